Background: an optimization exercise with open tools, aiming at small area. Do not read the settings as production practice. At most, simulation tests tie the RTL to the original design; equivalence was not proved. The runs stand in the order in which they began. Some may have run side by side, so a run need not build on the results above it, and the first need not be the original design. Not every run is shown, and edits may drop behaviour that the tests do not exercise. No functional check of the RTL was part of run 3.

**flow/config.mk**
```make
export PLATFORM = sky130hd
export DESIGN_NAME = bqcore
export DESIGN_NICKNAME = bqcore
export VERILOG_FILES = /design/flow/design.v
export SDC_FILE = /design/flow/constraint.sdc
export NUM_CORES = 4
export LEC_CHECK = 0
export CAP_MARGIN = 20
export CORE_MARGIN = 2
export CORE_UTILIZATION = 30
export PLACE_DENSITY = 0.5
export SLEW_MARGIN = 20
```
**flow/constraint.sdc**
```tcl
create_clock -name core_clock -period 10.0 [get_ports {clk}]
set_input_delay 2.0000 -clock core_clock [delete_from_list [all_inputs] [get_ports {clk}]]
set_output_delay 2.0000 -clock core_clock [all_outputs]
set_load 0.01 [all_outputs]
```
**flow/design.v**
```verilog
module bqcore_csum (
    input  wire [255:0] blk,       
    output wire [7:0]   checksum   
);
    reg [7:0] sum;
    integer i;
    always @* begin
        sum = 8'd0;
        for (i = 0; i < 32; i = i + 1)
            sum = sum + blk[8*i +: 8];
    end
    assign checksum = ~sum;
endmodule
module bqcore_xcodec (
    input  wire [31:0] xdec_in,     
    output wire [63:0] xdec_out,    
    input  wire [63:0] xenc_in,     
    output reg  [31:0] xenc_out,    
    output reg         xenc_domain,  
    output reg         xenc_range    
);
    wire [10:0] dec_exp = {3'b000, xdec_in[31:24]} + 11'd894;
    assign xdec_out = {xdec_in[23], dec_exp, xdec_in[22:0], 29'd0};
    wire        s   = xenc_in[63];
    wire [10:0] E   = xenc_in[62:52];
    wire [51:0] T   = xenc_in[51:0];
    wire        gt1 = (E > 11'd1023) || ((E == 11'd1023) && (T != 52'd0));
    wire [11:0] ebias = {1'b0, E} + {11'd0, gt1};    
    wire [52:0] sig = {1'b1, T};
    wire [24:0] mant = gt1 ? {1'b0, sig[52:29]} : sig[52:28];
    wire [11:0] efield = ebias - 12'd895;
    always @* begin
        xenc_domain = ((E == 11'd0) && (T == 52'd0)) || (E == 11'h7FF);
        xenc_range  = (E == 11'd0) || (ebias < 12'd895) || (ebias > 12'd1150);
        xenc_out    = {efield[7:0], s, mant[22:0]};
    end
endmodule
module bqcore (
    input  wire        clk,
    input  wire        rst,           
    input  wire        host_valid,
    input  wire        host_we,
    input  wire        host_size,     
    input  wire [6:0]  host_addr,
    input  wire [31:0] host_wdata,
    output reg         host_ack,
    output reg         host_err,
    output reg  [31:0] host_rdata,
    output wire        treq_valid,
    output reg  [1:0]  treq_kind,     
    output wire [6:0]  treq_dev,
    output reg  [1:0]  treq_len,      
    output reg  [23:0] treq_data,     
    output reg  [15:0] treq_ms,       
    input  wire        trsp_valid,
    input  wire [1:0]  trsp_kind,     
    input  wire [15:0] trsp_data,     
    output wire        irq
);
    localparam [31:0] P_KEYS_RESET = 32'h36720414;
    localparam [6:0]  P_DEV_ADDR   = 7'h55;
    localparam [3:0] E_ILLEGAL = 4'd1, E_DOMAIN = 4'd2, E_RANGE = 4'd3,
                     E_BUS = 4'd4, E_TIMEOUT = 4'd5, E_ABORTED = 4'd6;
    localparam [7:0] PH_IDLE = 8'h00, PH_UNSEAL1 = 8'h01, PH_UNSEAL2 = 8'h02,
                     PH_EN_CALEN = 8'h10, PH_EN_ENTER = 8'h11, PH_EN_WAIT = 8'h12, PH_EN_POLL = 8'h13,
                     PH_EX_EXIT = 8'h20, PH_EX_WAIT = 8'h21, PH_EX_POLL = 8'h22,
                     PH_EX_SETTLE1 = 8'h23, PH_EX_RESET = 8'h24, PH_EX_SETTLE2 = 8'h25,
                     PH_OF_CMD = 8'h30, PH_OF_WAIT1 = 8'h31, PH_OF_POLL1 = 8'h32,
                     PH_OF_WAIT2 = 8'h33, PH_OF_POLL2 = 8'h34, PH_OF_SAVE = 8'h35;
    localparam [1:0] K_WRITE = 2'd0, K_READ = 2'd1, K_SLEEP = 2'd2;
    reg        st_busy, st_done, st_err, st_ovr;
    reg [3:0]  st_errcode;
    reg [7:0]  st_phase;
    reg [1:0]  st_sub;
    reg [3:0]  st_op;
    reg        abort_pending, req_out;
    reg [31:0] opa_lo, opa_hi, res_lo, res_hi;
    reg [15:0] ctrl_maxpoll;
    reg        ctrl_ie;
    reg [15:0] csw;
    reg [31:0] keys;
    reg [15:0] loopcnt;
    reg [15:0] lat_maxpoll;
    reg [31:0] lat_keys;
    reg [255:0] blk;
    wire [7:0]  csum;
    wire [63:0] xdec_res;
    wire [31:0] xenc_res;
    wire        xenc_domain, xenc_range;
    bqcore_csum u_csum (.blk(blk), .checksum(csum));
    bqcore_xcodec u_xcodec (
        .xdec_in(opa_lo), .xdec_out(xdec_res),
        .xenc_in({opa_hi, opa_lo}), .xenc_out(xenc_res),
        .xenc_domain(xenc_domain), .xenc_range(xenc_range));
    reg        ph_subcmd;      
    reg        ph_poll;        
    reg        ph_sleep;
    reg [15:0] ph_code;        
    always @* begin
        ph_subcmd = 1'b0;
        ph_poll   = 1'b0;
        ph_sleep  = 1'b0;
        ph_code   = 16'h0000;
        case (st_phase)
            PH_UNSEAL1:    ph_code = lat_keys[15:0];
            PH_UNSEAL2:    ph_code = lat_keys[31:16];
            PH_EN_CALEN:   begin ph_subcmd = 1'b1; ph_code = 16'h002D; end
            PH_EN_ENTER:   begin ph_subcmd = 1'b1; ph_code = 16'h0081; end
            PH_EN_WAIT:    begin ph_sleep = 1'b1;  ph_code = 16'd1000; end
            PH_EN_POLL:    begin ph_subcmd = 1'b1; ph_poll = 1'b1; end
            PH_EX_EXIT:    begin ph_subcmd = 1'b1; ph_code = 16'h0080; end
            PH_EX_WAIT:    begin ph_sleep = 1'b1;  ph_code = 16'd1000; end
            PH_EX_POLL:    begin ph_subcmd = 1'b1; ph_poll = 1'b1; end
            PH_EX_SETTLE1: begin ph_sleep = 1'b1;  ph_code = 16'd150; end
            PH_EX_RESET:   begin ph_subcmd = 1'b1; ph_code = 16'h0041; end
            PH_EX_SETTLE2: begin ph_sleep = 1'b1;  ph_code = 16'd150; end
            PH_OF_CMD:     begin ph_subcmd = 1'b1; ph_code = (st_op == 4'hB) ? 16'h0009 : 16'h000A; end
            PH_OF_WAIT1:   begin ph_sleep = 1'b1;  ph_code = 16'd1000; end
            PH_OF_POLL1:   begin ph_subcmd = 1'b1; ph_poll = 1'b1; end
            PH_OF_WAIT2:   begin ph_sleep = 1'b1;  ph_code = 16'd1000; end
            PH_OF_POLL2:   begin ph_subcmd = 1'b1; ph_poll = 1'b1; end
            PH_OF_SAVE:    begin ph_subcmd = 1'b1; ph_code = 16'h000B; end
            default: ;
        endcase
    end
    assign treq_valid = req_out;
    assign treq_dev   = P_DEV_ADDR;
    always @* begin
        treq_kind = K_WRITE;
        treq_len  = 2'd3;
        treq_data = {ph_code[15:8], ph_code[7:0], 8'h00};
        treq_ms   = 16'd0;
        if (ph_sleep) begin
            treq_kind = K_SLEEP;
            treq_len  = 2'd0;
            treq_data = 24'd0;
            treq_ms   = ph_code;
        end else if (ph_subcmd && st_sub == 2'd1) begin
            treq_len  = 2'd1;
            treq_data = 24'd0;
        end else if (ph_subcmd && st_sub == 2'd2) begin
            treq_kind = K_READ;
            treq_len  = 2'd2;
            treq_data = 24'd0;
        end
    end
    assign irq = st_done & ctrl_ie;
    reg        n_busy, n_done, n_err, n_ovr;
    reg [3:0]  n_errcode;
    reg [7:0]  n_phase;
    reg [1:0]  n_sub;
    reg [3:0]  n_op;
    reg        n_abort_pending, n_req_out;
    reg [31:0] n_opa_lo, n_opa_hi, n_res_lo, n_res_hi;
    reg [15:0] n_ctrl_maxpoll;
    reg        n_ctrl_ie;
    reg [15:0] n_csw;
    reg [31:0] n_keys;
    reg [15:0] n_loopcnt;
    reg [15:0] n_lat_maxpoll;
    reg [31:0] n_lat_keys;
    reg [255:0] n_blk;
    reg        n_host_ack, n_host_err;
    reg [31:0] n_host_rdata;
    reg        rsp_ok, cond, active;
    reg [15:0] cnt_inc;
    reg [31:0] cmd_w;
    reg        legal, illegal_cmd;
    integer    k;
    always @* begin
        n_busy = st_busy; n_done = st_done; n_err = st_err; n_ovr = st_ovr;
        n_errcode = st_errcode; n_phase = st_phase; n_sub = st_sub; n_op = st_op;
        n_abort_pending = abort_pending; n_req_out = req_out;
        n_opa_lo = opa_lo; n_opa_hi = opa_hi; n_res_lo = res_lo; n_res_hi = res_hi;
        n_ctrl_maxpoll = ctrl_maxpoll; n_ctrl_ie = ctrl_ie; n_csw = csw; n_keys = keys;
        n_loopcnt = loopcnt; n_lat_maxpoll = lat_maxpoll; n_lat_keys = lat_keys;
        n_blk = blk;
        n_host_ack = 1'b0; n_host_err = 1'b0; n_host_rdata = 32'd0;
        rsp_ok = 1'b0; cond = 1'b0; active = 1'b0; cnt_inc = 16'd0;
        cmd_w = host_wdata; legal = 1'b0; illegal_cmd = 1'b0;
        if (st_busy) begin
            if (!req_out) begin
                if (abort_pending) begin
                    n_err = 1'b1; n_errcode = E_ABORTED;
                    n_busy = 1'b0; n_done = 1'b1;
                    n_abort_pending = 1'b0; n_req_out = 1'b0;
                end else begin
                    n_req_out = 1'b1;
                end
            end else if (trsp_valid) begin
                n_req_out = 1'b0;
                if (ph_subcmd && st_sub == 2'd2)
                    rsp_ok = (trsp_kind == 2'd1);
                else
                    rsp_ok = (trsp_kind == 2'd0);
                if (!rsp_ok) begin
                    n_err = 1'b1; n_errcode = E_BUS;
                    n_busy = 1'b0; n_done = 1'b1;
                    n_abort_pending = 1'b0;
                end else if (ph_subcmd && st_sub != 2'd2) begin
                    n_sub = st_sub + 2'd1;
                end else begin
                    n_sub = 2'd0;
                    if (ph_poll)
                        n_csw = trsp_data;
                    cnt_inc = (loopcnt == 16'hFFFF) ? 16'hFFFF : loopcnt + 16'd1;
                    active  = (st_op == 4'hB) ? (trsp_data[11:10] != 2'b00) : trsp_data[11];
                    case (st_phase)
                        PH_UNSEAL1:    n_phase = PH_UNSEAL2;
                        PH_UNSEAL2:    n_phase = PH_EN_CALEN;
                        PH_EN_CALEN:   n_phase = PH_EN_ENTER;
                        PH_EN_ENTER:   n_phase = PH_EN_WAIT;
                        PH_EN_WAIT:    n_phase = PH_EN_POLL;
                        PH_EN_POLL:    cond = trsp_data[12];
                        PH_EX_EXIT:    n_phase = PH_EX_WAIT;
                        PH_EX_WAIT:    n_phase = PH_EX_POLL;
                        PH_EX_POLL:    cond = !trsp_data[12];
                        PH_EX_SETTLE1: n_phase = PH_EX_RESET;
                        PH_EX_RESET:   n_phase = PH_EX_SETTLE2;
                        PH_OF_CMD:     n_phase = PH_OF_WAIT1;
                        PH_OF_WAIT1:   n_phase = PH_OF_POLL1;
                        PH_OF_POLL1:   cond = active;
                        PH_OF_WAIT2:   n_phase = PH_OF_POLL2;
                        PH_OF_POLL2:   cond = !active;
                        PH_OF_SAVE:    begin n_loopcnt = 16'd0; n_phase = PH_EX_EXIT; end
                        default: ;
                    endcase
                    if (ph_poll) begin
                        if (cond) begin
                            case (st_phase)
                                PH_EN_POLL:
                                    if (st_op == 4'h8) begin
                                        n_phase = PH_IDLE;    
                                    end else begin
                                        n_loopcnt = 16'd0; n_phase = PH_OF_CMD;
                                    end
                                PH_EX_POLL:  n_phase = PH_EX_SETTLE1;
                                PH_OF_POLL1: begin n_loopcnt = 16'd0; n_phase = PH_OF_WAIT2; end
                                default:     n_phase = PH_OF_SAVE;    
                            endcase
                        end else begin
                            n_loopcnt = cnt_inc;
                            if (lat_maxpoll != 16'd0 && cnt_inc >= lat_maxpoll) begin
                                n_sub = st_sub;     
                                n_err = 1'b1; n_errcode = E_TIMEOUT;
                                n_busy = 1'b0; n_done = 1'b1;
                                n_abort_pending = 1'b0;
                            end else begin
                                case (st_phase)
                                    PH_EN_POLL:  n_phase = PH_EN_CALEN;
                                    PH_EX_POLL:  n_phase = PH_EX_EXIT;
                                    PH_OF_POLL1: n_phase = PH_OF_CMD;
                                    default:     n_phase = PH_OF_WAIT2;   
                                endcase
                            end
                        end
                    end else if (st_phase == PH_EX_SETTLE2) begin
                        n_phase = PH_IDLE;    
                    end
                    if (n_busy && n_phase == PH_IDLE) begin
                        n_res_lo = {16'd0, n_csw};
                        n_res_hi = 32'd0;
                        n_busy = 1'b0; n_done = 1'b1;
                        n_abort_pending = 1'b0;
                    end
                end
            end
        end
        if (host_valid) begin
            legal = host_size ? (host_addr[1:0] == 2'b00)
                              : (host_addr[6:5] == 2'b10);
            n_host_ack = 1'b1;
            n_host_err = !legal;
            if (legal && !host_we) begin
                if (!host_size) begin
                    n_host_rdata = {24'd0, n_blk[8*host_addr[4:0] +: 8]};
                end else begin
                    case (host_addr[6:2])
                        5'h01: n_host_rdata = {4'd0, n_op, 4'd0, n_req_out, n_abort_pending,
                                               n_sub, n_phase, n_errcode, n_ovr, n_err, n_done, n_busy};
                        5'h02: n_host_rdata = n_opa_lo;
                        5'h03: n_host_rdata = n_opa_hi;
                        5'h04: n_host_rdata = n_res_lo;
                        5'h05: n_host_rdata = n_res_hi;
                        5'h06: n_host_rdata = {15'd0, n_ctrl_ie, n_ctrl_maxpoll};
                        5'h07: n_host_rdata = {16'd0, n_csw};
                        5'h08: n_host_rdata = n_keys;
                        5'h09: n_host_rdata = {16'd0, n_loopcnt};
                        default:
                            if (host_addr[6:5] == 2'b10)
                                n_host_rdata = n_blk[32*host_addr[4:2] +: 32];
                            else
                                n_host_rdata = 32'd0;    
                    endcase
                end
            end else if (legal && host_we) begin
                if (!host_size) begin
                    n_blk[8*host_addr[4:0] +: 8] = host_wdata[7:0];
                end else begin
                    case (host_addr[6:2])
                        5'h00: begin
                            if (n_busy) begin
                                if (cmd_w == 32'h0000000F) n_abort_pending = 1'b1;
                                else                       n_ovr = 1'b1;
                            end else if (cmd_w != 32'h0000000F) begin
                                n_done = 1'b0; n_err = 1'b0; n_errcode = 4'd0;
                                n_op = cmd_w[3:0];
                                illegal_cmd = (cmd_w[31:4] != 28'd0);
                                case (cmd_w[3:0])
                                    4'h1: begin
                                        n_res_lo = {24'd0, csum}; n_res_hi = 32'd0;
                                        n_done = 1'b1;
                                    end
                                    4'h2: begin
                                        n_res_lo = {16'd0, csum, 7'd0, (csum == opa_lo[7:0])};
                                        n_res_hi = 32'd0;
                                        n_done = 1'b1;
                                    end
                                    4'h3: begin
                                        n_res_lo = xdec_res[31:0]; n_res_hi = xdec_res[63:32];
                                        n_done = 1'b1;
                                    end
                                    4'h4: begin
                                        n_done = 1'b1;
                                        if (!xenc_domain && !xenc_range) begin
                                            n_res_lo = xenc_res; n_res_hi = 32'd0;
                                        end
                                    end
                                    4'h8, 4'h9, 4'hA, 4'hB: begin
                                        n_lat_maxpoll = ctrl_maxpoll;
                                        n_lat_keys = keys;
                                        n_loopcnt = 16'd0;
                                        n_abort_pending = 1'b0;
                                        n_req_out = 1'b0;
                                        n_busy = 1'b1;
                                        n_phase = (cmd_w[3:0] == 4'h9) ? PH_EX_EXIT : PH_UNSEAL1;
                                        n_sub = 2'd0;
                                    end
                                    default: illegal_cmd = 1'b1;
                                endcase
                                if (illegal_cmd) begin
                                    n_res_lo = res_lo; n_res_hi = res_hi;
                                    n_lat_maxpoll = lat_maxpoll; n_lat_keys = lat_keys;
                                    n_loopcnt = loopcnt; n_busy = 1'b0;
                                    n_phase = st_phase; n_sub = st_sub;
                                    n_err = 1'b1; n_errcode = E_ILLEGAL; n_done = 1'b1;
                                end else if (cmd_w[3:0] == 4'h4 && xenc_domain) begin
                                    n_err = 1'b1; n_errcode = E_DOMAIN;
                                end else if (cmd_w[3:0] == 4'h4 && xenc_range) begin
                                    n_err = 1'b1; n_errcode = E_RANGE;
                                end
                            end
                        end
                        5'h01: begin
                            if (host_wdata[1]) n_done = 1'b0;
                            if (host_wdata[3]) n_ovr = 1'b0;
                        end
                        5'h02: n_opa_lo = host_wdata;
                        5'h03: n_opa_hi = host_wdata;
                        5'h06: begin
                            n_ctrl_maxpoll = host_wdata[15:0];
                            n_ctrl_ie = host_wdata[16];
                        end
                        5'h08: n_keys = host_wdata;
                        default:
                            if (host_addr[6:5] == 2'b10)
                                n_blk[32*host_addr[4:2] +: 32] = host_wdata;
                    endcase
                end
            end
        end
    end
    always @(posedge clk) begin
        if (rst) begin
            st_busy <= 1'b0; st_done <= 1'b0; st_err <= 1'b0; st_ovr <= 1'b0;
            st_errcode <= 4'd0; st_phase <= PH_IDLE; st_sub <= 2'd0; st_op <= 4'd0;
            abort_pending <= 1'b0; req_out <= 1'b0;
            opa_lo <= 32'd0; opa_hi <= 32'd0; res_lo <= 32'd0; res_hi <= 32'd0;
            ctrl_maxpoll <= 16'd0; ctrl_ie <= 1'b0; csw <= 16'd0;
            keys <= P_KEYS_RESET; loopcnt <= 16'd0;
            lat_maxpoll <= 16'd0; lat_keys <= P_KEYS_RESET;
            blk <= 256'd0;
            host_ack <= 1'b0; host_err <= 1'b0; host_rdata <= 32'd0;
        end else begin
            st_busy <= n_busy; st_done <= n_done; st_err <= n_err; st_ovr <= n_ovr;
            st_errcode <= n_errcode; st_phase <= n_phase; st_sub <= n_sub; st_op <= n_op;
            abort_pending <= n_abort_pending; req_out <= n_req_out;
            opa_lo <= n_opa_lo; opa_hi <= n_opa_hi; res_lo <= n_res_lo; res_hi <= n_res_hi;
            ctrl_maxpoll <= n_ctrl_maxpoll; ctrl_ie <= n_ctrl_ie; csw <= n_csw;
            keys <= n_keys; loopcnt <= n_loopcnt;
            lat_maxpoll <= n_lat_maxpoll; lat_keys <= n_lat_keys;
            blk <= n_blk;
            host_ack <= n_host_ack; host_err <= n_host_err; host_rdata <= n_host_rdata;
        end
    end
endmodule
```
**flow/run.sh**
```bash
#!/bin/bash
# synth_recipe.tcl (not shown) runs the flow's synth.tcl, then flattens the netlist and writes it again
# the make line also repeats each setting of config.mk as NAME=value (left out here)
make -C /OpenROAD-flow-scripts/flow DESIGN_CONFIG=/design/flow/config.mk WORK_HOME=/design/flow/orfs CLKGATE_MAP_FILE= SYNTH_SCRIPT=/design/flow/synth_recipe.tcl finish
```
==> results of run 1 <==
==> cells in the mapped netlist (all sizes together) (6+ instances only) <==
cell | count | share of area
a32o | 33 | 0.0086
clkbuf | 305 | 0.030
buf | 84 | 0.012
a32oi | 97 | 0.022
mux2i | 108 | 0.028
a31oi | 19 | 0.0031
ha | 57 | 0.019
a21oi | 435 | 0.057
or2 | 8 | 0.0013
or3 | 11 | 0.0018
a22o | 25 | 0.0057
nand3 | 74 | 0.0096
and2 | 22 | 0.0036
inv | 321 | 0.031
xnor2 | 73 | 0.017
nand4 | 30 | 0.0053
nor4 | 37 | 0.0066
fa | 183 | 0.095
a211oi | 43 | 0.0088
and3 | 25 | 0.0041
mux2 | 18 | 0.0053
a221o | 7 | 0.0018
nand2 | 676 | 0.066
a22oi | 158 | 0.031
xor2 | 27 | 0.0061
a2111oi | 8 | 0.0030
nor3 | 49 | 0.0064
a222oi | 14 | 0.0036
nor2b | 31 | 0.0050
dfxtp | 571 | 0.30
o22ai | 47 | 0.0076
o32ai | 12 | 0.0027
o21a | 11 | 0.0021
nor2 | 510 | 0.050
nor4b | 7 | 0.0016
o211ai | 11 | 0.0023
mux4 | 144 | 0.084
nand3b | 6 | 0.0012
o31ai | 7 | 0.0014
o221ai | 15 | 0.0034
a21o | 10 | 0.0020
a221oi | 45 | 0.010
nand2b | 22 | 0.0036
o21ai | 153 | 0.020
==> stage by stage <==
step                 util  cell area [um^2]
floorplan               -             38600
global placement    0.324             41300
detailed placement  0.324             41300
CTS                 0.342             43700
global route        0.343             43700
finish              0.343             43700
==> worst reg2reg max path: cells and delay by family, from the launching register on <==
family,cells,cell delay [ns]
flops,1,0.42
compound gates,3,0.56
simple gates,4,0.85
fa+ha+maj,10,4.80
xor+xnor,2,0.36
buf+inv,4,0.26
==> area by class of cell <==
cell class,count,area (um^2),area share
diodes,3,7.51,0.000172
clock buffers,98,2040,0.0467
clock inverters,27,345,0.00790
inverters,323,1210,0.0277
multi-input cells,3346,24500,0.560
flip-flops and latches,571,11400,0.262
well taps,1662,2080,0.0476
repair buffers,238,2120,0.0485
==> per-layer routing <==
metal / GRT usage / part of all wire / wire length, um / vias up
met5: 0 / 0.000059 / 11 / -
met4: 0.170 / 0.075 / 13900 / 2
met3: 0.0655 / 0.097 / 17900 / 504
met2: 0.425 / 0.44 / 81600 / 2114
met1: 0.347 / 0.39 / 72000 / 18322
li1: - / - / - / 16175
==> registers in the layout, indices dropped and copies added (netlist names), 32 cells and up <==
name	cells
opa_hi	32
opa_lo	32
lat_keys	32
keys	32
res_lo	32
host_rdata	32
blk	256
res_hi	32
==> cells by family after synthesis <==
| group | share of synthesized area |
|---|---|
| simple gates | 0.171 |
| compound gates | 0.204 |
| mux | 0.118 |
| fa+ha+maj | 0.114 |
| other cells | 0.000195 |
| buf+inv | 0.0736 |
| flops | 0.297 |
| xor+xnor | 0.0233 |
==> cell usage in the layout (no fill, tap or decap), drive strengths merged, types with 27 or more instances in the layout <==
cell type / netlist / routed
xor2: 27 / 27
nand2: 676 / 676
nor2: 510 / 510
clkbuf: 305 / 98
xnor2: 73 / 73
a211oi: 43 / 43
nor3: 49 / 49
fa: 183 / 183
nand3: 74 / 74
mux2i: 108 / 108
inv: 321 / 324
a221oi: 45 / 45
a32oi: 97 / 97
nand4: 30 / 30
a22oi: 158 / 158
o22ai: 47 / 47
dfxtp: 571 / 571
nor4: 37 / 37
o21ai: 153 / 153
clkdlybuf4s50: 0 / 119
nor2b: 31 / 31
buf: 84 / 119
a21oi: 435 / 435
a32o: 33 / 33
mux4: 144 / 144
ha: 57 / 57
==> worst min-delay path by stage <==
stage                                 to  slack, ns
3_3_place_gp    lat_keys[1]$_SDFFE_PP0P_       0.44
5_1_grt         lat_keys[6]$_SDFFE_PP0P_       0.47
4_1_cts        lat_keys[14]$_SDFFE_PP0P_       0.45
2_1_floorplan  lat_keys[16]$_SDFFE_PP0P_       0.43
3_5_place_dp   lat_keys[14]$_SDFFE_PP0P_       0.44
6_report        lat_keys[8]$_SDFFE_PP0P_       0.45
==> impl_metrics.toml, run 1 <==
[clock_tree]
cts_hold_buf = 0
htree_levels = 3
post-cts-setup-buffers = 0
cts_sinks = 571
cts_buffers = 71
cts-root-buf = "clkbuf_16"
cts_buffer_depth = 3
worstSkewPairLatency_ns = 0.68
ctsResizeCount = 0
tritoncts = "built"
cts.clk_slew.worst_paths_ns = 0.06

[critical_path]
cp.required_ns = 10.57
critPathMaxFanout = 5
arrival_ns = 7.94
start_kind = "register"
end_kind = "register"
cp_top_family = "adder cells"
r2r-start = "blk[26]$_SDFFE_PP0P_"
crit_top_cell = "fa_1"
cp.depth = 23
cp_slowest_stage_delay_ns = 0.63
reg2reg_slack_ns = 2.63
critPathBufInv = 4
crit_path_start = "blk[26]$_SDFFE_PP0P_"
critPathKind = "register to register"
reg2reg_to = "res_lo[0]$_SDFFE_PP0P_"
crit_slowest_cell = "fa_1"
cp_cell_sequence = "inv_1 > fa_1 > inv_1 > fa_1 > fa_1 > fa_1 > fa_1 > fa_1 > inv_1 > fa_1 > inv_1 > fa_1 > ha_1 > fa_1 > a21oi_1 > nor2_1 > nor2_1 > xnor2_1 > xnor2_1 > or4_1 > nor3_1 > o21ai_0 > a311oi_1"
crit_end = "res_lo[0]$_SDFFE_PP0P_"
worst_r2r_path_depth = 23

[floorplan]
core_area_um2 = 128000
die_y_um = 362
die_x_um = 362
start_util = 0.302
die-area_um2 = 131000
ios = 150
rows = 131

[yosys]
synth.distinct_cells = 95
synth_edf_count = 0
synth_area_um2 = 38500
syn_area_per_cell_um2 = 8.35
ys_ff_latch = 571
synthArstFlopShare = 0
syn_inst = 4609
ys_seq_area_frac = 0.297
yosys_warnings = 3
synth_top_flop_cell = "dfxtp_1"

[cells_and_area]
fillCellCount = 13392
drive_above_1_share = 0.0969
layout.nets = 4854
final_cells = 6268
syn2layout_area_growth_pct = 13.5

[sta]
fmax_mhz = 136
rsz0062_at_grt = "no"
hold_slack_ns = 0.450
slew_headroom = 0.153
worst_pin_slew_ns = 1.26
skew_ns = 0.0321
hold_viol_final = 0
timing_max_transition_violations_final = 0
worst_slack_ns = 2.63
finalCritPeriodShare = 0.737
fin_setup_tns_ns = 0
finalCriticalPeriod_ns = 7.37
setup_violations = 0

[place]
io_buffers = 127
dp_hpwl_mm = 133
gp_congestion = 0.983
dpl_worst_slack_ns = 2.72
dp_cells = 6140

[hold_path]
min-delay-start = "lat_keys[8]$_SDFFE_PP0P_"
hold_path_depth = 2
hp-class = "register to register"

[routing]
drc = 0
wl_per_cell_um = 29.6
dr.first_iter.drc_count = 5100
wirelength_mm = 185
ant_nets = 0
viasPerCell = 5.92
drt_pass1_iterations = 7
vias = 37117

[global_route]
gr-total-overflow = 0
grt_pass1_vias = 35054
gr-usage-all-layers = 0.275
antenna_found_initial = 5
grt_pass1_wl_mm = 262
grt_start_max_net_pins = 171

[job]
cap_violations = 0

[run_status]
outcome = "timing/DRC/antenna clean"
Power of run 1 is not shown: the default activity estimate is doubtful for this run.
==> run 2: changes to the inputs <==
==> flow/design.v (replaced) <==
module bqcore_csum (
    input  wire [7:0]  acc,        
    input  wire [31:0] old_word,   
    input  wire [7:0]  old_byte,   
    input  wire [31:0] wdata,
    input  wire        size,       
    output wire [7:0]  acc_next    
);
    wire [7:0] n1 = size ? wdata[15:8]    : 8'd0;
    wire [7:0] n2 = size ? wdata[23:16]   : 8'd0;
    wire [7:0] n3 = size ? wdata[31:24]   : 8'd0;
    wire [7:0] o0 = size ? old_word[7:0]  : old_byte;
    wire [7:0] o1 = size ? old_word[15:8]  : 8'd0;
    wire [7:0] o2 = size ? old_word[23:16] : 8'd0;
    wire [7:0] o3 = size ? old_word[31:24] : 8'd0;
    assign acc_next = acc + wdata[7:0] + n1 + n2 + n3 - o0 - o1 - o2 - o3;
endmodule
module bqcore_xcodec (
    input  wire [63:0] xenc_in,     
    output wire [31:0] xenc_out,    
    output wire        xenc_domain,  
    output wire        xenc_range    
);
    wire        s   = xenc_in[63];
    wire [10:0] E   = xenc_in[62:52];
    wire [51:0] T   = xenc_in[51:0];
    wire        tnz = |T;
    wire        gt1 = E[10] || (E[9:0] == 10'h3FF && tnz);
    assign xenc_domain = (E == 11'd0 && !tnz) || (&E);
    assign xenc_range  = gt1 ? (E > 11'd1149) : (E < 11'd895);
    wire [7:0]  efield = E[7:0] + {7'd0, gt1} + 8'h81;
    assign xenc_out = {efield, s, gt1 ? T[51:29] : T[50:28]};
endmodule
module bqcore (
    input  wire        clk,
    input  wire        rst,           
    input  wire        host_valid,
    input  wire        host_we,
    input  wire        host_size,     
    input  wire [6:0]  host_addr,
    input  wire [31:0] host_wdata,
    output reg         host_ack,
    output reg         host_err,
    output reg  [31:0] host_rdata,
    output wire        treq_valid,
    output reg  [1:0]  treq_kind,     
    output wire [6:0]  treq_dev,
    output reg  [1:0]  treq_len,      
    output wire [23:0] treq_data,     
    output wire [15:0] treq_ms,       
    input  wire        trsp_valid,
    input  wire [1:0]  trsp_kind,     
    input  wire [15:0] trsp_data,     
    output wire        irq
);
    localparam [31:0] P_KEYS_RESET = 32'h36720414;
    localparam [6:0]  P_DEV_ADDR   = 7'h55;
    localparam [2:0] E_ILLEGAL = 3'd1, E_DOMAIN = 3'd2, E_RANGE = 3'd3,
                     E_BUS = 3'd4, E_TIMEOUT = 3'd5, E_ABORTED = 3'd6;
    reg        st_busy, st_done, st_ovr;
    reg [2:0]  st_errcode;
    reg [1:0]  ph_hi;           
    reg [2:0]  ph_lo;           
    reg [1:0]  st_sub;
    reg [3:0]  st_op;
    reg        abort_pending, req_out;
    reg [31:0] opa_lo, opa_hi;
    reg [31:0] res_p;
    reg        res_x;
    reg [15:0] ctrl_maxpoll;
    reg        ctrl_ie;
    reg [15:0] csw;
    reg [31:0] keys;
    reg [15:0] loopcnt;
    reg [15:0] lat_maxpoll;
    reg [31:0] lat_keys;
    reg [255:0] blk;
    reg [7:0]  bsum;
    wire [7:0]  csum = ~bsum;
    wire [31:0] xenc_res;
    wire        xenc_domain, xenc_range;
    bqcore_xcodec u_xcodec (
        .xenc_in({opa_hi, opa_lo}), .xenc_out(xenc_res),
        .xenc_domain(xenc_domain), .xenc_range(xenc_range));
    reg  [31:0] blk_word;
    reg  [7:0]  blk_byte;
    integer k;
    always @* begin
        blk_word = 32'd0;
        for (k = 0; k < 8; k = k + 1)
            blk_word = blk_word | (blk[32*k +: 32] & {32{host_addr[4:2] == k[2:0]}});
        blk_byte = 8'd0;
        for (k = 0; k < 4; k = k + 1)
            blk_byte = blk_byte | (blk_word[8*k +: 8] & {8{host_addr[1:0] == k[1:0]}});
    end
    wire [7:0] bsum_next;
    bqcore_csum u_csum (
        .acc(bsum), .old_word(blk_word), .old_byte(blk_byte),
        .wdata(host_wdata), .size(host_size), .acc_next(bsum_next));
    wire [10:0] rx_exp = {3'b000, res_p[31:24]} + 11'd894;
    wire [5:0] ph = {ph_hi, 1'b0, ph_lo};    
    reg        ph_subcmd;      
    reg        ph_poll;        
    reg        ph_sleep;
    reg [15:0] ph_code;        
    always @* begin
        ph_subcmd = 1'b0;
        ph_poll   = 1'b0;
        ph_sleep  = 1'b0;
        ph_code   = 16'h0000;
        case (ph)
            6'h01: ph_code = lat_keys[15:0];
            6'h02: ph_code = lat_keys[31:16];
            6'h10: begin ph_subcmd = 1'b1; ph_code = 16'h002D; end
            6'h11: begin ph_subcmd = 1'b1; ph_code = 16'h0081; end
            6'h12: ph_sleep = 1'b1;
            6'h13: begin ph_subcmd = 1'b1; ph_poll = 1'b1; end
            6'h20: begin ph_subcmd = 1'b1; ph_code = 16'h0080; end
            6'h21: ph_sleep = 1'b1;
            6'h22: begin ph_subcmd = 1'b1; ph_poll = 1'b1; end
            6'h23: ph_sleep = 1'b1;
            6'h24: begin ph_subcmd = 1'b1; ph_code = 16'h0041; end
            6'h25: ph_sleep = 1'b1;
            6'h30: begin ph_subcmd = 1'b1; ph_code = (st_op == 4'hB) ? 16'h0009 : 16'h000A; end
            6'h31: ph_sleep = 1'b1;
            6'h32: begin ph_subcmd = 1'b1; ph_poll = 1'b1; end
            6'h33: ph_sleep = 1'b1;
            6'h34: begin ph_subcmd = 1'b1; ph_poll = 1'b1; end
            6'h35: begin ph_subcmd = 1'b1; ph_code = 16'h000B; end
            default: ;
        endcase
    end
    wire sub1 = ph_subcmd && st_sub == 2'd1;
    wire sub2 = ph_subcmd && st_sub == 2'd2;
    assign treq_valid = req_out;
    assign treq_dev   = P_DEV_ADDR;
    assign treq_data  = {ph_code, 8'h00};
    assign treq_ms    = (ph_hi == 2'd2 && ph_lo[2:1] != 2'b00) ? 16'd150 : 16'd1000;
    always @* begin
        if (ph_sleep)  begin treq_kind = 2'd2; treq_len = 2'd0; end
        else if (sub1) begin treq_kind = 2'd0; treq_len = 2'd1; end
        else if (sub2) begin treq_kind = 2'd1; treq_len = 2'd2; end
        else           begin treq_kind = 2'd0; treq_len = 2'd3; end
    end
    assign irq = st_done & ctrl_ie;
    wire step_abort = st_busy && !req_out && abort_pending;
    wire step_issue = st_busy && !req_out && !abort_pending;
    wire step_rsp   = st_busy && req_out && trsp_valid;
    wire rsp_ok     = sub2 ? (trsp_kind == 2'd1) : (trsp_kind == 2'd0);
    wire bus_err    = step_rsp && !rsp_ok;
    wire adv_sub    = step_rsp && rsp_ok && ph_subcmd && st_sub != 2'd2;
    wire last       = step_rsp && rsp_ok && !(ph_subcmd && st_sub != 2'd2);
    wire poll_done  = last && ph_poll;         
    wire active = (st_op == 4'hB) ? (trsp_data[11:10] != 2'b00) : trsp_data[11];
    reg  cond;
    always @* begin
        case (ph_hi)
            2'd1:    cond = trsp_data[12];
            2'd2:    cond = !trsp_data[12];
            default: cond = ph_lo[2] ? !active : active;
        endcase
    end
    wire pass = poll_done && cond;
    wire fail = poll_done && !cond;
    wire [15:0] cnt_inc = (loopcnt == 16'hFFFF) ? 16'hFFFF : loopcnt + 16'd1;
    wire timeout  = fail && cnt_inc == lat_maxpoll;
    wire complete = (pass && ph == 6'h13 && st_op == 4'h8) || (last && !ph_poll && ph == 6'h25);
    wire lc_clear = (pass && ph == 6'h13 && st_op != 4'h8) || (pass && ph == 6'h32)
                 || (last && !ph_poll && ph == 6'h35);
    wire seq_end  = step_abort || bus_err || timeout || complete;
    reg [1:0] nx_hi;
    reg [2:0] nx_lo;
    always @* begin
        nx_hi = ph_hi;
        nx_lo = ph_lo + 3'd1;
        if (ph_poll) begin
            if (cond) begin
                case (ph_hi)
                    2'd1:    begin nx_hi = 2'd3; nx_lo = 3'd0; end    
                    2'd2:    nx_lo = 3'd3;                            
                    default: nx_lo = ph_lo[2] ? 3'd5 : 3'd3;          
                endcase
            end else begin
                nx_lo = (ph == 6'h34) ? 3'd3 : 3'd0;
            end
        end else begin
            case (ph)
                6'h02: begin nx_hi = 2'd1; nx_lo = 3'd0; end
                6'h35: begin nx_hi = 2'd2; nx_lo = 3'd0; end
                default: ;
            endcase
        end
        if (complete) begin nx_hi = 2'd0; nx_lo = 3'd0; end
    end
    wire        s_busy    = st_busy && !seq_end;
    wire        s_done    = st_done || seq_end;
    wire        s_abrtp   = abort_pending && !seq_end;
    wire        s_req     = step_issue || (req_out && !step_rsp);
    wire [2:0]  s_errcode = step_abort ? E_ABORTED : bus_err ? E_BUS
                          : timeout ? E_TIMEOUT : st_errcode;
    wire        s_move    = last && !timeout;
    wire [1:0]  s_sub     = adv_sub ? st_sub + 2'd1 : s_move ? 2'd0 : st_sub;
    wire [1:0]  s_ph_hi   = s_move ? nx_hi : ph_hi;
    wire [2:0]  s_ph_lo   = s_move ? nx_lo : ph_lo;
    wire [15:0] s_csw     = poll_done ? trsp_data : csw;
    wire [15:0] s_loopcnt = lc_clear ? 16'd0 : fail ? cnt_inc : loopcnt;
    wire        s_res_x   = complete ? 1'b0 : res_x;
    wire [31:0] s_res_p   = complete ? {16'd0, s_csw} : res_p;
    wire legal  = host_size ? (host_addr[1:0] == 2'b00) : (host_addr[6:5] == 2'b10);
    wire wr     = host_valid && host_we && legal;
    wire wr_w   = wr && host_size;
    wire [4:0] wa = host_addr[6:2];
    wire blk_wr = wr && host_addr[6:5] == 2'b10;
    wire [3:0] cop    = host_wdata[3:0];
    wire cmd_wr       = wr_w && wa == 5'h00;
    wire cmd_f        = host_wdata == 32'h0000000F;
    wire accept       = cmd_wr && !s_busy && !cmd_f;
    wire op_ok        = (cop[3:2] == 2'b10) || (cop != 4'h0 && cop <= 4'h4);    
    wire ill          = accept && (host_wdata[31:4] != 28'd0 || !op_ok);
    wire acc_ok       = accept && !ill;
    wire cal_acc      = acc_ok && cop[3:2] == 2'b10;
    wire xe           = cop[2];                  
    wire xe_dom       = acc_ok && xe && xenc_domain;
    wire xe_rng       = acc_ok && xe && !xenc_domain && xenc_range;
    wire cmd_res_we   = acc_ok && cop[3] == 1'b0 && !xe_dom && !xe_rng;
    wire st_w1c       = wr_w && wa == 5'h01;
    reg [31:0] cmd_res;
    always @* begin
        case (cop[1:0])
            2'd1:    cmd_res = {24'd0, csum};
            2'd2:    cmd_res = {16'd0, csum, 7'd0, (csum == opa_lo[7:0])};
            2'd3:    cmd_res = opa_lo;
            default: cmd_res = xenc_res;
        endcase
    end
    wire res_we = cmd_res_we || (complete && !ill);
    wire lc_we  = cal_acc || lc_clear || (fail && !ill);
    wire rd_w   = !host_we && host_size && host_addr[1:0] == 2'b00;
    wire rd_blk = !host_we && host_addr[6:5] == 2'b10;
    wire [15:0] sel;
    genvar g;
    generate for (g = 0; g < 16; g = g + 1) begin : g_sel
        assign sel[g] = rd_w && wa == g;
    end endgenerate
    wire [31:0] st_word = {4'd0, st_op, 4'd0, s_req, s_abrtp, s_sub,
                           2'b00, s_ph_hi, 1'b0, s_ph_lo, 1'b0, s_errcode, st_ovr,
                           (s_errcode != 3'd0), s_done, s_busy};
    wire [31:0] rd_word =
          (st_word                              & {32{sel[1]}})
        | (opa_lo                               & {32{sel[2]}})
        | (opa_hi                               & {32{sel[3]}})
        | (s_res_p                              & {32{sel[4] && !s_res_x}})
        | ({s_res_p[2:0], 29'd0}                & {32{sel[4] && s_res_x}})
        | ({s_res_p[23], rx_exp, s_res_p[22:3]} & {32{sel[5] && s_res_x}})
        | ({15'd0, ctrl_ie, ctrl_maxpoll}       & {32{sel[6]}})
        | ({16'd0, s_csw}                       & {32{sel[7]}})
        | (keys                                 & {32{sel[8]}})
        | ({16'd0, s_loopcnt}                   & {32{sel[9]}})
        | (blk_word & {32{rd_blk && rd_w}})
        | ({24'd0, blk_byte} & {32{rd_blk && !host_size}});
    wire [31:0] wd0   = rst ? 32'd0 : host_wdata;
    wire [31:0] wdk   = rst ? P_KEYS_RESET : host_wdata;
    wire [31:0] wdblk = rst ? 32'd0 : (host_size ? host_wdata : {4{host_wdata[7:0]}});
    integer i;
    always @(posedge clk) begin
        host_err   <= !legal;
        host_rdata <= rd_word;
        if (cal_acc) begin
            lat_maxpoll <= ctrl_maxpoll;
            lat_keys    <= keys;
        end
        if (rst || (wr_w && wa == 5'h02)) opa_lo <= wd0;
        if (rst || (wr_w && wa == 5'h03)) opa_hi <= wd0;
        if (rst || (wr_w && wa == 5'h06)) begin
            ctrl_maxpoll <= wd0[15:0];
            ctrl_ie <= wd0[16];
        end
        if (rst || (wr_w && wa == 5'h08)) keys <= wdk;
        for (i = 0; i < 32; i = i + 1)
            if (rst || (blk_wr && (host_size ? (host_addr[4:2] == i[4:2])
                                             : (host_addr[4:0] == i[4:0]))))
                blk[8*i +: 8] <= wdblk[8*i[1:0] +: 8];
        if (rst || blk_wr) bsum <= rst ? 8'd0 : bsum_next;
        if (rst || poll_done) csw <= rst ? 16'd0 : trsp_data;
        if (rst || res_we) begin
            res_p <= rst ? 32'd0 : cmd_res_we ? cmd_res : {16'd0, s_csw};
            res_x <= !rst && cmd_res_we && cop[1:0] == 2'd3;
        end
        if (rst || lc_we) loopcnt <= (rst || cal_acc || lc_clear) ? 16'd0 : cnt_inc;
        if (rst) begin
            st_busy <= 1'b0; st_done <= 1'b0; st_ovr <= 1'b0;
            st_errcode <= 3'd0; ph_hi <= 2'd0; ph_lo <= 3'd0; st_sub <= 2'd0; st_op <= 4'd0;
            abort_pending <= 1'b0; req_out <= 1'b0;
            host_ack <= 1'b0;
        end else begin
            host_ack <= host_valid;
            st_busy <= s_busy || cal_acc;
            st_done <= accept ? !cal_acc : (st_w1c && host_wdata[1]) ? 1'b0 : s_done;
            st_ovr  <= (cmd_wr && s_busy && !cmd_f) ? 1'b1
                     : (st_w1c && host_wdata[3]) ? 1'b0 : st_ovr;
            st_errcode <= !accept ? s_errcode : ill ? E_ILLEGAL
                        : xe_dom ? E_DOMAIN : xe_rng ? E_RANGE : 3'd0;
            if (accept) st_op <= cop;
            abort_pending <= s_abrtp || (cmd_wr && s_busy && cmd_f);
            req_out <= s_req;
            if (cal_acc) begin
                ph_hi  <= (cop[1:0] == 2'b01) ? 2'd2 : 2'd0;    
                ph_lo  <= (cop[1:0] == 2'b01) ? 3'd0 : 3'd1;    
                st_sub <= 2'd0;
            end else if (!ill) begin
                ph_hi  <= s_ph_hi;
                ph_lo  <= s_ph_lo;
                st_sub <= s_sub;
            end
        end
    end
endmodule
--- a/flow/config.mk
+++ b/flow/config.mk
@@ -7,6 +7,7 @@
 export LEC_CHECK = 0
 export CAP_MARGIN = 20
 export CORE_MARGIN = 2
-export CORE_UTILIZATION = 30
-export PLACE_DENSITY = 0.5
+export CORE_UTILIZATION = 60
+export CTS_BUF_LIST = sky130_fd_sc_hd__clkbuf_4 sky130_fd_sc_hd__clkbuf_8
+export PLACE_DENSITY = 0.75
 export SLEW_MARGIN = 20
==> run 2 against run 1 <==
First-iteration DRC count fell by 29%. Via count fell by 43%. Cell area fell by 30%. Critical path depth fell by 3. Die area fell by 64%. Fmax fell by 9.5%. Critical path type is now input port to register. Sequential cell count fell by 28. Critical endpoint is now bsum[7]$_SDFFCE_PP0P_. Clock skew rose by 0.016 ns. Cell count fell by 51%. Hold slack improved by 0.0047 ns. Global-route usage rose by 13 points. Utilization rose by 35 points.
==> impl_metrics.toml, run 2 <==
[sta]
slew_headroom = 0.190
worst_pin_slew_ns = 1.21
fin_setup_tns_ns = 0
rsz0062_at_grt = "no"
skew_ns = 0.0480
fmax_mhz = 123
finalCriticalPeriod_ns = 8.14
finalCritPeriodShare = 0.814
hold_viol_final = 0
setup_violations = 0
timing_max_transition_violations_final = 0

[clock_tree]
cts-root-buf = "clkbuf_8"
cts_buffer_depth = 3
worstSkewPairLatency_ns = 0.73
cts_buffers = 87
cts_sinks = 543
ctsResizeCount = 0
htree_levels = 3
post-cts-setup-buffers = 0
cts_hold_buf = 0
tritoncts = "built"
cts.clk_slew.worst_paths_ns = 0.06

[global_route]
gr-usage-all-layers = 0.404
antenna_found_initial = 4
grt_pass1_vias = 20081
grt_start_max_net_pins = 77
grt_pass1_wl_mm = 136
gr-total-overflow = 0

[cells_and_area]
regMostFlops = "blk"
syn2layout_area_growth_pct = 12.9
mostFrequentLayoutCell = "edfxtp_1"
layout.nets = 2538
fillCellCount = 3235
final_cell_mix = "490 x edfxtp_1, 247 x nand2_1, 124 x a21oi_1, 124 x clkdlybuf4s50_1, 116 x nor2_1"
largest_reg_flops = 256
regArea_um2 = 15800
drive_above_1_share = 0.108
multi_input_area_um2 = 10300

[routing]
wirelength_mm = 94.6
ant_nets = 0
vias = 21216
viasPerCell = 6.91
drt_pass1_iterations = 12
drc = 0
wl_per_cell_um = 30.8
dr.first_iter.drc_count = 3609

[critical_path]
start_kind = "input port"
cp_cell_sequence = "clkdlybuf4s50_1 > and2_1 > nor2b_2 > a22oi_1 > and3_1 > mux4_2 > mux2i_1 > fa_1 > fa_1 > fa_1 > fa_1 > inv_1 > ha_1 > a21o_1 > a21o_1 > a21o_1 > a21oi_1 > xnor2_1 > xnor2_1 > nor2_1"
arrival_ns = 8.59
cp.required_ns = 10.45
crit_top_cell = "fa_1"
crit_slowest_cell = "nor2b_2"
cp_slowest_stage_delay_ns = 1.01
critPathBufInv = 2
cp_top_family = "adder cells"
critPathMaxFanout = 20
critPathKind = "input port to register"
end_kind = "register"

[yosys]
yosys-top-cells-count = "490 x edfxtp_1, 248 x nand2_1, 124 x a21oi_1"
syn_area_per_cell_um2 = 11.8
syn_inst = 2291
yosys_warnings = 1
synthTopCellsByArea = "edfxtp_1 54%, dfxtp_1 3.9%, nand2_1 3.4%"
post-synth-top-count-cell = "edfxtp_1"
synth_largest_area_cell = "edfxtp_1"
synth_edf_count = 490
synthArstFlopShare = 0
yosysTopAreaCellShare = 0.545
synth_top_flop_cell = "edfxtp_1"
synth_area_um2 = 27000
ys_ff_latch = 543
ys_seq_area_frac = 0.584
synth.distinct_cells = 85

[hold_path]
hp-class = "register to register"

[job]
cap_violations = 0

[floorplan]
die-area_um2 = 46700
die_x_um = 216
ios = 150
die_y_um = 216
start_util = 0.609
rows = 77
core_area_um2 = 44300

[place]
io_buffers = 126
dp_hpwl_mm = 69.3
gp_congestion = 1.05

[run_status]
outcome = "timing/DRC/antenna clean"
-- run 2: cell count changes in the layout (fill, tap and decap cells not counted), sizes merged, moves of 67 or more --
cell | previous run | this run
buf | 119 | 52
mux4 | 144 | 7
a32oi | 97 | 2
a21oi | 435 | 124
mux2i | 108 | 34
nor2 | 510 | 122
nand2 | 676 | 250
inv | 324 | 81
edfxtp | 0 | 490
dfxtp | 571 | 53
fa | 183 | 46
-- run 2: logic make-up (layout without fill, tap and decap cells) --
group,after synthesis,count (layout),synth area share
AOI/OAI and AO/OA,580,580,0.152
DFF,543,543,0.584
other,2,25,0.000278
buffers and inverters,249,412,0.0404
and+or+nand+nor,739,739,0.137
adders and majority gates,67,67,0.0438
muxes,53,53,0.0234
xor gates and xnor gates,58,58,0.0188
-- run 2: metrics by stage --
stage | instance area (um^2) | hold WS [ns] | util | cells | setup WS (ns)
2_1_floorplan | 27100 | 0.426 | - | 2312 | 2.29
3_3_place_gp | 28700 | 0.437 | 0.648 | 2909 | 1.39
3_5_place_dp | 28700 | 0.435 | 0.648 | 2910 | 1.25
4_1_cts | 30500 | 0.455 | 0.687 | 3066 | 1.99
5_1_grt | 30500 | 0.478 | 0.688 | 3068 | 1.71
6_report | 30500 | 0.454 | 0.688 | 3069 | 1.86
-- run 2: cell type report --
cell class	count	share of cell area
sequential	543	0.517
multi-input combinational	1520	0.338
timing repair buffer	176	0.0534
clock buffer	126	0.0499
tap	592	0.0243
inverter	80	0.00985
clock inverter	30	0.00693
antenna	2	0.000164
-- run 2: worst paths after layout --
path                               start                     end  slack, ns  cells after the start
setup / recovery            host_addr[2]   bsum[7]$_SDFFCE_PP0P_       1.86                     20
hold / removal    keys[12]$_SDFFCE_PP0P_  lat_keys[12]$_DFFE_PP_       0.45                      0
setup reg to reg      blk[172]$_DFFE_PP_   bsum[7]$_SDFFCE_PP0P_       4.44                     18
hold reg to reg   keys[12]$_SDFFCE_PP0P_  lat_keys[12]$_DFFE_PP_       0.45                      0
-- run 2: per-layer routing --
layer  track usage  vias to the layer above  share of wire
met2         0.618                     1684           0.45
met5             0                        -        0.00034
met4         0.238                        4          0.070
met1         0.534                    10265           0.36
met3        0.0921                      346           0.12
li1              -                     8917              -
-- run 2: worst reg2reg max path, delay by kind of cell, from the launching register on --
family / cells / cell delay [ns]
adder cells (fa/ha/maj): 5 / 2.23
AO/OA/AOI/OAI: 6 / 1.38
multiplexers: 2 / 0.86
flip-flops: 1 / 0.37
XOR/XNOR: 2 / 0.28
AND/OR/NAND/NOR: 2 / 0.15
buffers and inverters: 1 / 0.04
Power of run 2 is not shown: the default activity estimate is doubtful for this run.
==> run 3: changes to the inputs <==
--- a/flow/design.v
+++ b/flow/design.v
@@ -41,7 +41,7 @@
     input  wire [31:0] host_wdata,
     output reg         host_ack,
     output reg         host_err,
-    output reg  [31:0] host_rdata,
+    output wire [31:0] host_rdata,
     output wire        treq_valid,
     output reg  [1:0]  treq_kind,     
     output wire [6:0]  treq_dev,
@@ -76,7 +76,14 @@
     reg [31:0] lat_keys;
     reg [255:0] blk;
     reg [7:0]  bsum;
-    wire [7:0]  csum = ~bsum;
+    reg [6:0]  a_q;
+    reg        sz_q;
+    reg        rdw_q;           
+    reg        rdb_q;           
+    reg        pw_q;            
+    reg [31:0] wd_q;
+    wire [7:0]  bsum_next;
+    wire [7:0]  csum = ~(pw_q ? bsum_next : bsum);
     wire [31:0] xenc_res;
     wire        xenc_domain, xenc_range;
     bqcore_xcodec u_xcodec (
@@ -88,15 +95,14 @@
     always @* begin
         blk_word = 32'd0;
         for (k = 0; k < 8; k = k + 1)
-            blk_word = blk_word | (blk[32*k +: 32] & {32{host_addr[4:2] == k[2:0]}});
+            blk_word = blk_word | (blk[32*k +: 32] & {32{a_q[4:2] == k[2:0]}});
         blk_byte = 8'd0;
         for (k = 0; k < 4; k = k + 1)
-            blk_byte = blk_byte | (blk_word[8*k +: 8] & {8{host_addr[1:0] == k[1:0]}});
+            blk_byte = blk_byte | (blk_word[8*k +: 8] & {8{a_q[1:0] == k[1:0]}});
     end
-    wire [7:0] bsum_next;
     bqcore_csum u_csum (
         .acc(bsum), .old_word(blk_word), .old_byte(blk_byte),
-        .wdata(host_wdata), .size(host_size), .acc_next(bsum_next));
+        .wdata(wd_q), .size(sz_q), .acc_next(bsum_next));
     wire [10:0] rx_exp = {3'b000, res_p[31:24]} + 11'd894;
     wire [5:0] ph = {ph_hi, 1'b0, ph_lo};    
     reg        ph_subcmd;      
@@ -121,7 +127,7 @@
             6'h23: ph_sleep = 1'b1;
             6'h24: begin ph_subcmd = 1'b1; ph_code = 16'h0041; end
             6'h25: ph_sleep = 1'b1;
-            6'h30: begin ph_subcmd = 1'b1; ph_code = (st_op == 4'hB) ? 16'h0009 : 16'h000A; end
+            6'h30: begin ph_subcmd = 1'b1; ph_code = st_op[0] ? 16'h0009 : 16'h000A; end
             6'h31: ph_sleep = 1'b1;
             6'h32: begin ph_subcmd = 1'b1; ph_poll = 1'b1; end
             6'h33: ph_sleep = 1'b1;
@@ -151,7 +157,7 @@
     wire adv_sub    = step_rsp && rsp_ok && ph_subcmd && st_sub != 2'd2;
     wire last       = step_rsp && rsp_ok && !(ph_subcmd && st_sub != 2'd2);
     wire poll_done  = last && ph_poll;         
-    wire active = (st_op == 4'hB) ? (trsp_data[11:10] != 2'b00) : trsp_data[11];
+    wire active = st_op[0] ? (trsp_data[11:10] != 2'b00) : trsp_data[11];
     reg  cond;
     always @* begin
         case (ph_hi)
@@ -162,10 +168,10 @@
     end
     wire pass = poll_done && cond;
     wire fail = poll_done && !cond;
-    wire [15:0] cnt_inc = (loopcnt == 16'hFFFF) ? 16'hFFFF : loopcnt + 16'd1;
+    wire [15:0] cnt_inc = loopcnt + {15'd0, ~&loopcnt};    
     wire timeout  = fail && cnt_inc == lat_maxpoll;
-    wire complete = (pass && ph == 6'h13 && st_op == 4'h8) || (last && !ph_poll && ph == 6'h25);
-    wire lc_clear = (pass && ph == 6'h13 && st_op != 4'h8) || (pass && ph == 6'h32)
+    wire complete = (pass && ph == 6'h13 && !st_op[1]) || (last && !ph_poll && ph == 6'h25);
+    wire lc_clear = (pass && ph == 6'h13 && st_op[1]) || (pass && ph == 6'h32)
                  || (last && !ph_poll && ph == 6'h35);
     wire seq_end  = step_abort || bus_err || timeout || complete;
     reg [1:0] nx_hi;
@@ -203,9 +209,6 @@
     wire [1:0]  s_ph_hi   = s_move ? nx_hi : ph_hi;
     wire [2:0]  s_ph_lo   = s_move ? nx_lo : ph_lo;
     wire [15:0] s_csw     = poll_done ? trsp_data : csw;
-    wire [15:0] s_loopcnt = lc_clear ? 16'd0 : fail ? cnt_inc : loopcnt;
-    wire        s_res_x   = complete ? 1'b0 : res_x;
-    wire [31:0] s_res_p   = complete ? {16'd0, s_csw} : res_p;
     wire legal  = host_size ? (host_addr[1:0] == 2'b00) : (host_addr[6:5] == 2'b10);
     wire wr     = host_valid && host_we && legal;
     wire wr_w   = wr && host_size;
@@ -235,36 +238,39 @@
     end
     wire res_we = cmd_res_we || (complete && !ill);
     wire lc_we  = cal_acc || lc_clear || (fail && !ill);
-    wire rd_w   = !host_we && host_size && host_addr[1:0] == 2'b00;
-    wire rd_blk = !host_we && host_addr[6:5] == 2'b10;
     wire [15:0] sel;
     genvar g;
     generate for (g = 0; g < 16; g = g + 1) begin : g_sel
-        assign sel[g] = rd_w && wa == g;
+        assign sel[g] = rdw_q && a_q[6:2] == g;
     end endgenerate
-    wire [31:0] st_word = {4'd0, st_op, 4'd0, s_req, s_abrtp, s_sub,
-                           2'b00, s_ph_hi, 1'b0, s_ph_lo, 1'b0, s_errcode, st_ovr,
-                           (s_errcode != 3'd0), s_done, s_busy};
-    wire [31:0] rd_word =
-          (st_word                              & {32{sel[1]}})
-        | (opa_lo                               & {32{sel[2]}})
-        | (opa_hi                               & {32{sel[3]}})
-        | (s_res_p                              & {32{sel[4] && !s_res_x}})
-        | ({s_res_p[2:0], 29'd0}                & {32{sel[4] && s_res_x}})
-        | ({s_res_p[23], rx_exp, s_res_p[22:3]} & {32{sel[5] && s_res_x}})
-        | ({15'd0, ctrl_ie, ctrl_maxpoll}       & {32{sel[6]}})
-        | ({16'd0, s_csw}                       & {32{sel[7]}})
-        | (keys                                 & {32{sel[8]}})
-        | ({16'd0, s_loopcnt}                   & {32{sel[9]}})
-        | (blk_word & {32{rd_blk && rd_w}})
-        | ({24'd0, blk_byte} & {32{rd_blk && !host_size}});
+    wire [31:0] st_word = {4'd0, st_op, 4'd0, req_out, abort_pending, st_sub,
+                           2'b00, ph_hi, 1'b0, ph_lo, 1'b0, st_errcode, st_ovr,
+                           (st_errcode != 3'd0), st_done, st_busy};
+    assign host_rdata =
+          (st_word                          & {32{sel[1]}})
+        | (opa_lo                           & {32{sel[2]}})
+        | (opa_hi                           & {32{sel[3]}})
+        | (res_p                            & {32{sel[4] && !res_x}})
+        | ({res_p[2:0], 29'd0}              & {32{sel[4] && res_x}})
+        | ({res_p[23], rx_exp, res_p[22:3]} & {32{sel[5] && res_x}})
+        | ({15'd0, ctrl_ie, ctrl_maxpoll}   & {32{sel[6]}})
+        | ({16'd0, csw}                     & {32{sel[7]}})
+        | (keys                             & {32{sel[8]}})
+        | ({16'd0, loopcnt}                 & {32{sel[9]}})
+        | (blk_word & {32{rdw_q && a_q[6:5] == 2'b10}})
+        | ({24'd0, blk_byte} & {32{rdb_q}});
     wire [31:0] wd0   = rst ? 32'd0 : host_wdata;
     wire [31:0] wdk   = rst ? P_KEYS_RESET : host_wdata;
-    wire [31:0] wdblk = rst ? 32'd0 : (host_size ? host_wdata : {4{host_wdata[7:0]}});
+    wire [31:0] wdblk = rst ? 32'd0 : (sz_q ? wd_q : {4{wd_q[7:0]}});
     integer i;
     always @(posedge clk) begin
         host_err   <= !legal;
-        host_rdata <= rd_word;
+        a_q   <= host_addr;
+        sz_q  <= host_size;
+        wd_q  <= host_wdata;
+        rdw_q <= !host_we && host_size && host_addr[1:0] == 2'b00;
+        rdb_q <= !host_we && !host_size && host_addr[6:5] == 2'b10;
+        pw_q  <= !rst && blk_wr;
         if (cal_acc) begin
             lat_maxpoll <= ctrl_maxpoll;
             lat_keys    <= keys;
@@ -277,10 +283,9 @@
         end
         if (rst || (wr_w && wa == 5'h08)) keys <= wdk;
         for (i = 0; i < 32; i = i + 1)
-            if (rst || (blk_wr && (host_size ? (host_addr[4:2] == i[4:2])
-                                             : (host_addr[4:0] == i[4:0]))))
+            if (rst || (pw_q && (sz_q ? (a_q[4:2] == i[4:2]) : (a_q[4:0] == i[4:0]))))
                 blk[8*i +: 8] <= wdblk[8*i[1:0] +: 8];
-        if (rst || blk_wr) bsum <= rst ? 8'd0 : bsum_next;
+        if (rst || pw_q) bsum <= rst ? 8'd0 : bsum_next;
         if (rst || poll_done) csw <= rst ? 16'd0 : trsp_data;
         if (rst || res_we) begin
             res_p <= rst ? 32'd0 : cmd_res_we ? cmd_res : {16'd0, s_csw};
==> flow/flow/run.sh (new file) <==
#!/bin/bash
# Layout flow: the standard flow (standard.sh, unchanged synthesis) with
# three layout settings changed:
#  - ports are buffered with the smallest buffer (buf_1) instead of the
#    default clkdlybuf4s50_1; repair_design still resizes them where needed;
#  - clock tree synthesis inserts no dummy loads and uses larger sink
#    clusters, so fewer clock buffers are needed.
# Each tool's full output goes to the ORFS logs under orfs/logs/, and make's
# own output to standard.log in this folder.
set -euo pipefail
export BUFFER_PORTS_ARGS="-buffer_cell sky130_fd_sc_hd__buf_1"
export CTS_ARGS="-sink_clustering_enable -repair_clock_nets -dont_use_dummy_load -buf_list sky130_fd_sc_hd__clkbuf_8 -sink_clustering_size 18 -sink_clustering_max_diameter 45"
bash standard.sh > standard.log 2>&1
==> flow/standard.sh (new file) <==
#!/bin/bash
# synth_recipe.tcl (not shown) runs the flow's synth.tcl, then flattens the netlist and writes it again
# the make line also repeats each setting of config.mk as NAME=value (left out here)
make -C /OpenROAD-flow-scripts/flow DESIGN_CONFIG=/design/flow/config.mk WORK_HOME=/design/flow/orfs CLKGATE_MAP_FILE= SYNTH_SCRIPT=/design/flow/synth_recipe.tcl "${@:-finish}"
--- a/flow/config.mk
+++ b/flow/config.mk
@@ -7,7 +7,6 @@
 export LEC_CHECK = 0
 export CAP_MARGIN = 20
 export CORE_MARGIN = 2
-export CORE_UTILIZATION = 60
-export CTS_BUF_LIST = sky130_fd_sc_hd__clkbuf_4 sky130_fd_sc_hd__clkbuf_8
-export PLACE_DENSITY = 0.75
+export CORE_UTILIZATION = 40
+export PLACE_DENSITY = 0.6
 export SLEW_MARGIN = 20
removed: flow/run.sh
==> run 3 against run 2 <==
Still clean. Fmax increased by 1.7%. Wire length is 1.0% lower. Hold slack got worse by 0.022 ns.
==> impl_metrics.toml, run 3 <==
[floorplan]
die_y_um = 262
core_area_um2 = 65700
rows = 94
die_x_um = 262
die-area_um2 = 68400
start_util = 0.404
ios = 150

[yosys]
yosys_warnings = 1
ys_seq_area_frac = 0.603
yosysTopAreaCellShare = 0.555
syn_inst = 2157
synth_area_um2 = 26500
post-synth-top-count-cell = "edfxtp_1"
yosys-top-cells-count = "490 x edfxtp_1, 197 x nand2_1, 146 x nor2_1"
synth.distinct_cells = 86
synth_top_flop_cell = "edfxtp_1"
syn_area_per_cell_um2 = 12.3
synthTopCellsByArea = "edfxtp_1 55%, dfxtp_1 4.8%, fa_1 3.5%"
synthArstFlopShare = 0
synth_edf_count = 490
ys_ff_latch = 554
synth_largest_area_cell = "edfxtp_1"

[clock_tree]
ctsResizeCount = 0
cts-root-buf = "clkbuf_8"
cts.clk_slew.worst_paths_ns = 0.10
cts_buffers = 68
post-cts-setup-buffers = 0
worstSkewPairLatency_ns = 0.69
htree_levels = 3
cts_buffer_depth = 3
cts_hold_buf = 0
cts_sinks = 554
tritoncts = "built"

[global_route]
antenna_found_initial = 5
gr-total-overflow = 0
gr-usage-all-layers = 0.272
grt_start_max_net_pins = 65
grt_pass1_wl_mm = 133
grt_pass1_vias = 18544

[routing]
wl_per_cell_um = 29.7
dr.first_iter.drc_count = 2954
wirelength_mm = 93.6
ant_nets = 0
drt_pass1_iterations = 9
drc = 0
vias = 19632
viasPerCell = 6.22

[sta]
skew_ns = 0.0702
fin_setup_tns_ns = 0
setup_violations = 0
rsz0062_at_grt = "no"
fmax_mhz = 125
finalCriticalPeriod_ns = 8.01
slew_headroom = 0.174
finalCritPeriodShare = 0.801
timing_max_transition_violations_final = 0
hold_viol_final = 0
worst_pin_slew_ns = 1.24
worst_slack_ns = 1.99

[place]
dpl_worst_slack_ns = 2.13
placed_area_um2 = 28100
gp_congestion = 0.966
io_buffers = 126
dp_hpwl_mm = 68.7

[run_status]
outcome = "timing/DRC/antenna clean"

[critical_path]
crit_end = "res_p[0]$_SDFFCE_PP0P_"
cp.required_ns = 10.44
start_kind = "register"
end_kind = "register"
crit_top_cell = "fa_1"
cp_top_family = "adder cells"
crit_slowest_cell = "a221oi_1"
reg2reg_to = "res_p[0]$_SDFFCE_PP0P_"
cp_slowest_stage_delay_ns = 0.98
critPathBufInv = 4
crit_path_start = "a_q[4]$_DFF_P_"
critPathMaxFanout = 30
worst_r2r_path_depth = 26
r2r-start = "a_q[4]$_DFF_P_"
arrival_ns = 8.44
cp.depth = 26
critPathKind = "register to register"
reg2reg_slack_ns = 1.99

[cells_and_area]
fin_area_um2 = 29000
final_cell_mix = "490 x edfxtp_1, 197 x nand2_1, 143 x nor2_1, 125 x buf_1, 111 x a22oi_1"
syn2layout_area_growth_pct = 9.43
regMostFlops = "blk"
drive_above_1_share = 0.0931
layout.nets = 2419
fin_util = 0.442
mostFrequentLayoutCell = "edfxtp_1"
largest_reg_flops = 256

[hold_path]
hold_path_depth = 0
hp-class = "register to register"

[job]
cap_violations = 0
-- run 3: changes by cell type after synthesis, sizes merged, moves of 10 or more --
cell and delta:
o211ai -12, and2 -24, a21oi -27, nand3 -26, dfxtp +11, nor2 +24
nand2 -53, nand2b -13, mux2i +12, a221oi +10, a211oi -20, inv +12
-- run 3: logic make-up (layout without fill, tap and decap cells) --
kind of cell | after synthesis | after routing | share of synthesized area
AO/OA/AOI/OAI | 514 | 514 | 0.141
XOR/XNOR | 62 | 62 | 0.0220
adder cells (fa/ha/maj) | 67 | 67 | 0.0446
buffers and inverters | 253 | 362 | 0.0410
flip-flops | 554 | 554 | 0.603
multiplexers | 68 | 68 | 0.0297
other | 2 | 29 | 0.000283
AND/OR/NAND/NOR | 637 | 637 | 0.119
-- run 3: routing by layer --
metal	vias to the layer above	share of wire	track usage
met1	9762	0.42	0.391
met3	179	0.11	0.0614
met4	0	0.040	0.114
met5	-	0	0
met2	1349	0.43	0.395
li1	8342	-	-
-- run 3: worst register-to-register path, cell delays in order (launching register included) --
cell and delay, ns:
dfxtp_1 0.32, buf_4 0.25, inv_1 0.64, nor2_1 0.29, a221oi_1 0.34, a21oi_1 0.12
a221oi_1 0.98, inv_1 0.08, mux4_2 0.50, nor2_1 0.10, a21oi_1 0.06, ha_1 0.31
fa_1 0.50, fa_1 0.43, fa_1 0.49, inv_1 0.04, ha_1 0.20, fa_1 0.47
a21o_1 0.20, a21oi_1 0.18, xnor2_1 0.11, mux2i_1 0.33, xnor2_1 0.11, nand4_1 0.13
nor3b_1 0.06, mux2_2 0.26, o31a_1 0.26
-- run 3: worst min-delay path by stage --
stage | startpoint | endpoint | slack, ns
final | ctrl_maxpoll[6]$_DFFE_PP_ | lat_maxpoll[6]$_DFFE_PP_ | 0.43
after global routing | ctrl_maxpoll[6]$_DFFE_PP_ | lat_maxpoll[6]$_DFFE_PP_ | 0.46
after CTS | ctrl_maxpoll[6]$_DFFE_PP_ | lat_maxpoll[6]$_DFFE_PP_ | 0.42
after detailed placement | ctrl_maxpoll[3]$_DFFE_PP_ | lat_maxpoll[3]$_DFFE_PP_ | 0.44
after global placement | ctrl_maxpoll[2]$_DFFE_PP_ | lat_maxpoll[2]$_DFFE_PP_ | 0.44
after floorplan | keys[5]$_SDFFCE_PP0P_ | lat_keys[5]$_DFFE_PP_ | 0.43
-- run 3: final cells by class --
type | count | area (um^2)
Antenna cell | 6 | 15.0
Clock buffer | 68 | 936
Fill cell | 6001 | 36700
Inverter | 93 | 349
Multi-Input combinational cell | 1371 | 9610
Sequential cell | 554 | 16000
Tap cell | 864 | 1080
Timing Repair Buffer | 201 | 1040
-- run 3: stage by stage --
stage,cells,hold slack [ns]
after global placement,3080,0.436
after global routing,3153,0.457
after CTS,3150,0.423
after floorplan,2178,0.425
final,3157,0.433
after detailed placement,3082,0.436
Power of run 3 is not shown: the default activity estimate is doubtful for this run.
==> run 4: changes to the inputs <==
--- a/flow/design.v
+++ b/flow/design.v
@@ -76,7 +76,9 @@
     reg [31:0] lat_keys;
     reg [255:0] blk;
     reg [7:0]  bsum;
-    reg [6:0]  a_q;
+    reg [1:0]  a_q;             
+    reg [7:0]  wsel_q;          
+    reg [3:0]  bsel_q;          
     reg        sz_q;
     reg        rdw_q;           
     reg        rdb_q;           
@@ -95,10 +97,10 @@
     always @* begin
         blk_word = 32'd0;
         for (k = 0; k < 8; k = k + 1)
-            blk_word = blk_word | (blk[32*k +: 32] & {32{a_q[4:2] == k[2:0]}});
+            blk_word = blk_word | (blk[32*k +: 32] & {32{wsel_q[k]}});
         blk_byte = 8'd0;
         for (k = 0; k < 4; k = k + 1)
-            blk_byte = blk_byte | (blk_word[8*k +: 8] & {8{a_q[1:0] == k[1:0]}});
+            blk_byte = blk_byte | (blk_word[8*k +: 8] & {8{bsel_q[k]}});
     end
     bqcore_csum u_csum (
         .acc(bsum), .old_word(blk_word), .old_byte(blk_byte),
@@ -241,7 +243,7 @@
     wire [15:0] sel;
     genvar g;
     generate for (g = 0; g < 16; g = g + 1) begin : g_sel
-        assign sel[g] = rdw_q && a_q[6:2] == g;
+        assign sel[g] = rdw_q && a_q == g[4:3] && wsel_q[g[2:0]];
     end endgenerate
     wire [31:0] st_word = {4'd0, st_op, 4'd0, req_out, abort_pending, st_sub,
                            2'b00, ph_hi, 1'b0, ph_lo, 1'b0, st_errcode, st_ovr,
@@ -257,7 +259,7 @@
         | ({16'd0, csw}                     & {32{sel[7]}})
         | (keys                             & {32{sel[8]}})
         | ({16'd0, loopcnt}                 & {32{sel[9]}})
-        | (blk_word & {32{rdw_q && a_q[6:5] == 2'b10}})
+        | (blk_word & {32{rdw_q && a_q == 2'b10}})
         | ({24'd0, blk_byte} & {32{rdb_q}});
     wire [31:0] wd0   = rst ? 32'd0 : host_wdata;
     wire [31:0] wdk   = rst ? P_KEYS_RESET : host_wdata;
@@ -265,7 +267,9 @@
     integer i;
     always @(posedge clk) begin
         host_err   <= !legal;
-        a_q   <= host_addr;
+        a_q   <= host_addr[6:5];
+        for (i = 0; i < 8; i = i + 1) wsel_q[i] <= host_addr[4:2] == i[2:0];
+        for (i = 0; i < 4; i = i + 1) bsel_q[i] <= host_addr[1:0] == i[1:0];
         sz_q  <= host_size;
         wd_q  <= host_wdata;
         rdw_q <= !host_we && host_size && host_addr[1:0] == 2'b00;
@@ -283,7 +287,7 @@
         end
         if (rst || (wr_w && wa == 5'h08)) keys <= wdk;
         for (i = 0; i < 32; i = i + 1)
-            if (rst || (pw_q && (sz_q ? (a_q[4:2] == i[4:2]) : (a_q[4:0] == i[4:0]))))
+            if (rst || (pw_q && wsel_q[i/4] && (sz_q || bsel_q[i%4])))
                 blk[8*i +: 8] <= wdblk[8*i[1:0] +: 8];
         if (rst || pw_q) bsum <= rst ? 8'd0 : bsum_next;
         if (rst || poll_done) csw <= rst ? 16'd0 : trsp_data;
==> run 4 against run 3 <==
Critical endpoint unchanged. Area after synthesis rose by 0.14%. Critical path depth fell by 5. Via count fell by 0.69%. Critical path type unchanged. Cell area fell by 0.83%. Sequential cell count rose by 7. Die area rose by 0.14%. Sequential share of layout area rose by 0.95 points. Fmax rose by 18%. Largest cell class unchanged.
==> impl_metrics.toml, run 4 <==
[run_status]
outcome = "timing/DRC/antenna clean"

[cells_and_area]
mostFrequentLayoutCell = "edfxtp_1"
largest_reg_flops = 256
syn2layout_area_growth_pct = 8.37
regMostFlops = "blk"
final_cell_mix = "490 x edfxtp_1, 203 x a22oi_1, 172 x nand2_1, 124 x buf_1, 95 x nor2b_1"
fin_util = 0.438
drive_above_1_share = 0.0768
layout.nets = 2384

[place]
dp_hpwl_mm = 66.3
gp_congestion = 0.972
io_buffers = 126

[floorplan]
die_x_um = 262
ios = 150
die_y_um = 262
core_area_um2 = 65700
start_util = 0.404
die-area_um2 = 68500
rows = 94

[sta]
hold_viol_final = 0
fin_setup_tns_ns = 0
timing_max_transition_violations_final = 0
slew_headroom = 0.272
setup_violations = 0
finalCritPeriodShare = 0.677
skew_ns = 0.0801
fmax_mhz = 148
worst_pin_slew_ns = 1.09
finalCriticalPeriod_ns = 6.77
rsz0062_at_grt = "no"

[global_route]
grt_util_met2 = 0.397
antenna_found_initial = 6
grt_util_met1 = 0.379
grt_start_max_net_pins = 91
grt.busiest_layer = "met2"
gr-usage-all-layers = 0.268
grt_pass1_vias = 18669
use_met3 = 0.0618
grt_pass1_wl_mm = 132
gr-total-overflow = 0

[critical_path]
cp.required_ns = 10.50
crit_slowest_cell = "dfxtp_1"
cp.depth = 21
end_kind = "register"
cp_top_family = "adder cells"
start_kind = "register"
cp_cell_sequence = "buf_4 > a22oi_1 > nand4_1 > a22oi_1 > a31oi_1 > fa_1 > fa_1 > fa_1 > fa_1 > inv_1 > ha_1 > fa_1 > nand2_1 > o21ai_0 > xnor2_1 > or3_1 > nor4_1 > nand4_1 > o31ai_1 > a21oi_1 > a211oi_1"
arrival_ns = 7.27
cp_slowest_stage_delay_ns = 0.83
critPathMaxFanout = 19
crit_top_cell = "fa_1"
critPathBufInv = 2
worst_r2r_path_depth = 21
critPathKind = "register to register"

[routing]
dr.first_iter.drc_count = 2978
wirelength_mm = 92.5
viasPerCell = 6.25
ant_nets = 0
drc = 0
vias = 19497
wl_per_cell_um = 29.7
drt_pass1_iterations = 6

[hold_path]
hp-class = "register to register"
hold_path_depth = 0

[yosys]
synthTopCellsByArea = "edfxtp_1 55%, a22oi_1 5.7%, dfxtp_1 5.3%"
post-synth-top-count-cell = "edfxtp_1"
ys_seq_area_frac = 0.607
yosys_warnings = 1
synth_edf_count = 490
synth_largest_area_cell = "edfxtp_1"
synthArstFlopShare = 0
yosysTopAreaCellShare = 0.554
synth_area_um2 = 26600
synth.distinct_cells = 76
syn_inst = 2158
ys_ff_latch = 561
synth_top_flop_cell = "edfxtp_1"
yosys-top-cells-count = "490 x edfxtp_1, 203 x a22oi_1, 172 x nand2_1"
syn_area_per_cell_um2 = 12.3

[clock_tree]
cts_buffer_depth = 3
cts_sinks = 561
cts_buffers = 71
ctsResizeCount = 0
cts-root-buf = "clkbuf_8"
worstSkewPairLatency_ns = 0.71
htree_levels = 3
tritoncts = "built"
post-cts-setup-buffers = 0
cts.clk_slew.worst_paths_ns = 0.08
cts_hold_buf = 0

[job]
cap_violations = 0
-- run 4: cells by family after synthesis --
group | share of synthesized area
buffers and inverters | 0.0427
DFF | 0.607
AOI/OAI and AO/OA | 0.147
muxes | 0.00673
other | 0.000283
xor gates and xnor gates | 0.0245
and+or+nand+nor | 0.127
adders and majority gates | 0.0446
-- run 4: metal layers --
metal / vias to the layer above / routed length (um)
li1: 8268 / -
met1: 9708 / 37900
met2: 1293 / 40600
met3: 224 / 10300
met4: 4 / 3690
met5: - / 25
-- run 4: worst paths after layout --
kind | from | end | slack [ns]
worst max-delay path | wsel_q[3]$_DFF_P_ | res_p[0]$_SDFFCE_PP0P_ | 3.23
worst min-delay path | keys[29]$_SDFFCE_PP1P_ | lat_keys[29]$_DFFE_PP_ | 0.46
worst max register to register | wsel_q[3]$_DFF_P_ | res_p[0]$_SDFFCE_PP0P_ | 3.23
worst min register to register | keys[29]$_SDFFCE_PP1P_ | lat_keys[29]$_DFFE_PP_ | 0.46
-- run 4: cell type report --
| cell class | instances | area, um^2 |
|---|---|---|
| diodes | 3 | 7.51 |
| clock buffers | 71 | 977 |
| fillers | 6056 | 37000 |
| inverters | 80 | 300 |
| multi-input cells | 1364 | 9430 |
| flip-flops and latches | 561 | 16100 |
| well taps | 864 | 1080 |
| repair buffers | 176 | 853 |
-- run 4: stage by stage --
step | instance area [um^2] | hold slack, ns | setup WS (ns) | cells
finish | 28800 | 0.456 | 3.23 | 3119
global route | 28800 | 0.471 | 2.81 | 3119
CTS | 28800 | 0.454 | 3.27 | 3115
detailed placement | 27800 | 0.444 | 3.31 | 3044
global placement | 27800 | 0.433 | 3.50 | 3044
floorplan | 26600 | 0.426 | 3.49 | 2179
Power of run 4 is not shown: the default activity estimate is doubtful for this run.
==> run 5: changes to the inputs <==
--- a/flow/flow/run.sh
+++ b/flow/flow/run.sh
@@ -9,5 +9,5 @@
 # own output to standard.log in this folder.
 set -euo pipefail
 export BUFFER_PORTS_ARGS="-buffer_cell sky130_fd_sc_hd__buf_1"
-export CTS_ARGS="-sink_clustering_enable -repair_clock_nets -dont_use_dummy_load -buf_list sky130_fd_sc_hd__clkbuf_8 -sink_clustering_size 18 -sink_clustering_max_diameter 45"
+export CTS_ARGS="-sink_clustering_enable -repair_clock_nets -dont_use_dummy_load -buf_list sky130_fd_sc_hd__clkbuf_8 -sink_clustering_size 20 -sink_clustering_max_diameter 50"
 bash standard.sh > standard.log 2>&1
==> run 5 against run 4 <==
Still clean on timing, DRC and antenna. Via count fell by 0.26%. Hold slack lost 0.021 ns. Cell count down 0.55%. Count of clock-buffer cells in the layout down 17. Die area did not move. First-iteration DRC count shrank 9.5%. Clock skew is 0.026 ns higher. Global-route usage is 0.23 points lower. Wire length down 0.43%. Critical path depth did not move. Critical path type unchanged.
==> impl_metrics.toml, run 5 <==
[global_route]
antenna_found_initial = 5
grt_pass1_vias = 18466
grt_start_max_net_pins = 91
gr-total-overflow = 0
grt_pass1_wl_mm = 131
gr-usage-all-layers = 0.266

[cells_and_area]
largest_reg_flops = 256
layout.nets = 2367
final_cell_mix = "490 x edfxtp_1, 203 x a22oi_1, 172 x nand2_1, 124 x buf_1, 95 x nor2b_1"
regMostFlops = "blk"
mostFrequentLayoutCell = "edfxtp_1"
drive_above_1_share = 0.0694
fillCellCount = 6071
regArea_um2 = 16100
syn2layout_area_growth_pct = 7.46
multi_input_area_um2 = 9430

[place]
io_buffers = 126
gp_congestion = 0.972
dp_hpwl_mm = 66.3

[sta]
fmax_mhz = 148
finalCriticalPeriod_ns = 6.77
setup_violations = 0
slew_headroom = 0.218
rsz0062_at_grt = "no"
finalCritPeriodShare = 0.677
hold_viol_final = 0
fin_setup_tns_ns = 0
worst_pin_slew_ns = 1.17
skew_ns = 0.106
timing_max_transition_violations_final = 0

[floorplan]
die_y_um = 262
die-area_um2 = 68500
start_util = 0.404
die_x_um = 262
core_area_um2 = 65700
ios = 150
rows = 94

[critical_path]
end_kind = "register"
critPathKind = "register to register"
critPathMaxFanout = 19
arrival_ns = 7.31
start_kind = "register"
cp.required_ns = 10.54

[routing]
vias = 19446
top_layer = "met5"
dr.first_iter.drc_count = 2696
wl_per_cell_um = 29.7
wl_met3_mm = 10.3
ant_nets = 0
drt_pass1_iterations = 6
route.met2.wl_mm = 40.5
drc = 0
wirelength_mm = 92.1
wirelength_met1_mm = 37.9
viasPerCell = 6.27

[yosys]
synth_edf_count = 490
yosys_warnings = 1
yosys-top-cells-count = "490 x edfxtp_1, 203 x a22oi_1, 172 x nand2_1"
synth_area_um2 = 26600
yosysTopAreaCellShare = 0.554
synth.distinct_cells = 76
synth_top_flop_cell = "edfxtp_1"
post-synth-top-count-cell = "edfxtp_1"
ys_seq_area_frac = 0.607
synth_largest_area_cell = "edfxtp_1"
ys_ff_latch = 561
synthArstFlopShare = 0
syn_inst = 2158
syn_area_per_cell_um2 = 12.3
synthTopCellsByArea = "edfxtp_1 55%, a22oi_1 5.7%, dfxtp_1 5.3%"

[clock_tree]
cts-root-buf = "clkbuf_8"
cts_buffer_depth = 3
post-cts-setup-buffers = 0
worstSkewPairLatency_ns = 0.71
tritoncts = "built"
cts_hold_buf = 0
cts_buffers = 54
ctsResizeCount = 0
cts.clk_slew.worst_paths_ns = 0.10
cts_sinks = 561
htree_levels = 2

[run_status]
outcome = "timing/DRC/antenna clean"

[hold_path]
hp-class = "register to register"

[job]
cap_violations = 0
==> run 5: metal layers <==
metal	global-route usage	vias to the layer above
met3	0.0561	192
met2	0.396	1293
li1	-	8231
met5	0	-
met1	0.383	9728
met4	0.0961	2
==> run 5: kinds of logic (layout without fill, tap and decap cells) <==
kind of cell / after synthesis / count (layout) / share of synthesized area
flops: 561 / 561 / 0.607
mux: 17 / 17 / 0.00673
other cells: 2 / 26 / 0.000283
buf+inv: 254 / 310 / 0.0427
fa+ha+maj: 67 / 67 / 0.0446
compound gates: 545 / 545 / 0.147
simple gates: 641 / 641 / 0.127
xor+xnor: 71 / 71 / 0.0245
==> run 5: worst paths after layout <==
kind | end | start | slack, ns | cells past startpoint
max reg2reg | res_p[0]$_SDFFCE_PP0P_ | wsel_q[3]$_DFF_P_ | 3.23 | 21
max | res_p[0]$_SDFFCE_PP0P_ | wsel_q[3]$_DFF_P_ | 3.23 | 21
min | lat_keys[6]$_DFFE_PP_ | keys[6]$_SDFFCE_PP0P_ | 0.44 | 0
min reg2reg | lat_keys[6]$_DFFE_PP_ | keys[6]$_SDFFCE_PP0P_ | 0.44 | 0
==> run 5: through the flow <==
stage          setup WS (ns)  utilization  instance area, um^2  std cells  hold slack [ns]
3_5_place_dp            3.31        0.423                27800       3044            0.444
4_1_cts                 3.30        0.434                28500       3098            0.443
2_1_floorplan           3.49            -                26600       2179            0.426
5_1_grt                 2.87        0.434                28500       3102            0.452
6_report                3.23        0.434                28500       3102            0.435
3_3_place_gp            3.50        0.423                27800       3044            0.433
==> run 5: area by class of cell <==
| class | count | area share |
|---|---|---|
| Clock buffer | 54 | 0.0260 |
| Multi-Input combinational cell | 1364 | 0.330 |
| Sequential cell | 561 | 0.565 |
| Timing Repair Buffer | 176 | 0.0299 |
| Antenna cell | 3 | 0.000263 |
| Inverter | 80 | 0.0105 |
| Tap cell | 864 | 0.0379 |
==> run 5: worst max-delay path, stage by stage, from the launching register on <==
cell and delay [ns]:
dfxtp_1 0.85, buf_4 0.42, a22oi_1 0.14, nand4_1 0.31, a22oi_1 0.16, a31oi_1 0.26
fa_1 0.48, fa_1 0.47, fa_1 0.40, fa_1 0.51, inv_1 0.04, ha_1 0.22
fa_1 0.51, nand2_1 0.08, o21ai_0 0.23, xnor2_1 0.21, or3_1 0.31, nor4_1 0.27
nand4_1 0.18, o31ai_1 0.27, a21oi_1 0.07, a211oi_1 0.24
Power of run 5 is not shown: the default activity estimate is doubtful for this run.
==> run 6: changes to the inputs <==
--- a/flow/flow/run.sh
+++ b/flow/flow/run.sh
@@ -9,5 +9,5 @@
 # own output to standard.log in this folder.
 set -euo pipefail
 export BUFFER_PORTS_ARGS="-buffer_cell sky130_fd_sc_hd__buf_1"
-export CTS_ARGS="-sink_clustering_enable -repair_clock_nets -dont_use_dummy_load -buf_list sky130_fd_sc_hd__clkbuf_8 -sink_clustering_size 20 -sink_clustering_max_diameter 50"
+export CTS_ARGS="-sink_clustering_enable -repair_clock_nets -dont_use_dummy_load -buf_list sky130_fd_sc_hd__clkbuf_8 -sink_clustering_size 14 -sink_clustering_max_diameter 60"
 bash standard.sh > standard.log 2>&1
==> run 6 against run 5 <==
Via count is essentially flat. Critical path depth unchanged. Fmax up 1.0%. Cell area fell by 0.12%. Synthesized cell count did not move. Cell count about the same. First-iteration DRC count increased by 2.4%. Worst setup slack better by 0.070 ns. Utilization shrank 0.051 points.
==> impl_metrics.toml, run 6 <==
[yosys]
synth_largest_area_cell = "edfxtp_1"
synthTopCellsByArea = "edfxtp_1 55%, a22oi_1 5.7%, dfxtp_1 5.3%"
synth_edf_count = 490
ys_seq_area_frac = 0.607
ys_ff_latch = 561
yosys-top-cells-count = "490 x edfxtp_1, 203 x a22oi_1, 172 x nand2_1"
synth.distinct_cells = 76
synthArstFlopShare = 0
yosysTopAreaCellShare = 0.554
synth_top_flop_cell = "edfxtp_1"
yosys_warnings = 1
syn_area_per_cell_um2 = 12.3
post-synth-top-count-cell = "edfxtp_1"
synth_area_um2 = 26600
syn_inst = 2158

[clock_tree]
cts.clk_slew.worst_paths_ns = 0.10
cts_buffer_depth = 3
ctsResizeCount = 0
cts_sinks = 561
tritoncts = "built"
post-cts-setup-buffers = 0
htree_levels = 2
cts-root-buf = "clkbuf_8"
cts_buffers = 51
cts_hold_buf = 0
worstSkewPairLatency_ns = 0.69

[floorplan]
die_x_um = 262
rows = 94
start_util = 0.404
core_area_um2 = 65700
die-area_um2 = 68500
die_y_um = 262
ios = 150

[cells_and_area]
syn2layout_area_growth_pct = 7.33
final_cells = 3099
regMostFlops = "blk"
mostFrequentLayoutCell = "edfxtp_1"
layout.nets = 2364
largest_reg_flops = 256
fillCellCount = 6069
drive_above_1_share = 0.0685
final_cell_mix = "490 x edfxtp_1, 203 x a22oi_1, 172 x nand2_1, 124 x buf_1, 95 x nor2b_1"

[critical_path]
start_kind = "register"
crit_slowest_cell = "dfxtp_1"
cp.required_ns = 10.52
crit_top_cell = "fa_1"
critPathMaxFanout = 19
crit_end = "res_p[0]$_SDFFCE_PP0P_"
crit_path_start = "wsel_q[3]$_DFF_P_"
arrival_ns = 7.22
r2r-start = "wsel_q[3]$_DFF_P_"
reg2reg_to = "res_p[0]$_SDFFCE_PP0P_"
critPathKind = "register to register"
end_kind = "register"
cp_slowest_stage_delay_ns = 0.82
worst_r2r_path_depth = 21
cp_cell_sequence = "buf_4 > a22oi_1 > nand4_1 > a22oi_1 > a31oi_1 > fa_1 > fa_1 > fa_1 > fa_1 > inv_1 > ha_1 > fa_1 > nand2_1 > o21ai_0 > xnor2_1 > or3_1 > nor4_1 > nand4_1 > o31ai_1 > a21oi_1 > a211oi_1"
reg2reg_slack_ns = 3.30

[sta]
hold_slack_ns = 0.445
finalCriticalPeriod_ns = 6.70
skew_ns = 0.0976
fmax_mhz = 149
slew_headroom = 0.268
setup_violations = 0
fin_setup_tns_ns = 0
timing_max_transition_violations_final = 0
rsz0062_at_grt = "no"
hold_viol_final = 0
finalCritPeriodShare = 0.670
worst_pin_slew_ns = 1.09

[routing]
drt_pass1_iterations = 6
viasPerCell = 6.28
wirelength_met1_mm = 38.5
wirelength_mm = 92.2
wl_met3_mm = 9.29
vias = 19456
dr.first_iter.drc_count = 2761
drc = 0
top_layer = "met5"
wl_per_cell_um = 29.7
ant_nets = 0
route.met2.wl_mm = 40.8

[hold_path]
hold_path_depth = 0
hp-class = "register to register"

[place]
dp_hpwl_mm = 66.3
dp_cells = 3044
gp_congestion = 0.972
io_buffers = 126

[global_route]
grt_pass1_vias = 18465
gr-total-overflow = 0
gr-usage-all-layers = 0.265
antenna_found_initial = 7
grt_start_max_net_pins = 91
grt_pass1_wl_mm = 131

[run_status]
outcome = "timing/DRC/antenna clean"

[job]
cap_violations = 0
## run 6: worst min path at each step
stage                         startpoint                        to  slack [ns]
2_1_floorplan     keys[28]$_SDFFCE_PP1P_    lat_keys[28]$_DFFE_PP_        0.43
3_3_place_gp   ctrl_maxpoll[3]$_DFFE_PP_  lat_maxpoll[3]$_DFFE_PP_        0.43
3_5_place_dp      keys[28]$_SDFFCE_PP1P_    lat_keys[28]$_DFFE_PP_        0.44
4_1_cts            keys[6]$_SDFFCE_PP0P_     lat_keys[6]$_DFFE_PP_        0.45
5_1_grt            keys[6]$_SDFFCE_PP0P_     lat_keys[6]$_DFFE_PP_        0.46
6_report           keys[6]$_SDFFCE_PP0P_     lat_keys[6]$_DFFE_PP_        0.44
## run 6: routing by layer
layer	up-vias	global-route usage
met2	1218	0.398
met1	9807	0.382
met3	201	0.0534
li1	8226	-
met5	-	0
met4	4	0.0950
## run 6: critical path: cells and delay by family, from the launching register on
kind / cells / cell delay (ns)
AO/OA/AOI/OAI: 7 / 1.40
XOR/XNOR: 1 / 0.22
adder cells (fa/ha/maj): 6 / 2.59
AND/OR/NAND/NOR: 5 / 1.10
buffers and inverters: 2 / 0.46
flip-flops: 1 / 0.82
## run 6: cell families after synthesis
logic type	count (synthesis)	synth area share
other	2	0.000283
buffers and inverters	254	0.0427
xor gates and xnor gates	71	0.0245
muxes	17	0.00673
DFF	561	0.607
and+or+nand+nor	641	0.127
adders and majority gates	67	0.0446
AOI/OAI and AO/OA	545	0.147
## run 6: stage by stage
stage          worst slack (ns)   util  cell area [um^2]
6_report                   3.30  0.434             28500
5_1_grt                    2.90  0.434             28500
3_5_place_dp               3.31  0.423             27800
2_1_floorplan              3.49      -             26600
3_3_place_gp               3.50  0.423             27800
4_1_cts                    3.32  0.433             28500
## run 6: layout make-up
type,count,area [um^2],area share
Antenna cell,3,7.51,0.000263
Clock buffer,51,702,0.0246
Inverter,80,300,0.0105
Multi-Input combinational cell,1364,9430,0.331
Sequential cell,561,16100,0.566
Tap cell,864,1080,0.0379
Timing Repair Buffer,176,853,0.0299
Power of run 6 is not shown: the default activity estimate is doubtful for this run.
==> run 7: changes to the inputs <==
--- a/flow/flow/run.sh
+++ b/flow/flow/run.sh
@@ -9,5 +9,5 @@
 # own output to standard.log in this folder.
 set -euo pipefail
 export BUFFER_PORTS_ARGS="-buffer_cell sky130_fd_sc_hd__buf_1"
-export CTS_ARGS="-sink_clustering_enable -repair_clock_nets -dont_use_dummy_load -buf_list sky130_fd_sc_hd__clkbuf_8 -sink_clustering_size 14 -sink_clustering_max_diameter 60"
+export CTS_ARGS="-sink_clustering_enable -repair_clock_nets -dont_use_dummy_load -buf_list sky130_fd_sc_hd__clkbuf_8 -sink_clustering_size 18 -sink_clustering_max_diameter 80"
 bash standard.sh > standard.log 2>&1
==> run 7 against run 6 <==
Die area did not move. First-iteration DRC count rose by 1.2%. Non-clock buffer count did not move. Wire length fell by 0.12%. Clock skew fell by 0.022 ns. Worst setup slack got worse by 0.055 ns. Global-route usage barely moved. Sequential cell count did not move. Area after synthesis did not move. Cell area fell by 0.65%. Critical endpoint unchanged. Highest routed layer unchanged.
==> impl_metrics.toml, run 7 <==
[cells_and_area]
final_cells = 3086
final_cell_mix = "490 x edfxtp_1, 203 x a22oi_1, 172 x nand2_1, 124 x buf_1, 95 x nor2b_1"
syn2layout_area_growth_pct = 6.63
drive_above_1_share = 0.0626
largest_reg_flops = 256
layout.nets = 2351
mostFrequentLayoutCell = "edfxtp_1"
regMostFlops = "blk"

[yosys]
synth_top_flop_cell = "edfxtp_1"
synthTopCellsByArea = "edfxtp_1 55%, a22oi_1 5.7%, dfxtp_1 5.3%"
yosysTopAreaCellShare = 0.554
yosys_warnings = 1
ys_ff_latch = 561
post-synth-top-count-cell = "edfxtp_1"
synth_edf_count = 490
syn_inst = 2158
synth.distinct_cells = 76
synth_area_um2 = 26600
syn_area_per_cell_um2 = 12.3
synth_largest_area_cell = "edfxtp_1"
ys_seq_area_frac = 0.607
synthArstFlopShare = 0
yosys-top-cells-count = "490 x edfxtp_1, 203 x a22oi_1, 172 x nand2_1"

[floorplan]
start_util = 0.404
core_area_um2 = 65700
die_y_um = 262
die_x_um = 262
ios = 150
rows = 94
die-area_um2 = 68500

[sta]
hold_viol_final = 0
worst_slack_ns = 3.25
setup_violations = 0
fin_setup_tns_ns = 0
timing_max_transition_violations_final = 0
fmax_mhz = 148
finalCritPeriodShare = 0.675
worst_pin_slew_ns = 1.25
finalCriticalPeriod_ns = 6.75
rsz0062_at_grt = "no"
slew_headroom = 0.166
skew_ns = 0.0755

[routing]
wirelength_mm = 92.1
vias = 19394
viasPerCell = 6.28
wl_per_cell_um = 29.8
drc = 0
dr.first_iter.drc_count = 2793
ant_nets = 0
drt_pass1_iterations = 7

[place]
dp_hpwl_mm = 66.3
gp_congestion = 0.972
dp_cells = 3044
dpl_worst_slack_ns = 3.31
io_buffers = 126

[hold_path]
hp-class = "register to register"

[critical_path]
crit_slowest_cell = "dfxtp_1"
cp_top_family = "adder cells"
crit_top_cell = "fa_1"
start_kind = "register"
critPathBufInv = 2
arrival_ns = 7.24
critPathKind = "register to register"
cp_slowest_stage_delay_ns = 0.83
end_kind = "register"
critPathMaxFanout = 19
cp.required_ns = 10.48
cp_cell_sequence = "buf_4 > a22oi_1 > nand4_1 > a22oi_1 > a31oi_1 > fa_1 > fa_1 > fa_1 > fa_1 > inv_1 > ha_1 > fa_1 > nand2_1 > o21ai_0 > xnor2_1 > or3_1 > nor4_1 > nand4_1 > o31ai_1 > a21oi_1 > a211oi_1"
reg2reg_slack_ns = 3.25

[clock_tree]
post-cts-setup-buffers = 0
cts_sinks = 561
htree_levels = 2
cts_hold_buf = 0
cts-root-buf = "clkbuf_8"
tritoncts = "built"
cts.clk_slew.worst_paths_ns = 0.12
worstSkewPairLatency_ns = 0.67
cts_buffers = 38
cts_buffer_depth = 3
ctsResizeCount = 0

[global_route]
gr-usage-all-layers = 0.265
grt_pass1_wl_mm = 131
grt_pass1_vias = 18360
grt_start_max_net_pins = 91
gr-total-overflow = 0
antenna_found_initial = 5

[job]
cap_violations = 0

[run_status]
outcome = "timing/DRC/antenna clean"
-- run 7: per-layer routing --
metal,wire length [um],vias up,global-route usage
li1,-,8193,-
met1,37500,9685,0.384
met2,40500,1309,0.397
met3,10500,205,0.0529
met4,3540,2,0.0930
met5,12,-,0
-- run 7: area by class of cell --
type	instances	area, um^2
fillers	6079	37400
flip-flops and latches	561	16100
multi-input cells	1364	9430
well taps	864	1080
repair buffers	176	853
clock buffers	38	523
inverters	80	300
diodes	3	7.51
-- run 7: final timing paths --
check,start,cells after the start,endpoint
worst min-delay path,keys[6]$_SDFFCE_PP0P_,0,lat_keys[6]$_DFFE_PP_
worst max register to register,wsel_q[3]$_DFF_P_,21,res_p[0]$_SDFFCE_PP0P_
worst min register to register,keys[6]$_SDFFCE_PP0P_,0,lat_keys[6]$_DFFE_PP_
worst max-delay path,wsel_q[3]$_DFF_P_,21,res_p[0]$_SDFFCE_PP0P_
-- run 7: cell families after synthesis --
family,after synthesis,share of synthesized area
xor+xnor,71,0.0245
mux,17,0.00673
other cells,2,0.000283
flops,561,0.607
buf+inv,254,0.0427
simple gates,641,0.127
compound gates,545,0.147
fa+ha+maj,67,0.0446
-- run 7: worst register-to-register path, stage by stage (launching register included) --
cell      delay (ns)
dfxtp_1         0.83
buf_4           0.44
a22oi_1         0.14
nand4_1         0.33
a22oi_1         0.16
a31oi_1         0.26
fa_1            0.48
fa_1            0.47
fa_1            0.40
fa_1            0.51
inv_1           0.04
ha_1            0.22
fa_1            0.51
nand2_1         0.08
o21ai_0         0.23
xnor2_1         0.22
or3_1           0.31
nor4_1          0.25
nand4_1         0.16
o31ai_1         0.27
a21oi_1         0.07
a211oi_1        0.25
-- run 7: metrics by stage --
step                      hold slack [ns]  area, um^2  utilization
final                               0.467       28300        0.431
after global routing                0.471       28300        0.431
after CTS                           0.466       28300        0.431
after detailed placement            0.444       27800        0.423
after global placement              0.433       27800        0.423
after floorplan                     0.426       26600            -
Power of run 7 is not shown: the default activity estimate is doubtful for this run.
==> run 8: changes to the inputs <==
--- a/flow/flow/run.sh
+++ b/flow/flow/run.sh
@@ -9,5 +9,5 @@
 # own output to standard.log in this folder.
 set -euo pipefail
 export BUFFER_PORTS_ARGS="-buffer_cell sky130_fd_sc_hd__buf_1"
-export CTS_ARGS="-sink_clustering_enable -repair_clock_nets -dont_use_dummy_load -buf_list sky130_fd_sc_hd__clkbuf_8 -sink_clustering_size 18 -sink_clustering_max_diameter 80"
+export CTS_ARGS="-sink_clustering_enable -repair_clock_nets -dont_use_dummy_load -buf_list sky130_fd_sc_hd__clkbuf_8 -sink_clustering_size 16 -sink_clustering_max_diameter 80"
 bash standard.sh > standard.log 2>&1
==> run 8 against run 7 <==
Area after synthesis unchanged. Clock skew increased by 0.0099 ns. Sequential share of layout area decreased by 0.15 points. Cell count increased by 0.13%. Still clean. Synthesized cell count unchanged. Highest routed layer unchanged.
==> impl_metrics.toml, run 8 <==
[place]
gp_congestion = 0.972
dp_hpwl_mm = 66.3
io_buffers = 126
dpl_worst_slack_ns = 3.31

[yosys]
synth_area_um2 = 26600
synth_largest_area_cell = "edfxtp_1"
yosysTopAreaCellShare = 0.554
post-synth-top-count-cell = "edfxtp_1"
yosys_warnings = 1
synthArstFlopShare = 0
synth.distinct_cells = 76
synth_edf_count = 490
ys_seq_area_frac = 0.607
synthTopCellsByArea = "edfxtp_1 55%, a22oi_1 5.7%, dfxtp_1 5.3%"
syn_area_per_cell_um2 = 12.3
ys_ff_latch = 561
syn_inst = 2158
yosys-top-cells-count = "490 x edfxtp_1, 203 x a22oi_1, 172 x nand2_1"
synth_top_flop_cell = "edfxtp_1"

[global_route]
antenna_found_initial = 6
grt_pass1_wl_mm = 131
grt_pass1_vias = 18378
gr-usage-all-layers = 0.266
grt_start_max_net_pins = 91
gr-total-overflow = 0

[run_status]
outcome = "timing/DRC/antenna clean"

[routing]
ant_nets = 0
dr.first_iter.drc_count = 2986
drc = 0
viasPerCell = 6.28
wirelength_mm = 92.2
drt_pass1_iterations = 6
vias = 19404
wl_per_cell_um = 29.8

[cells_and_area]
fillCellCount = 6081
drive_above_1_share = 0.0652
mostFrequentLayoutCell = "edfxtp_1"
regMostFlops = "blk"
fin_util = 0.432
multi_input_area_um2 = 9430
largest_reg_flops = 256
final_cell_mix = "490 x edfxtp_1, 203 x a22oi_1, 172 x nand2_1, 124 x buf_1, 95 x nor2b_1"
layout.nets = 2356
regArea_um2 = 16100
syn2layout_area_growth_pct = 6.91

[hold_path]
hp-class = "register to register"

[critical_path]
critPathMaxFanout = 19
cp.required_ns = 10.47
start_kind = "register"
end_kind = "register"
reg2reg_slack_ns = 3.20
arrival_ns = 7.27
critPathKind = "register to register"

[floorplan]
die_y_um = 262
start_util = 0.404
rows = 94
die_x_um = 262
core_area_um2 = 65700
die-area_um2 = 68500
ios = 150

[sta]
skew_ns = 0.0854
hold_viol_final = 0
setup_violations = 0
timing_max_transition_violations_final = 0
fin_setup_tns_ns = 0
worst_slack_ns = 3.20
slew_headroom = 0.270
worst_pin_slew_ns = 1.09
finalCritPeriodShare = 0.680
finalCriticalPeriod_ns = 6.80
fmax_mhz = 147
rsz0062_at_grt = "no"

[clock_tree]
post-cts-setup-buffers = 0
cts_buffer_depth = 3
tritoncts = "built"
ctsResizeCount = 0
cts-root-buf = "clkbuf_8"
cts.clk_slew.worst_paths_ns = 0.10
cts_buffers = 43
cts_hold_buf = 0
htree_levels = 2
worstSkewPairLatency_ns = 0.67
cts_sinks = 561

[job]
cap_violations = 0
run 8: cell counts after synthesis:
No cell type changed its count.
run 8: worst max-delay path, cell delays in order, from the launching register on:
cell and delay [ns]:
dfxtp_1 0.85, buf_4 0.42, a22oi_1 0.14, nand4_1 0.32, a22oi_1 0.16, a31oi_1 0.26
fa_1 0.48, fa_1 0.47, fa_1 0.40, fa_1 0.51, inv_1 0.04, ha_1 0.22
fa_1 0.51, nand2_1 0.08, o21ai_0 0.24, xnor2_1 0.22, or3_1 0.31, nor4_1 0.25
nand4_1 0.16, o31ai_1 0.27, a21oi_1 0.07, a211oi_1 0.25
run 8: cell type report:
type	instances	area share
flip-flops and latches	561	0.568
multi-input cells	1364	0.332
well taps	864	0.0381
repair buffers	176	0.0300
clock buffers	43	0.0208
inverters	80	0.0106
diodes	2	0.000176
run 8: stage by stage:
step | hold slack (ns) | std cells | instance area [um^2]
floorplan | 0.426 | 2179 | 26600
CTS | 0.469 | 3087 | 28400
global placement | 0.433 | 3044 | 27800
global route | 0.474 | 3090 | 28400
detailed placement | 0.444 | 3044 | 27800
finish | 0.469 | 3090 | 28400
run 8: cell families after synthesis:
family,Yosys count,synth area share
simple gates,641,0.127
flops,561,0.607
compound gates,545,0.147
buf+inv,254,0.0427
xor+xnor,71,0.0245
fa+ha+maj,67,0.0446
mux,17,0.00673
other cells,2,0.000283
run 8: layer usage:
layer | up-vias | part of all wire | global-route usage
li1 | 8196 | - | -
met2 | 1239 | 0.44 | 0.400
met1 | 9767 | 0.41 | 0.383
met5 | - | 0.00027 | 0
met4 | 4 | 0.037 | 0.0936
met3 | 198 | 0.11 | 0.0525
run 8: path summary, 6_finish.rpt:
path | start | endpoint | depth (start not counted)
setup / recovery | wsel_q[3]$_DFF_P_ | res_p[0]$_SDFFCE_PP0P_ | 21
hold / removal | keys[28]$_SDFFCE_PP1P_ | lat_keys[28]$_DFFE_PP_ | 0
setup reg to reg | wsel_q[3]$_DFF_P_ | res_p[0]$_SDFFCE_PP0P_ | 21
hold reg to reg | keys[28]$_SDFFCE_PP1P_ | lat_keys[28]$_DFFE_PP_ | 0
Power of run 8 is not shown: the default activity estimate is doubtful for this run.
==> run 9: changes to the inputs <==
--- a/flow/config.mk
+++ b/flow/config.mk
@@ -7,6 +7,6 @@
 export LEC_CHECK = 0
 export CAP_MARGIN = 20
 export CORE_MARGIN = 2
-export CORE_UTILIZATION = 40
-export PLACE_DENSITY = 0.6
+export CORE_UTILIZATION = 55
+export PLACE_DENSITY = 0.7
 export SLEW_MARGIN = 20
==> run 9 against run 8 <==
Critical endpoint unchanged. Hold slack got worse by 0.0029 ns. Sequential cell count did not move. Critical path type unchanged. Non-clock buffer count fell by 1. Still clean on timing, DRC and antenna. Register-to-register slack improved by 0.19 ns. Cell area fell by 1.2%.
==> impl_metrics.toml, run 9 <==
[clock_tree]
tritoncts = "built"
cts-root-buf = "clkbuf_8"
post-cts-setup-buffers = 0
htree_levels = 2
cts_buffers = 42
cts_hold_buf = 0
cts_sinks = 561
cts_buffer_depth = 3
ctsResizeCount = 0
worstSkewPairLatency_ns = 0.67
cts.clk_slew.worst_paths_ns = 0.11

[hold_path]
holdPathEnd = "lat_maxpoll[4]$_DFFE_PP_"
min-delay-start = "ctrl_maxpoll[4]$_DFFE_PP_"
hp-class = "register to register"
hold_path_depth = 0

[yosys]
synthArstFlopShare = 0
synth.distinct_cells = 76
yosys-top-cells-count = "490 x edfxtp_1, 203 x a22oi_1, 172 x nand2_1"
ys_seq_area_frac = 0.607
post-synth-top-count-cell = "edfxtp_1"
ys_ff_latch = 561
syn_area_per_cell_um2 = 12.3
yosysTopAreaCellShare = 0.554
synthTopCellsByArea = "edfxtp_1 55%, a22oi_1 5.7%, dfxtp_1 5.3%"
synth_top_flop_cell = "edfxtp_1"
synth_edf_count = 490
synth_area_um2 = 26600
synth_largest_area_cell = "edfxtp_1"
syn_inst = 2158
yosys_warnings = 1

[sta]
finalCriticalPeriod_ns = 6.62
fmax_mhz = 151
hold_viol_final = 0
worst_pin_slew_ns = 1.14
rsz0062_at_grt = "no"
finalCritPeriodShare = 0.662
setup_violations = 0
fin_setup_tns_ns = 0
slew_headroom = 0.241
timing_max_transition_violations_final = 0
skew_ns = 0.0590

[cells_and_area]
final_cell_mix = "490 x edfxtp_1, 203 x a22oi_1, 172 x nand2_1, 124 x buf_1, 95 x nor2b_1"
drive_above_1_share = 0.0630
layout.nets = 2354
largest_reg_flops = 256
mostFrequentLayoutCell = "edfxtp_1"
syn2layout_area_growth_pct = 5.61
regMostFlops = "blk"
fillCellCount = 3884

[routing]
dr.first_iter.drc_count = 3116
viasPerCell = 6.90
drc = 0
ant_nets = 0
drt_pass1_iterations = 9
wirelength_mm = 87.1
wl_per_cell_um = 30.7
vias = 19577

[critical_path]
r2r-start = "wsel_q[6]$_DFF_P_"
start_kind = "register"
cp.required_ns = 10.44
critPathMaxFanout = 18
critPathKind = "register to register"
worst_r2r_path_depth = 21
crit_path_start = "wsel_q[6]$_DFF_P_"
arrival_ns = 7.06
end_kind = "register"
reg2reg_slack_ns = 3.38
reg2reg_to = "res_p[0]$_SDFFCE_PP0P_"

[floorplan]
core_area_um2 = 47700
die_y_um = 224
die_x_um = 224
start_util = 0.556
die-area_um2 = 50100
ios = 150
rows = 80

[global_route]
grt_start_max_net_pins = 75
grt_pass1_wl_mm = 125
gr-total-overflow = 0
antenna_found_initial = 4
grt_pass1_vias = 18171
gr-usage-all-layers = 0.347

[job]
cap_violations = 0

[run_status]
outcome = "timing/DRC/antenna clean"

[place]
io_buffers = 126
gp_congestion = 1.01
dp_hpwl_mm = 62.8
[run 9: cell counts after synthesis]
Identical to the previous run, type by type.
[run 9: layer usage]
layer,track usage,vias to the layer above,wire length (um),share of wire
met5,0,-,19,0.00022
li1,-,8212,-,-
met3,0.0898,195,11700,0.13
met1,0.498,9678,33900,0.39
met2,0.515,1488,37900,0.44
met4,0.121,4,3570,0.041
[run 9: how the worst max path moves through the flow]
stage	endpoint	slack (ns)	cells after the start
floorplan	res_p[0]$_SDFFCE_PP0P_	3.49	8
global placement	res_p[0]$_SDFFCE_PP0P_	3.65	22
global route	res_p[0]$_SDFFCE_PP0P_	2.97	21
detailed placement	res_p[0]$_SDFFCE_PP0P_	3.51	21
CTS	res_p[0]$_SDFFCE_PP0P_	3.45	21
finish	res_p[0]$_SDFFCE_PP0P_	3.38	21
[run 9: stage by stage]
stage                      util  area [um^2]  hold slack, ns  setup WS [ns]  cells
final                     0.588        28100           0.466           3.38   2839
after global routing      0.588        28100           0.474           2.97   2838
after CTS                 0.588        28100           0.464           3.45   2837
after detailed placement  0.575        27500           0.439           3.51   2795
after floorplan               -        26600           0.426           3.49   2179
after global placement    0.575        27500           0.432           3.65   2795
[run 9: layout make-up]
class                           instances  area, um^2  share of cell area
Clock buffer                           42         578              0.0206
Inverter                               80         300              0.0107
Timing Repair Buffer                  175         846              0.0301
Sequential cell                       561       16100               0.575
Tap cell                              615         769              0.0274
Antenna cell                            2        5.00            0.000178
Multi-Input combinational cell       1364        9420               0.336
[run 9: kinds of logic after synthesis]
kind of cell             Yosys count  share of synthesized area
AND/OR/NAND/NOR                  641                      0.127
adder cells (fa/ha/maj)           67                     0.0446
flip-flops                       561                      0.607
AO/OA/AOI/OAI                    545                      0.147
XOR/XNOR                          71                     0.0245
buffers and inverters            254                     0.0427
other                              2                   0.000283
multiplexers                      17                    0.00673
[run 9: critical path, cell delays in order (launching register included)]
cell and delay [ns]:
dfxtp_1 0.86, buf_4 0.41, a22oi_1 0.15, nand4_1 0.23, a22oi_1 0.13, a31oi_1 0.24
fa_1 0.45, fa_1 0.46, fa_1 0.41, fa_1 0.51, inv_1 0.04, ha_1 0.21
fa_1 0.50, nand2_1 0.07, o21ai_0 0.21, xnor2_1 0.21, or3_1 0.31, nor4_1 0.29
nand4_1 0.17, o31ai_1 0.26, a21oi_1 0.07, a211oi_1 0.23
Power of run 9 is not shown: the default activity estimate is doubtful for this run.
==> run 10: changes to the inputs <==
--- a/flow/config.mk
+++ b/flow/config.mk
@@ -7,6 +7,6 @@
 export LEC_CHECK = 0
 export CAP_MARGIN = 20
 export CORE_MARGIN = 2
-export CORE_UTILIZATION = 55
-export PLACE_DENSITY = 0.7
+export CORE_UTILIZATION = 30
+export PLACE_DENSITY = 0.45
 export SLEW_MARGIN = 20
==> run 10 against run 9 <==
Largest cell class unchanged. Sequential cell count stayed put. Highest routed layer unchanged. Global-route usage decreased by 13 points. Still clean. Die area is 82% higher. Cell count up 19%.
==> impl_metrics.toml, run 10 <==
[clock_tree]
cts_hold_buf = 0
ctsResizeCount = 0
worstSkewPairLatency_ns = 0.68
post-cts-setup-buffers = 0
cts_buffer_depth = 3
cts_buffers = 44
cts-root-buf = "clkbuf_8"
tritoncts = "built"
cts_sinks = 561
cts.clk_slew.worst_paths_ns = 0.11
htree_levels = 2

[sta]
rsz0062_at_grt = "no"
fmax_mhz = 150
fin_setup_tns_ns = 0
skew_ns = 0.0878
hold_slack_ns = 0.469
slew_headroom = 0.259
setup_violations = 0
finalCriticalPeriod_ns = 6.66
worst_pin_slew_ns = 1.10
hold_viol_final = 0
worst_slack_ns = 3.34
timing_max_transition_violations_final = 0
finalCritPeriodShare = 0.666

[critical_path]
start_kind = "register"
critPathMaxFanout = 19
end_kind = "register"
crit_slowest_cell = "dfxtp_1"
arrival_ns = 7.12
critPathBufInv = 2
cp_slowest_stage_delay_ns = 0.96
cp_cell_sequence = "buf_4 > a22oi_1 > nand4_1 > a22oi_1 > a31oi_1 > fa_1 > fa_1 > fa_1 > fa_1 > inv_1 > ha_1 > fa_1 > nand2_1 > o21ai_0 > xnor2_1 > or3_1 > nor4_1 > nand4_1 > o31ai_1 > a21oi_1 > a211oi_1"
crit_top_cell = "fa_1"
cp.required_ns = 10.46
worst_r2r_path_depth = 21
critPathKind = "register to register"
cp_top_family = "adder cells"
crit_path_start = "wsel_q[4]$_DFF_P_"
cp.depth = 21
r2r-start = "wsel_q[4]$_DFF_P_"

[yosys]
synth_top_flop_cell = "edfxtp_1"
syn_inst = 2158
yosysTopAreaCellShare = 0.554
synth_edf_count = 490
syn_area_per_cell_um2 = 12.3
synthArstFlopShare = 0
synthTopCellsByArea = "edfxtp_1 55%, a22oi_1 5.7%, dfxtp_1 5.3%"
yosys-top-cells-count = "490 x edfxtp_1, 203 x a22oi_1, 172 x nand2_1"
ys_seq_area_frac = 0.607
ys_ff_latch = 561
synth_area_um2 = 26600
synth.distinct_cells = 76
post-synth-top-count-cell = "edfxtp_1"
yosys_warnings = 1
synth_largest_area_cell = "edfxtp_1"

[floorplan]
core_area_um2 = 88100
die-area_um2 = 91000
rows = 109
die_x_um = 302
start_util = 0.302
ios = 150
die_y_um = 302

[routing]
vias = 19070
dr.first_iter.drc_count = 2078
drt_pass1_iterations = 6
ant_nets = 0
drc = 0
viasPerCell = 5.63
wirelength_mm = 102
wl_per_cell_um = 30.1

[global_route]
antenna_found_initial = 12
grt_start_max_net_pins = 74
gr-usage-all-layers = 0.219
grt_pass1_wl_mm = 142
grt_pass1_vias = 18368
gr-total-overflow = 0

[hold_path]
min-delay-start = "ctrl_maxpoll[3]$_DFFE_PP_"
hold_path_depth = 0
hp-class = "register to register"

[cells_and_area]
layout.nets = 2350
largest_reg_flops = 256
syn2layout_area_growth_pct = 8.27
regMostFlops = "blk"
final_cell_mix = "490 x edfxtp_1, 203 x a22oi_1, 172 x nand2_1, 124 x buf_1, 95 x nor2b_1"
mostFrequentLayoutCell = "edfxtp_1"
drive_above_1_share = 0.0649

[place]
gp_congestion = 0.932
dpl_worst_slack_ns = 3.48
io_buffers = 126
dp_hpwl_mm = 74.1

[run_status]
outcome = "timing/DRC/antenna clean"

[job]
cap_violations = 0
-- run 10: cell counts after synthesis --
Identical to the previous run, type by type.
-- run 10: final timing paths --
check             slack [ns]                       end
setup reg to reg        3.34    res_p[0]$_SDFFCE_PP0P_
hold reg to reg         0.47  lat_maxpoll[3]$_DFFE_PP_
setup / recovery        3.34    res_p[0]$_SDFFCE_PP0P_
hold / removal          0.47  lat_maxpoll[3]$_DFFE_PP_
-- run 10: logic make-up (layout without fill, tap and decap cells) --
| kind of cell | count (synthesis) | in the layout | synth area share |
|---|---|---|---|
| AO/OA/AOI/OAI | 545 | 545 | 0.147 |
| adder cells (fa/ha/maj) | 67 | 67 | 0.0446 |
| flip-flops | 561 | 561 | 0.607 |
| buffers and inverters | 254 | 293 | 0.0427 |
| AND/OR/NAND/NOR | 641 | 641 | 0.127 |
| other | 2 | 25 | 0.000283 |
| multiplexers | 17 | 17 | 0.00673 |
| XOR/XNOR | 71 | 71 | 0.0245 |
-- run 10: through the flow --
step | instance area (um^2) | util | cells
floorplan | 26600 | - | 2179
global placement | 28100 | 0.319 | 3337
detailed placement | 28100 | 0.319 | 3339
CTS | 28700 | 0.326 | 3383
global route | 28800 | 0.326 | 3384
finish | 28800 | 0.326 | 3385
-- run 10: worst reg2reg max path: cells and delay by family (launching register included) --
family	cells	cell delay [ns]
adder cells (fa/ha/maj)	6	2.57
buffers and inverters	2	0.46
flip-flops	1	0.96
AO/OA/AOI/OAI	7	1.25
XOR/XNOR	1	0.20
AND/OR/NAND/NOR	5	1.01
-- run 10: cell type report --
| type | instances | area, um^2 |
|---|---|---|
| clock buffers | 44 | 606 |
| flip-flops and latches | 561 | 16100 |
| multi-input cells | 1364 | 9460 |
| fillers | 8891 | 59300 |
| well taps | 1165 | 1460 |
| repair buffers | 169 | 801 |
| inverters | 80 | 300 |
| diodes | 2 | 5.00 |
-- run 10: layer usage --
layer | GRT usage | vias up | share of wire
li1 | - | 8199 | -
met1 | 0.306 | 9748 | 0.43
met2 | 0.337 | 941 | 0.44
met3 | 0.0490 | 168 | 0.088
met4 | 0.0706 | 14 | 0.035
met5 | 0 | - | 0.00098
Power of run 10 is not shown: the default activity estimate is doubtful for this run.
==> run 11: changes to the inputs <==
--- a/flow/design.v
+++ b/flow/design.v
@@ -84,6 +84,7 @@
     reg        rdb_q;           
     reg        pw_q;            
     reg [31:0] wd_q;
+    reg        rst_q;           
     wire [7:0]  bsum_next;
     wire [7:0]  csum = ~(pw_q ? bsum_next : bsum);
     wire [31:0] xenc_res;
@@ -263,7 +264,7 @@
         | ({24'd0, blk_byte} & {32{rdb_q}});
     wire [31:0] wd0   = rst ? 32'd0 : host_wdata;
     wire [31:0] wdk   = rst ? P_KEYS_RESET : host_wdata;
-    wire [31:0] wdblk = rst ? 32'd0 : (sz_q ? wd_q : {4{wd_q[7:0]}});
+    wire [31:0] wdblk = sz_q ? wd_q : {4{wd_q[7:0]}};
     integer i;
     always @(posedge clk) begin
         host_err   <= !legal;
@@ -271,7 +272,8 @@
         for (i = 0; i < 8; i = i + 1) wsel_q[i] <= host_addr[4:2] == i[2:0];
         for (i = 0; i < 4; i = i + 1) bsel_q[i] <= host_addr[1:0] == i[1:0];
         sz_q  <= host_size;
-        wd_q  <= host_wdata;
+        wd_q  <= wd0;
+        rst_q <= rst;
         rdw_q <= !host_we && host_size && host_addr[1:0] == 2'b00;
         rdb_q <= !host_we && !host_size && host_addr[6:5] == 2'b10;
         pw_q  <= !rst && blk_wr;
@@ -287,7 +289,7 @@
         end
         if (rst || (wr_w && wa == 5'h08)) keys <= wdk;
         for (i = 0; i < 32; i = i + 1)
-            if (rst || (pw_q && wsel_q[i/4] && (sz_q || bsel_q[i%4])))
+            if (rst_q || (pw_q && wsel_q[i/4] && (sz_q || bsel_q[i%4])))
                 blk[8*i +: 8] <= wdblk[8*i[1:0] +: 8];
         if (rst || pw_q) bsum <= rst ? 8'd0 : bsum_next;
         if (rst || poll_done) csw <= rst ? 16'd0 : trsp_data;
--- a/flow/config.mk
+++ b/flow/config.mk
@@ -7,6 +7,6 @@
 export LEC_CHECK = 0
 export CAP_MARGIN = 20
 export CORE_MARGIN = 2
-export CORE_UTILIZATION = 30
-export PLACE_DENSITY = 0.45
+export CORE_UTILIZATION = 40
+export PLACE_DENSITY = 0.6
 export SLEW_MARGIN = 20
==> run 11 against run 10 <==
Still clean on timing, DRC and antenna. Global-route usage is 3.8 points higher. Worst setup slack better by 0.0099 ns. Fmax is 0.15% higher. Cell count is 11% lower. Cell area is 2.3% lower. First-iteration DRC count is 17% higher. Critical path depth is 1 higher. Die area is 25% lower. Sequential share of layout area is 1.4 points higher. Wire length is 13% lower. Count of clock-buffer cells in the layout is 1 lower. Non-clock buffer count is 13 lower. Critical endpoint unchanged.
==> impl_metrics.toml, run 11 <==
[floorplan]
core_area_um2 = 65600
die-area_um2 = 68100
rows = 94
die_y_um = 261
start_util = 0.403
ios = 150
die_x_um = 261

[place]
io_buffers = 126
gp_congestion = 0.948
dpl_worst_slack_ns = 3.31
dp_cells = 2953
dp_hpwl_mm = 63.9

[sta]
hold_viol_final = 0
fin_setup_tns_ns = 0
finalCriticalPeriod_ns = 6.65
rsz0062_at_grt = "no"
timing_max_transition_violations_final = 0
skew_ns = 0.107
hold_slack_ns = 0.462
fmax_mhz = 150
worst_pin_slew_ns = 1.19
slew_headroom = 0.207
setup_violations = 0
finalCritPeriodShare = 0.665
worst_slack_ns = 3.35

[yosys]
synthArstFlopShare = 0
post-synth-top-count-cell = "edfxtp_1"
synth_area_um2 = 26400
synth_edf_count = 490
ys_ff_latch = 562
yosysTopAreaCellShare = 0.557
yosys_warnings = 1
synth_top_flop_cell = "edfxtp_1"
ys_seq_area_frac = 0.612
yosys-top-cells-count = "490 x edfxtp_1, 190 x a22oi_1, 148 x nand2_1"
synthTopCellsByArea = "edfxtp_1 56%, dfxtp_1 5.5%, a22oi_1 5.4%"
syn_area_per_cell_um2 = 12.7
syn_inst = 2081
synth_largest_area_cell = "edfxtp_1"
synth.distinct_cells = 77

[job]
cap_violations = 0

[cells_and_area]
layout.nets = 2265
regMostFlops = "blk"
drive_above_1_share = 0.0633
fillCellCount = 6049
syn2layout_area_growth_pct = 6.38
final_cells = 2998
final_cell_mix = "490 x edfxtp_1, 190 x a22oi_1, 148 x nand2_1, 125 x buf_1, 92 x nor2_1"
regArea_um2 = 16200
mostFrequentLayoutCell = "edfxtp_1"
largest_reg_flops = 256
multi_input_area_um2 = 9330

[hold_path]
min-delay-start = "ctrl_maxpoll[1]$_DFFE_PP_"
hp-class = "register to register"

[routing]
wl_per_cell_um = 29.6
wirelength_mm = 88.7
dr.first_iter.drc_count = 2428
drt_pass1_iterations = 6
ant_nets = 0
viasPerCell = 6.23
drc = 0
vias = 18680

[clock_tree]
ctsResizeCount = 0
cts_buffer_depth = 3
cts_hold_buf = 0
htree_levels = 2
cts_buffers = 43
cts.clk_slew.worst_paths_ns = 0.10
post-cts-setup-buffers = 0
tritoncts = "built"
cts_sinks = 562
worstSkewPairLatency_ns = 0.69
cts-root-buf = "clkbuf_8"

[critical_path]
critPathMaxFanout = 19
cp.required_ns = 10.45
r2r-start = "wsel_q[0]$_DFF_P_"
arrival_ns = 7.10
end_kind = "register"
critPathKind = "register to register"
reg2reg_slack_ns = 3.35
crit_path_start = "wsel_q[0]$_DFF_P_"
start_kind = "register"

[run_status]
outcome = "timing/DRC/antenna clean"

[global_route]
grt_start_max_net_pins = 68
gr-usage-all-layers = 0.257
grt_pass1_wl_mm = 126
antenna_found_initial = 2
gr-total-overflow = 0
grt_pass1_vias = 17390
-- run 11: cell types whose count changed after synthesis, sizes merged, moves of 18 or more --
cell | before | now
mux2i | 10 | 40
a21oi | 80 | 43
nand2 | 173 | 148
inv | 80 | 62
o21ai | 65 | 30
o21bai | 2 | 37
-- run 11: final timing paths --
check,depth (start not counted),end
setup / recovery,22,res_p[0]$_SDFFCE_PP0P_
hold / removal,0,lat_maxpoll[1]$_DFFE_PP_
setup reg to reg,22,res_p[0]$_SDFFCE_PP0P_
hold reg to reg,0,lat_maxpoll[1]$_DFFE_PP_
-- run 11: cell type report --
type / instances / area share
Tap cell: 864 / 0.0385
Multi-Input combinational cell: 1309 / 0.332
Inverter: 63 / 0.00846
Clock buffer: 43 / 0.0211
Antenna cell: 1 / 0.0000890
Timing Repair Buffer: 156 / 0.0250
Sequential cell: 562 / 0.575
-- run 11: kinds of logic after synthesis --
group,share of synthesized area
muxes,0.0203
and+or+nand+nor,0.125
adders and majority gates,0.0448
other,0.000284
DFF,0.612
AOI/OAI and AO/OA,0.136
buffers and inverters,0.0386
xor gates and xnor gates,0.0239
-- run 11: stage by stage --
stage,instance area (um^2),utilization
CTS,28100,0.428
floorplan,26500,-
finish,28100,0.428
detailed placement,27500,0.419
global route,28100,0.428
global placement,27500,0.419
-- run 11: routing by layer --
layer | vias up | share of wire | GRT usage
li1 | 7899 | - | -
met1 | 9487 | 0.41 | 0.366
met2 | 1110 | 0.45 | 0.391
met3 | 184 | 0.10 | 0.0514
met4 | 0 | 0.040 | 0.0915
met5 | - | 0 | 0
-- run 11: worst max-delay path: stages (launching register included) --
cell	delay [ns]
dfxtp_1	0.57
buf_4	0.37
a22oi_1	0.20
nand4_1	0.42
a222oi_1	0.57
o21ai_0	0.14
ha_1	0.32
fa_1	0.52
fa_1	0.44
fa_1	0.50
inv_1	0.04
ha_1	0.21
fa_1	0.46
a21o_1	0.17
a21oi_1	0.17
xnor2_1	0.10
nand2_1	0.07
o21ai_0	0.17
xnor2_1	0.20
nor4_1	0.39
a21o_1	0.18
a211oi_1	0.04
a211oi_1	0.23
Power of run 11 is not shown: the default activity estimate is doubtful for this run.
==> run 12: changes to the inputs <==
==> flow/config.mk (replaced) <==
export PLATFORM = sky130hd
export DESIGN_NAME = bqcore
export DESIGN_NICKNAME = bqcore
export VERILOG_FILES = /design/flow/design.v
export SDC_FILE = /design/flow/constraint.sdc
export NUM_CORES = 4
export LEC_CHECK = 0
export CAP_MARGIN = 0
export CORE_MARGIN = 2
export CORE_UTILIZATION = 55
export PLACE_DENSITY = 0.7
export SLEW_MARGIN = 0
==> run 12 against run 11 <==
Still clean on timing, DRC and antenna. Register-to-register slack improved by 0.28 ns. Sequential cell count unchanged. Non-clock buffer count shrank 2. First-iteration DRC count increased by 26%. Hold slack better by 0.0010 ns. Critical path type unchanged. Critical endpoint unchanged. Largest cell class unchanged.
==> impl_metrics.toml, run 12 <==
[run_status]
outcome = "timing/DRC/antenna clean"

[yosys]
yosys_warnings = 1
ys_ff_latch = 562
yosys-top-cells-count = "490 x edfxtp_1, 190 x a22oi_1, 148 x nand2_1"
synthTopCellsByArea = "edfxtp_1 56%, dfxtp_1 5.5%, a22oi_1 5.4%"
synthArstFlopShare = 0
syn_inst = 2081
yosysTopAreaCellShare = 0.557
synth_edf_count = 490
synth_largest_area_cell = "edfxtp_1"
ys_seq_area_frac = 0.612
syn_area_per_cell_um2 = 12.7
synth_top_flop_cell = "edfxtp_1"
post-synth-top-count-cell = "edfxtp_1"
synth_area_um2 = 26400
synth.distinct_cells = 77

[critical_path]
cp_cell_sequence = "buf_4 > a22oi_1 > nand4_1 > a222oi_1 > o21ai_0 > ha_1 > fa_1 > fa_1 > fa_1 > inv_1 > ha_1 > fa_1 > a21o_1 > a21oi_1 > xnor2_1 > nand2_1 > o21ai_0 > xnor2_1 > nor4_1 > a21o_1 > a211oi_1 > a211oi_1"
cp.required_ns = 10.50
critPathBufInv = 2
crit_slowest_cell = "a222oi_1"
cp_slowest_stage_delay_ns = 0.65
crit_top_cell = "fa_1"
start_kind = "register"
critPathMaxFanout = 34
cp_top_family = "adder cells"
arrival_ns = 6.87
end_kind = "register"
critPathKind = "register to register"

[sta]
hold_viol_final = 0
timing_max_transition_violations_final = 0
setup_violations = 0
finalCriticalPeriod_ns = 6.37
fin_setup_tns_ns = 0
worst_pin_slew_ns = 1.25
fmax_mhz = 157
finalCritPeriodShare = 0.637
slew_headroom = 0.162
rsz0062_at_grt = "no"
skew_ns = 0.0971

[routing]
vias = 18579
drc = 0
viasPerCell = 6.77
drt_pass1_iterations = 9
wirelength_mm = 81.7
wl_per_cell_um = 29.8
dr.first_iter.drc_count = 3068
ant_nets = 0

[clock_tree]
cts_hold_buf = 0
worstSkewPairLatency_ns = 0.66
post-cts-setup-buffers = 0
cts_buffers = 42
ctsResizeCount = 0
htree_levels = 2
cts-root-buf = "clkbuf_8"
cts_buffer_depth = 3
cts_sinks = 562
tritoncts = "built"
cts.clk_slew.worst_paths_ns = 0.12

[floorplan]
die_x_um = 223
die-area_um2 = 49800
core_area_um2 = 47500
rows = 80
ios = 150
die_y_um = 223
start_util = 0.556

[place]
io_buffers = 126
gp_congestion = 0.933
dp_hpwl_mm = 58.4

[hold_path]
hp-class = "register to register"

[cells_and_area]
drive_above_1_share = 0.0620
layout.nets = 2262
regMostFlops = "blk"
syn2layout_area_growth_pct = 5.08
mostFrequentLayoutCell = "edfxtp_1"
largest_reg_flops = 256
fillCellCount = 3818
final_cell_mix = "490 x edfxtp_1, 190 x a22oi_1, 148 x nand2_1, 125 x buf_1, 92 x nor2_1"
antenna_cells = 0

[global_route]
gr-total-overflow = 0
grt_pass1_wl_mm = 117
grt_start_max_net_pins = 69
grt_pass1_vias = 17174
gr-usage-all-layers = 0.324
antenna_found_initial = 5

[job]
cap_violations = 0
run 12: cell counts after synthesis:
Identical to the previous run, type by type.
run 12: per-layer routing:
layer  track usage  share of wire
met2         0.479           0.44
met5             0        0.00049
met4         0.119          0.038
met1         0.472           0.40
met3        0.0747           0.12
run 12: path summary, 6_finish.rpt:
check,cells past startpoint,startpoint,slack (ns),endpoint
max,22,wsel_q[6]$_DFF_P_,3.63,res_p[0]$_SDFFCE_PP0P_
min,0,ctrl_maxpoll[6]$_DFFE_PP_,0.46,lat_maxpoll[6]$_DFFE_PP_
max reg2reg,22,wsel_q[6]$_DFF_P_,3.63,res_p[0]$_SDFFCE_PP0P_
min reg2reg,0,ctrl_maxpoll[6]$_DFFE_PP_,0.46,lat_maxpoll[6]$_DFFE_PP_
run 12: stage by stage:
step	hold slack, ns	util	cells	setup slack (ns)	instance area, um^2
floorplan	0.426	-	2102	4.30	26500
global route	0.479	0.584	2745	3.30	27800
finish	0.463	0.584	2745	3.63	27800
detailed placement	0.439	0.572	2703	3.53	27200
global placement	0.433	0.572	2703	3.65	27200
CTS	0.462	0.584	2745	3.69	27800
run 12: layout make-up:
type                    instances  area (um^2)  share of cell area
well taps                     615          769              0.0277
inverters                      63          236             0.00852
multi-input cells            1309         9330               0.336
flip-flops and latches        562        16200               0.582
repair buffers                154          687              0.0247
clock buffers                  42          578              0.0208
run 12: kinds of logic (layout without fill, tap and decap cells):
kind of cell    Yosys count  count (layout)  synth area share
fa+ha+maj                67              67            0.0448
simple gates            615             615             0.125
compound gates          480             480             0.136
buf+inv                 231             259            0.0386
mux                      52              52            0.0203
other cells               2              23          0.000284
xor+xnor                 72              72            0.0239
flops                   562             562             0.612
run 12: worst register-to-register path, cell delays in order, from the launching register on:
cell	delay, ns
dfxtp_1	0.31
buf_4	0.26
a22oi_1	0.30
nand4_1	0.40
a222oi_1	0.65
o21ai_0	0.16
ha_1	0.32
fa_1	0.50
fa_1	0.43
fa_1	0.49
inv_1	0.04
ha_1	0.22
fa_1	0.47
a21o_1	0.17
a21oi_1	0.17
xnor2_1	0.16
nand2_1	0.07
o21ai_0	0.22
xnor2_1	0.11
nor4_1	0.37
a21o_1	0.18
a211oi_1	0.04
a211oi_1	0.23
Power of run 12 is not shown: the default activity estimate is doubtful for this run.
==> run 13: changes to the inputs <==
--- a/flow/config.mk
+++ b/flow/config.mk
@@ -7,6 +7,6 @@
 export LEC_CHECK = 0
 export CAP_MARGIN = 0
 export CORE_MARGIN = 2
-export CORE_UTILIZATION = 55
-export PLACE_DENSITY = 0.7
+export CORE_UTILIZATION = 40
+export PLACE_DENSITY = 0.6
 export SLEW_MARGIN = 0
==> run 13 against run 12 <==
Global-route usage is 6.8 points lower. Count of clock-buffer cells in the layout is 1 higher. Area after synthesis stayed put. Critical endpoint unchanged.
==> impl_metrics.toml, run 13 <==
[floorplan]
die_x_um = 261
die_y_um = 261
rows = 94
die-area_um2 = 68100
ios = 150
start_util = 0.403
core_area_um2 = 65600

[yosys]
yosysTopAreaCellShare = 0.557
ys_seq_area_frac = 0.612
yosys_warnings = 1
synth.distinct_cells = 77
synth_edf_count = 490
synth_area_um2 = 26400
synthArstFlopShare = 0
syn_area_per_cell_um2 = 12.7
synth_top_flop_cell = "edfxtp_1"
synthTopCellsByArea = "edfxtp_1 56%, dfxtp_1 5.5%, a22oi_1 5.4%"
syn_inst = 2081
ys_ff_latch = 562
post-synth-top-count-cell = "edfxtp_1"
synth_largest_area_cell = "edfxtp_1"
yosys-top-cells-count = "490 x edfxtp_1, 190 x a22oi_1, 148 x nand2_1"

[clock_tree]
cts_hold_buf = 0
ctsResizeCount = 0
cts.clk_slew.worst_paths_ns = 0.10
cts_sinks = 562
tritoncts = "built"
cts_buffers = 43
htree_levels = 2
post-cts-setup-buffers = 0
worstSkewPairLatency_ns = 0.69
cts-root-buf = "clkbuf_8"
cts_buffer_depth = 3

[sta]
finalCriticalPeriod_ns = 6.63
setup_violations = 0
rsz0062_at_grt = "no"
fmax_mhz = 151
hold_slack_ns = 0.462
timing_max_transition_violations_final = 0
finalCritPeriodShare = 0.663
skew_ns = 0.107
hold_viol_final = 0
worst_pin_slew_ns = 1.15
fin_setup_tns_ns = 0
slew_headroom = 0.230

[routing]
drc = 0
drt_pass1_iterations = 8
viasPerCell = 6.23
wirelength_mm = 88.7
wl_per_cell_um = 29.6
dr.first_iter.drc_count = 2385
ant_nets = 0
vias = 18657

[critical_path]
worst_r2r_path_depth = 22
critPathKind = "register to register"
start_kind = "register"
cp_cell_sequence = "buf_4 > a22oi_1 > nand4_1 > a222oi_1 > o21ai_0 > ha_1 > fa_1 > fa_1 > fa_1 > inv_1 > ha_1 > fa_1 > a21o_1 > a21oi_1 > xnor2_1 > nand2_1 > o21ai_0 > xnor2_1 > nor4_1 > a21o_1 > a211oi_1 > a211oi_1"
r2r-start = "wsel_q[0]$_DFF_P_"
reg2reg_slack_ns = 3.37
arrival_ns = 7.08
critPathMaxFanout = 19
crit_top_cell = "fa_1"
cp.required_ns = 10.45
crit_slowest_cell = "dfxtp_1"
reg2reg_to = "res_p[0]$_SDFFCE_PP0P_"
end_kind = "register"
cp_slowest_stage_delay_ns = 0.56

[hold_path]
hp-class = "register to register"
min-delay-start = "ctrl_maxpoll[1]$_DFFE_PP_"
hold_path_depth = 0
holdPathEnd = "lat_maxpoll[1]$_DFFE_PP_"

[global_route]
grt_pass1_vias = 17390
grt_pass1_wl_mm = 126
gr-usage-all-layers = 0.257
gr-total-overflow = 0
grt_start_max_net_pins = 68
antenna_found_initial = 2

[place]
io_buffers = 126
gp_congestion = 0.948
placed_area_um2 = 27500
dp_hpwl_mm = 63.9

[cells_and_area]
mostFrequentLayoutCell = "edfxtp_1"
regMostFlops = "blk"
fin_area_um2 = 28100
layout.nets = 2264
fin_util = 0.428
syn2layout_area_growth_pct = 6.34
drive_above_1_share = 0.0624
largest_reg_flops = 256
final_cell_mix = "490 x edfxtp_1, 190 x a22oi_1, 148 x nand2_1, 125 x buf_1, 92 x nor2_1"

[run_status]
outcome = "timing/DRC/antenna clean"

[job]
cap_violations = 0
run 13: cells by family (layout without fill, tap and decap cells):
kind of cell	Yosys count	after routing	synth area share
and+or+nand+nor	615	615	0.125
DFF	562	562	0.612
AOI/OAI and AO/OA	480	480	0.136
buffers and inverters	231	261	0.0386
xor gates and xnor gates	72	72	0.0239
adders and majority gates	67	67	0.0448
muxes	52	52	0.0203
other	2	24	0.000284
run 13: worst max-delay path by stage:
stage	end	startpoint
global placement	loopcnt[3]$_SDFFCE_PP0P_	trsp_kind[1]
floorplan	res_p[0]$_SDFFCE_PP0P_	wsel_q[0]$_DFF_P_
CTS	res_p[0]$_SDFFCE_PP0P_	wsel_q[0]$_DFF_P_
global route	res_p[0]$_SDFFCE_PP0P_	wsel_q[0]$_DFF_P_
detailed placement	loopcnt[4]$_SDFFCE_PP0P_	trsp_kind[1]
finish	res_p[0]$_SDFFCE_PP0P_	wsel_q[0]$_DFF_P_
run 13: through the flow:
stage,std cells,worst slack [ns]
6_report,2997,3.37
5_1_grt,2997,3.05
4_1_cts,2996,3.40
3_5_place_dp,2953,3.31
3_3_place_gp,2953,3.50
2_1_floorplan,2102,4.30
run 13: worst max-delay path: cells and delay by family (launching register included):
kind	cells	cell delay (ns)
simple gates	3	0.86
compound gates	9	1.87
xor+xnor	2	0.30
buf+inv	2	0.41
flops	1	0.56
fa+ha+maj	6	2.44
run 13: area by class of cell:
cell class	instances	area (um^2)
tap	864	1080
inverter	63	236
sequential	562	16200
clock buffer	43	592
multi-input combinational	1309	9330
fill	6053	37500
antenna	1	2.50
timing repair buffer	155	694
run 13: per-layer routing:
metal  track usage  routed length (um)  vias up
li1              -                   -     7897
met1         0.366               36500     9496
met2         0.391               39800     1093
met3        0.0514                8950      171
met4        0.0915                3450        0
met5             0                   0        -
Power of run 13 is not shown: the default activity estimate is doubtful for this run.

==> separate check: timing with driven ports <==
How much do the figures lean on ideal ports? The routed layouts below were timed once more, with nothing changed but the port constraints. Step 1 sets driving cells, clkbuf_16 on the clock port and buf_2 on the other inputs (assumed; they add their load-dependent delay and slew). Step 2, shift: input delay + t, output delay - t, t = (earliest + latest rising clock arrival at the registers) / 2. This alone moves slack from input paths to output paths. a / b / c = ideal / step 1 / step 2; a / b = the first two.
| run | shift t [ns] | setup slack, ns | clock arrival spread, ns | worst slew at a driven data input, ns |
|---|---|---|---|---|
| run 1 | 0.742 | 2.631 / 2.631 / 2.631 | 0.034 / 0.034 | 0.12 |
| run 2 | 0.770 | 1.858 / 1.860 / 1.090 | 0.049 / 0.049 | 0.06 |
| run 3 | 0.719 | 1.992 / 1.992 / 1.992 | 0.070 / 0.071 | 0.07 |
| run 4 | 0.727 | 3.232 / 3.232 / 3.232 | 0.099 / 0.100 | 0.06 |
| run 5 | 0.731 | 3.232 / 3.232 / 3.232 | 0.117 / 0.117 | 0.06 |
| run 6 | 0.714 | 3.302 / 3.302 / 3.302 | 0.098 / 0.098 | 0.06 |
| run 7 | 0.704 | 3.246 / 3.246 / 3.246 | 0.076 / 0.076 | 0.06 |
| run 8 | 0.696 | 3.195 / 3.195 / 3.195 | 0.086 / 0.086 | 0.06 |
| run 9 | 0.694 | 3.381 / 3.381 / 3.381 | 0.059 / 0.059 | 0.06 |
| run 10 | 0.692 | 3.339 / 3.339 / 3.339 | 0.088 / 0.088 | 0.12 |
| run 11 | 0.693 | 3.349 / 3.349 / 3.349 | 0.107 / 0.107 | 0.05 |
| run 12 | 0.665 | 3.633 / 3.633 / 3.529 | 0.097 / 0.097 | 0.06 |
| run 13 | 0.691 | 3.365 / 3.365 / 3.330 | 0.107 / 0.107 | 0.05 |
After both steps setup and hold are still met in every run listed. For run 2, which loses most, drivers alone change the setup slack by +0.002 ns; drivers and shift together by -0.768 ns.
